This design comes from an exercise in tuning for small area on the open sky130 flow, not from production work.
In this exercise RTL edits were held to simulation tests only and were not proved equivalent to the original.
The runs stand in the order in which they began. Some may have run side by side, so a run need not build on the results above it, and the first need not be the original design.
Not every run is shown, and edits may drop behaviour that the tests do not exercise.
No activity file was given, so power comes from the tool's default toggle rates.

==> config.mk <==
export PLATFORM = sky130hd
export DESIGN_NAME = sfc
export DESIGN_NICKNAME = sfc
export VERILOG_FILES = /design/flow/design.v
export SDC_FILE = /design/flow/constraint.sdc
export NUM_CORES = 4
export LEC_CHECK = 0
export CAP_MARGIN = 20
export CORE_MARGIN = 2
export CORE_UTILIZATION = 40
export SLEW_MARGIN = 20
==> design.v <==
module sfc_encoder (
    input  wire [7:0]   cmd,
    input  wire [95:0]  payload,    
    output wire [151:0] frame       
);
    reg [7:0] csum;
    integer i;
    always @* begin
        csum = cmd - 8'd2;
        for (i = 0; i < 12; i = i + 1)
            csum = csum + payload[8*i +: 8];
    end
    assign frame = {8'hAB, csum, 8'hFF, 8'hFF, payload, cmd, 8'hB4, 8'hAA};
endmodule
module sfc_decoder (
    input  wire [79:0] frame,       
    input  wire        fwcs_en,     
    output wire [7:0]  typetag,
    output wire [7:0]  csum_calc,
    output wire        csum_ok,
    output wire        malformed,   
    output wire        bad_csum,    
    output wire        is_data,     
    output wire        is_fw,       
    output wire [15:0] pm25,
    output wire [15:0] pm10,
    output wire [7:0]  fw_year,
    output wire [7:0]  fw_month,
    output wire [7:0]  fw_day,
    output wire [15:0] fw_id
);
    wire [7:0] f2 = frame[23:16];
    wire [7:0] f3 = frame[31:24];
    wire [7:0] f4 = frame[39:32];
    wire [7:0] f5 = frame[47:40];
    wire [7:0] f6 = frame[55:48];
    wire [7:0] f7 = frame[63:56];
    wire [7:0] f8 = frame[71:64];
    wire [7:0] f9 = frame[79:72];
    assign typetag   = frame[15:8];
    assign csum_calc = f2 + f3 + f4 + f5 + f6 + f7;
    assign csum_ok   = (csum_calc == f8);
    assign malformed = (f9 != 8'hAB);
    assign is_data   = (typetag == 8'hC0);
    assign is_fw     = (typetag == 8'hC5);
    assign bad_csum  = !csum_ok && !(is_fw && !fwcs_en);
    assign pm25     = {f3, f2};
    assign pm10     = {f5, f4};
    assign fw_year  = f3;
    assign fw_month = f4;
    assign fw_day   = f5;
    assign fw_id    = {f7, f6};
endmodule
module sfc (
    input  wire       clk,
    input  wire       rst,           
    input  wire       host_we,
    input  wire [7:0] host_addr,
    input  wire [7:0] host_wdata,
    output reg  [7:0] host_rdata,
    output wire       tx_valid,
    output wire [7:0] tx_data,
    input  wire       tx_ack,
    input  wire       tx_err,
    output wire       rx_ready,
    input  wire       rx_valid,
    input  wire [7:0] rx_data,
    input  wire       rx_err,
    input  wire       timeout
);
    localparam A_OP      = 8'h00, A_STATUS  = 8'h01, A_CTRL    = 8'h02,
               A_ERRCODE = 8'h03, A_RKIND   = 8'h04, A_CMD     = 8'h05,
               A_PLEN    = 8'h06, A_ARG0    = 8'h07, A_ARG1    = 8'h08,
               A_TYPETAG = 8'h09, A_CSCALC  = 8'h0A, A_CSOK    = 8'h0B,
               A_DISCLO  = 8'h0C, A_DISCHI  = 8'h0D, A_TXCNT   = 8'h0E,
               A_RXCNT   = 8'h0F, A_PAYLOAD = 8'h10, A_TXBUF   = 8'h20,
               A_RXBUF   = 8'h40, A_PM25LO  = 8'h50, A_PM25HI  = 8'h51,
               A_PM10LO  = 8'h52, A_PM10HI  = 8'h53, A_FWYEAR  = 8'h54,
               A_FWMONTH = 8'h55, A_FWDAY   = 8'h56, A_FWIDLO  = 8'h57,
               A_FWIDHI  = 8'h58;
    localparam OP_SET_MODE = 8'h02, OP_QUERY = 8'h04, OP_DEVID  = 8'h05,
               OP_SLEEP    = 8'h06, OP_FW    = 8'h07, OP_PERIOD = 8'h08,
               OP_ENCODE   = 8'h10, OP_SYNC  = 8'h11, OP_DECODE = 8'h12,
               OP_XACT     = 8'h13;
    localparam E_NONE = 8'd0, E_INVAL = 8'd1, E_TRANSPORT = 8'd2, E_MALFORMED = 8'd3,
               E_CSUM = 8'd4, E_TIMEOUT = 8'd5, E_ABORTED = 8'd6;
    localparam K_NONE = 8'd0, K_ACK = 8'd1, K_DATA = 8'd2, K_FW = 8'd3,
               K_UNKNOWN = 8'd4, K_ENCODED = 8'd5, K_FRAME = 8'd6;
    localparam P_IDLE = 2'd0, P_TX = 2'd1, P_HUNT = 2'd2, P_CAPTURE = 2'd3;
    reg [1:0]   phase;
    reg [7:0]   op_q;
    reg         done_q, err_q, collide_q;
    reg         fwcs_en_q, to_en_q;
    reg [7:0]   errcode_q, rkind_q;
    reg [7:0]   cmd_q, plen_q, arg0_q, arg1_q;
    reg [7:0]   typetag_q, csum_calc_q, csum_ok_q;
    reg [15:0]  disc_q;
    reg [7:0]   txcnt_q, rxcnt_q;
    reg [95:0]  payload_q;    
    reg [151:0] txbuf_q;      
    reg [79:0]  rxbuf_q;      
    reg [15:0]  pm25_q, pm10_q;
    reg [7:0]   fw_year_q, fw_month_q, fw_day_q;
    reg [15:0]  fw_id_q;
    wire busy = (phase != P_IDLE);
    wire wr_op     = host_we && (host_addr == A_OP);
    wire wr_status = host_we && (host_addr == A_STATUS);
    wire wr_ctrl   = host_we && (host_addr == A_CTRL);
    wire is_arg    = (host_addr >= A_CMD && host_addr <= A_ARG1) ||
                     (host_addr >= A_PAYLOAD && host_addr < A_PAYLOAD + 8'd12) ||
                     (host_addr >= A_RXBUF && host_addr < A_RXBUF + 8'd10);
    wire wr_arg    = host_we && is_arg;
    wire start     = wr_op && !busy;
    wire collide   = (wr_op || wr_arg) && busy;
    wire abort     = wr_ctrl && busy && host_wdata[2];
    reg [7:0]  enc_cmd;
    reg [95:0] enc_payload;
    reg        arg_bad;       
    integer i;
    always @* begin
        enc_cmd     = host_wdata;
        enc_payload = 96'd0;
        arg_bad     = 1'b0;
        case (host_wdata)
            OP_SET_MODE: begin
                arg_bad = (arg0_q > 8'd1);
                enc_payload[7:0]  = 8'h01;
                enc_payload[15:8] = (arg0_q == 8'd0) ? 8'h00 : 8'h01;
            end
            OP_SLEEP: begin
                arg_bad = (arg0_q > 8'd1);
                enc_payload[7:0]  = 8'h01;
                enc_payload[15:8] = (arg0_q == 8'd1) ? 8'h00 : 8'h01;
            end
            OP_PERIOD: begin
                enc_payload[7:0]  = 8'h01;
                enc_payload[15:8] = arg0_q;
            end
            OP_DEVID: begin
                enc_payload[87:80] = arg0_q;
                enc_payload[95:88] = arg1_q;
            end
            OP_ENCODE, OP_XACT: begin
                enc_cmd = cmd_q;
                arg_bad = (plen_q > 8'd12);
                for (i = 0; i < 12; i = i + 1)
                    if (i < plen_q)
                        enc_payload[8*i +: 8] = payload_q[8*i +: 8];
            end
            default: ;
        endcase
    end
    wire [151:0] enc_frame;
    sfc_encoder u_enc (
        .cmd     (enc_cmd),
        .payload (enc_payload),
        .frame   (enc_frame)
    );
    wire last_byte = (phase == P_CAPTURE) && (rxcnt_q == 8'd9);
    wire [79:0] dec_frame = last_byte ? {rx_data, rxbuf_q[71:0]} : rxbuf_q;
    wire [7:0]  dec_typetag, dec_csum_calc;
    wire        dec_csum_ok, dec_malformed, dec_bad_csum, dec_is_data, dec_is_fw;
    wire [15:0] dec_pm25, dec_pm10, dec_fw_id;
    wire [7:0]  dec_fw_year, dec_fw_month, dec_fw_day;
    sfc_decoder u_dec (
        .frame     (dec_frame),
        .fwcs_en   (fwcs_en_q),
        .typetag   (dec_typetag),
        .csum_calc (dec_csum_calc),
        .csum_ok   (dec_csum_ok),
        .malformed (dec_malformed),
        .bad_csum  (dec_bad_csum),
        .is_data   (dec_is_data),
        .is_fw     (dec_is_fw),
        .pm25      (dec_pm25),
        .pm10      (dec_pm10),
        .fw_year   (dec_fw_year),
        .fw_month  (dec_fw_month),
        .fw_day    (dec_fw_day),
        .fw_id     (dec_fw_id)
    );
    function [7:0] decode_kind;
        input [7:0] op;
        input       data, fw;
        begin
            case (op)
                OP_SET_MODE, OP_SLEEP, OP_PERIOD, OP_DEVID:
                    decode_kind = K_ACK;
                OP_QUERY:
                    decode_kind = data ? K_DATA : K_UNKNOWN;
                OP_FW:
                    decode_kind = fw ? K_FW : K_UNKNOWN;
                default:    
                    decode_kind = data ? K_DATA : (fw ? K_FW : K_UNKNOWN);
            endcase
        end
    endfunction
    task finish;
        input [7:0] kind;
        begin
            errcode_q <= E_NONE;
            rkind_q   <= kind;
            phase     <= P_IDLE;
            done_q    <= 1'b1;
            err_q     <= 1'b0;
        end
    endtask
    task fail;
        input [7:0] code;
        begin
            errcode_q <= code;
            rkind_q   <= K_NONE;
            phase     <= P_IDLE;
            done_q    <= 1'b1;
            err_q     <= 1'b1;
        end
    endtask
    task decode_and_record;
        input [7:0] op;
        reg   [7:0] kind;
        begin
            typetag_q   <= dec_typetag;
            csum_calc_q <= dec_csum_calc;
            csum_ok_q   <= {7'd0, dec_csum_ok};
            if (dec_malformed)
                fail(E_MALFORMED);
            else if (dec_bad_csum)
                fail(E_CSUM);
            else begin
                kind = decode_kind(op, dec_is_data, dec_is_fw);
                if (kind == K_DATA) begin
                    pm25_q <= dec_pm25;
                    pm10_q <= dec_pm10;
                end
                if (kind == K_FW) begin
                    fw_year_q  <= dec_fw_year;
                    fw_month_q <= dec_fw_month;
                    fw_day_q   <= dec_fw_day;
                    fw_id_q    <= dec_fw_id;
                end
                finish(kind);
            end
        end
    endtask
    always @(posedge clk) begin
        if (rst) begin
            phase       <= P_IDLE;
            op_q        <= 8'd0;
            done_q      <= 1'b0;
            err_q       <= 1'b0;
            collide_q   <= 1'b0;
            fwcs_en_q   <= 1'b1;
            to_en_q     <= 1'b0;
            errcode_q   <= 8'd0;
            rkind_q     <= 8'd0;
            cmd_q       <= 8'd0;
            plen_q      <= 8'd0;
            arg0_q      <= 8'd0;
            arg1_q      <= 8'd0;
            typetag_q   <= 8'd0;
            csum_calc_q <= 8'd0;
            csum_ok_q   <= 8'd0;
            disc_q      <= 16'd0;
            txcnt_q     <= 8'd0;
            rxcnt_q     <= 8'd0;
            payload_q   <= 96'd0;
            txbuf_q     <= 152'd0;
            rxbuf_q     <= 80'd0;
            pm25_q      <= 16'd0;
            pm10_q      <= 16'd0;
            fw_year_q   <= 8'd0;
            fw_month_q  <= 8'd0;
            fw_day_q    <= 8'd0;
            fw_id_q     <= 16'd0;
        end else begin
            if (collide)
                collide_q <= 1'b1;
            else if (wr_status && host_wdata[3])
                collide_q <= 1'b0;
            if (wr_ctrl && !busy) begin
                fwcs_en_q <= host_wdata[0];
                to_en_q   <= host_wdata[1];
            end
            if (wr_arg && !busy) begin
                case (host_addr)
                    A_CMD:  cmd_q  <= host_wdata;
                    A_PLEN: plen_q <= host_wdata;
                    A_ARG0: arg0_q <= host_wdata;
                    A_ARG1: arg1_q <= host_wdata;
                    default: ;
                endcase
                for (i = 0; i < 12; i = i + 1)
                    if (host_addr == A_PAYLOAD + i)
                        payload_q[8*i +: 8] <= host_wdata;
                for (i = 0; i < 10; i = i + 1)
                    if (host_addr == A_RXBUF + i)
                        rxbuf_q[8*i +: 8] <= host_wdata;
            end
            if (start) begin
                op_q        <= host_wdata;
                done_q      <= 1'b0;
                err_q       <= 1'b0;
                errcode_q   <= 8'd0;
                rkind_q     <= 8'd0;
                typetag_q   <= 8'd0;
                csum_calc_q <= 8'd0;
                csum_ok_q   <= 8'd0;
                disc_q      <= 16'd0;
                txcnt_q     <= 8'd0;
                rxcnt_q     <= 8'd0;
                pm25_q      <= 16'd0;
                pm10_q      <= 16'd0;
                fw_year_q   <= 8'd0;
                fw_month_q  <= 8'd0;
                fw_day_q    <= 8'd0;
                fw_id_q     <= 16'd0;
                case (host_wdata)
                    OP_SET_MODE, OP_QUERY, OP_DEVID, OP_SLEEP, OP_FW, OP_PERIOD,
                    OP_XACT: begin
                        if (arg_bad)
                            fail(E_INVAL);
                        else begin
                            txbuf_q <= enc_frame;
                            rxbuf_q <= 80'd0;
                            phase   <= P_TX;
                        end
                    end
                    OP_ENCODE: begin
                        if (arg_bad)
                            fail(E_INVAL);
                        else begin
                            txbuf_q <= enc_frame;
                            finish(K_ENCODED);
                        end
                    end
                    OP_SYNC: begin
                        rxbuf_q <= 80'd0;
                        phase   <= P_HUNT;
                    end
                    OP_DECODE:
                        decode_and_record(OP_DECODE);
                    default:
                        fail(E_INVAL);
                endcase
            end
            if (busy) begin
                if (abort)
                    fail(E_ABORTED);
                else if (phase == P_TX) begin
                    if (tx_err)
                        fail(E_TRANSPORT);
                    else if (tx_ack) begin
                        txcnt_q <= txcnt_q + 8'd1;
                        if (txcnt_q == 8'd18)
                            phase <= P_HUNT;
                    end
                end else begin
                    if (rx_err)
                        fail(E_TRANSPORT);
                    else if (timeout && to_en_q)
                        fail(E_TIMEOUT);
                    else if (rx_valid) begin
                        if (phase == P_HUNT) begin
                            if (rx_data == 8'hAA) begin
                                rxbuf_q[7:0] <= 8'hAA;
                                rxcnt_q      <= 8'd1;
                                phase        <= P_CAPTURE;
                            end else if (disc_q != 16'hFFFF)
                                disc_q <= disc_q + 16'd1;
                        end else begin
                            for (i = 1; i < 10; i = i + 1)
                                if (rxcnt_q == i)
                                    rxbuf_q[8*i +: 8] <= rx_data;
                            rxcnt_q <= rxcnt_q + 8'd1;
                            if (last_byte) begin
                                if (op_q == OP_SYNC)
                                    finish(K_FRAME);
                                else
                                    decode_and_record(op_q);
                            end
                        end
                    end
                end
            end
        end
    end
    assign tx_valid = (phase == P_TX);
    assign tx_data  = txbuf_q[8*txcnt_q[4:0] +: 8];
    assign rx_ready = (phase == P_HUNT) || (phase == P_CAPTURE);
    always @* begin
        host_rdata = 8'h00;
        case (host_addr)
            A_OP:      host_rdata = op_q;
            A_STATUS:  host_rdata = {4'd0, collide_q, err_q, done_q, busy};
            A_CTRL:    host_rdata = {6'd0, to_en_q, fwcs_en_q};
            A_ERRCODE: host_rdata = errcode_q;
            A_RKIND:   host_rdata = rkind_q;
            A_CMD:     host_rdata = cmd_q;
            A_PLEN:    host_rdata = plen_q;
            A_ARG0:    host_rdata = arg0_q;
            A_ARG1:    host_rdata = arg1_q;
            A_TYPETAG: host_rdata = typetag_q;
            A_CSCALC:  host_rdata = csum_calc_q;
            A_CSOK:    host_rdata = csum_ok_q;
            A_DISCLO:  host_rdata = disc_q[7:0];
            A_DISCHI:  host_rdata = disc_q[15:8];
            A_TXCNT:   host_rdata = txcnt_q;
            A_RXCNT:   host_rdata = rxcnt_q;
            A_PM25LO:  host_rdata = pm25_q[7:0];
            A_PM25HI:  host_rdata = pm25_q[15:8];
            A_PM10LO:  host_rdata = pm10_q[7:0];
            A_PM10HI:  host_rdata = pm10_q[15:8];
            A_FWYEAR:  host_rdata = fw_year_q;
            A_FWMONTH: host_rdata = fw_month_q;
            A_FWDAY:   host_rdata = fw_day_q;
            A_FWIDLO:  host_rdata = fw_id_q[7:0];
            A_FWIDHI:  host_rdata = fw_id_q[15:8];
            default: ;
        endcase
        for (i = 0; i < 12; i = i + 1)
            if (host_addr == A_PAYLOAD + i)
                host_rdata = payload_q[8*i +: 8];
        for (i = 0; i < 19; i = i + 1)
            if (host_addr == A_TXBUF + i)
                host_rdata = txbuf_q[8*i +: 8];
        for (i = 0; i < 10; i = i + 1)
            if (host_addr == A_RXBUF + i)
                host_rdata = rxbuf_q[8*i +: 8];
    end
endmodule
==> run.sh <==
#!/bin/bash
# synth_recipe.tcl (not shown) runs the flow's synth.tcl, then flattens the netlist and writes it again
# the make line also repeats each setting of config.mk as NAME=value (left out here)
make -C /OpenROAD-flow-scripts/flow DESIGN_CONFIG=/design/flow/config.mk WORK_HOME=/design/flow/orfs CLKGATE_MAP_FILE= SYNTH_SCRIPT=/design/flow/synth_recipe.tcl finish
==> constraint.sdc <==
create_clock -name core_clock -period 12.0 [get_ports {clk}]
set_input_delay 2.4000 -clock core_clock [delete_from_list [all_inputs] [get_ports {clk}]]
set_output_delay 2.4000 -clock core_clock [all_outputs]
set_load 0.01 [all_outputs]
==> summary.txt, run 1 <==
Synth
  • Synthesized area per cell: 8.27 um2
  • Post-synthesis cell area: 28900 um2
  • Netlist cell types: 92
  • Post-Syn Nets: 3656
  • Sequential share of the synthesized area: 33.2%
  • Syn Inst Count: 3498
  • EDFF count, synth: 0
  • Post-synthesis register bit count: 480
  • Syn. warnings: 2
  • Post-synth top flop: dfxtp_1
  • Asr flop ratio synth: 0%

Timing
  • Max-slew violation count: 0
  • Least-Margin Pin Slew: 1.23 ns
  • Hold Slack: 0.462 ns
  • Fmax: 97.4 MHz
  • Slew HR: 18.1%
  • Final hold viol count: 0
  • Crit path time final: 10.27 ns
  • Final Setup Violations: 0
  • Setup tns final: 0 ns
  • Max Clock Skew: 0.0671 ns
  • Period utilisation layout: 85.6%
  • RSZ-0062 raised after global routing: no

GRT
  • Vias in the first global route: 27387
  • Grt ovf: 0
  • First-pass GRT wire length: 211000 um
  • Initial antenna violation count: 11
  • Pin count of the biggest net entering global routing: 176
  • Gr usage total: 39.5%

Pwr
  • PwrDens: 117 nW/um2
  • P_int: 2.77 mW
  • Sw Ratio: 26.8%
  • Combinational fraction of design power: 7.0%
  • VDD IR max: 0.000117 V
  • Share of power burned in registers: 42.1%
  • Clk pwr share: 50.9%
  • Switching pwr: 1.01 mW
  • Lkg Pwr: 11.7 nW

Drt
  • Detailed Route WL: 151000 um
  • DRC marker count from the first detailed-route iteration: 5439
  • Detailed Routing Iterations Pass 1: 9
  • Vias/cell: 6.77
  • Routed wire length per instance: 34.1 um
  • DR vias: 30030
  • Post-route ant nets: 0
  • Remaining DRCs: 0

Layout
  • Fin nets: 3591
  • Util after Layout: 45.4%
  • Post-Layout Cell Count: 4436
  • P&R area growth vs syn: 12.3%
  • Final instance area: 32500 um2
  • Fillers: 7166
  • Share of layout cells above drive strength 1: 11.7%

Clock tree
  • Hold buffers post-CTS: 0
  • H-tree levels: 2
  • Clk slew on worst S/H paths: 0.06 ns
  • CTS tree: done
  • Setup bufs post-CTS: 0
  • Num CTS Buffers: 56
  • Skew-Pair Late Insertion Delay: 0.71 ns
  • Longest Clk Path Bufs: 3
  • # clock sinks: 480
  • CTS Root Cell: clkbuf_16
  • Resized Gates After CTS: 0

Placed design
  • Routability cong.: 1.07
  • Dpl hpwl: 111000 um
  • Area after DPL: 30400 um2
  • Post-Place Cells: 4325
  • IO buf count: 49

Die
  • Num ports: 50
  • Initial core utilization: 40.4%
  • Die footprint: 74500 um2
  • Die W: 273 um
  • Die Ht: 273 um
  • Core area: 71600 um2
  • Row count: 98

Critical path
  • WS Path Type: in2out
  • Crit. End Element: output port
  • Reg2reg setup slack: 4.36 ns
  • Crit path required time: 9.60 ns
  • Worst-path maximum fanout: 12
  • CP Launch Type: primary input
  • Arrival @ worst endpoint: 7.87 ns

Min path
  • Hold Crit Class: reg2reg

Run status
  • Status: no timing/DRC/antenna violations

Job
  • Maxcap violations: 0
## through the flow
step                power [mW]  setup WS [ns]
detailed placement        1.87           1.85
global placement          1.88           1.95
floorplan                 1.75           3.26
global route              3.84           1.84
CTS                       3.77           2.33
finish                    3.79           1.73
## kinds of logic after synthesis
family,count (synthesis),synth area share (%)
AND/OR/NAND/NOR,1228,19.7
AO/OA/AOI/OAI,1043,23.4
XOR/XNOR,49,1.73
adder cells (fa/ha/maj),126,7.91
flip-flops,480,33.2
multiplexers,196,8.91
buffers and inverters,376,5.15
## layer usage
layer  track usage, %  wire length, um  up-vias
met1             53.7            59400    14608
met3             13.0            21100      613
li1                 -                -    12488
met2             54.3            59500     2307
met5                0               90        -
met4             22.5            11000       14
## cell usage after synthesis, types with 18 or more instances
cell type    n  area, um2
o21ai_0    156        781
ha_1        31        388
buf_1       19       71.3
nor3_1      55        275
a221oi_1    20        175
fa_1        95       1900
nor2_1     310       1160
a211oi_1    33        248
nand4_1     24        150
mux2i_1     57        571
xnor2_1     35        307
a31oi_1     18        113
nand2_1    479       1800
nand3_1    128        641
clkbuf_1   190        713
mux2_2      99       1110
o22ai_1     52        325
inv_1      104        390
mux4_2      39        878
a22oi_1    130        976
o211ai_1    19        143
and2_1      79        494
and3_1      24        150
a21oi_1    366       1830
a22o_1     116       1020
dfxtp_1    480       9610
buf_2       57        285
nor2b_1     20        125
## state kept, by name (all words and copies together) (netlist names), 16 cells and up
register and count:
rxbuf_q 80, disc_q 16, pm10_q 16, fw_id_q 16, payload_q 96, txbuf_q 113, pm25_q 16
## layout by cell type (no fill, tap or decap), drive strengths merged, types with 19 or more instances in the layout
cell type        n
clkinv          20
nor2           320
a22o           116
nor2b           20
and3            24
mux4            39
o21ai          158
mux2i           58
buf            105
mux2            99
nand2          479
clkdlybuf4s50   41
nand3          130
a21oi          368
nand4           24
inv            108
xnor2           35
a22oi          130
fa              95
nor3            57
o211ai          19
and2            80
ha              31
dfxtp          480
a221oi          20
o22ai           52
clkbuf          69
a211oi          34
## critical path, cell delays in order
cell	delay, ns
clkdlybuf4s50_1	0.82
nor2_1	0.41
nand3b_1	0.45
buf_4	0.40
or3_1	0.40
nand4_1	0.34
a22oi_1	0.27
o41ai_1	0.37
a311oi_1	0.21
a2111oi_2	1.07
clkdlybuf4s50_1	0.71
## power groups by stage
stage               clock (mW)  combinational, mW  sequential, mW
global route              1.99              0.262            1.59
finish                    1.93              0.265            1.59
global placement             0              0.247            1.63
detailed placement           0              0.246            1.63
CTS                       1.93              0.246            1.59
floorplan                    0              0.124            1.63
## final cells by class
| type | instances | area (um2) | area share [%] |
|---|---|---|---|
| Antenna cell | 5 | 12.5 | 0.0385 |
| Clock buffer | 69 | 1550 | 4.77 |
| Clock inverter | 37 | 508 | 1.56 |
| Inverter | 107 | 402 | 1.24 |
| Multi-Input combinational cell | 2642 | 18000 | 55.4 |
| Sequential cell | 480 | 9610 | 29.6 |
| Tap cell | 950 | 1190 | 3.66 |
| Timing Repair Buffer | 146 | 1210 | 3.71 |
## worst paths after layout
path,startpoint,endpoint,depth (start not counted)
worst max register to register,plen_q[5]$_SDFFE_PP0P_,txbuf_q[143]$_SDFFE_PP0P_,24
worst max-delay path,host_addr[7],host_rdata[2],11
worst min-delay path,csum_ok_q[4]$_SDFF_PP0_,csum_ok_q[4]$_SDFF_PP0_,1
worst min register to register,csum_ok_q[4]$_SDFF_PP0_,csum_ok_q[4]$_SDFF_PP0_,1
==> run 2: changes to the inputs <==
==> design.v (replaced) <==
module sfc_encoder (
    input  wire [7:0]  cmd,
    input  wire [95:0] payload,    
    output reg  [7:0]  sum
);
    integer i;
    always @* begin
        sum = cmd;
        for (i = 0; i < 12; i = i + 1)
            sum = sum + payload[8*i +: 8];
    end
endmodule
module sfc_decoder (
    input  wire [7:0] typetag,
    input  wire [7:0] csum_calc,
    input  wire [7:0] f8,
    input  wire [7:0] f9,
    input  wire       fwcs_en,     
    output wire       csum_ok,
    output wire       malformed,   
    output wire       bad_csum,    
    output wire       is_data,     
    output wire       is_fw        
);
    assign csum_ok   = (csum_calc == f8);
    assign malformed = (f9 != 8'hAB);
    assign is_data   = (typetag == 8'hC0);
    assign is_fw     = (typetag == 8'hC5);
    assign bad_csum  = !csum_ok && !(is_fw && !fwcs_en);
endmodule
module sfc (
    input  wire       clk,
    input  wire       rst,           
    input  wire       host_we,
    input  wire [7:0] host_addr,
    input  wire [7:0] host_wdata,
    output reg  [7:0] host_rdata,
    output wire       tx_valid,
    output reg  [7:0] tx_data,
    input  wire       tx_ack,
    input  wire       tx_err,
    output wire       rx_ready,
    input  wire       rx_valid,
    input  wire [7:0] rx_data,
    input  wire       rx_err,
    input  wire       timeout
);
    localparam A_OP      = 8'h00, A_STATUS  = 8'h01, A_CTRL    = 8'h02,
               A_ERRCODE = 8'h03, A_RKIND   = 8'h04, A_CMD     = 8'h05,
               A_PLEN    = 8'h06, A_ARG0    = 8'h07, A_ARG1    = 8'h08,
               A_TYPETAG = 8'h09, A_CSCALC  = 8'h0A, A_CSOK    = 8'h0B,
               A_DISCLO  = 8'h0C, A_DISCHI  = 8'h0D, A_TXCNT   = 8'h0E,
               A_RXCNT   = 8'h0F, A_PAYLOAD = 8'h10, A_TXBUF   = 8'h20,
               A_RXBUF   = 8'h40, A_PM25LO  = 8'h50, A_PM25HI  = 8'h51,
               A_PM10LO  = 8'h52, A_PM10HI  = 8'h53, A_FWYEAR  = 8'h54,
               A_FWMONTH = 8'h55, A_FWDAY   = 8'h56, A_FWIDLO  = 8'h57,
               A_FWIDHI  = 8'h58;
    localparam OP_SET_MODE = 8'h02, OP_QUERY = 8'h04, OP_DEVID  = 8'h05,
               OP_SLEEP    = 8'h06, OP_FW    = 8'h07, OP_PERIOD = 8'h08,
               OP_ENCODE   = 8'h10, OP_SYNC  = 8'h11, OP_DECODE = 8'h12,
               OP_XACT     = 8'h13;
    localparam E_NONE = 3'd0, E_INVAL = 3'd1, E_TRANSPORT = 3'd2, E_MALFORMED = 3'd3,
               E_CSUM = 3'd4, E_TIMEOUT = 3'd5, E_ABORTED = 3'd6;
    localparam K_NONE = 3'd0, K_ACK = 3'd1, K_DATA = 3'd2, K_FW = 3'd3,
               K_UNKNOWN = 3'd4, K_ENCODED = 3'd5, K_FRAME = 3'd6;
    localparam P_IDLE = 2'd0, P_TX = 2'd1, P_HUNT = 2'd2, P_CAPTURE = 2'd3;
    reg [1:0]   phase;
    reg [7:0]   op_q;
    reg         done_q, err_q, collide_q;
    reg         fwcs_en_q, to_en_q;
    reg [2:0]   errcode_q, rkind_q;
    reg [7:0]   cmd_q, plen_q, arg0_q, arg1_q;
    reg [7:0]   typetag_q, csum_calc_q;
    reg         csum_ok_q;
    reg [15:0]  disc_q;
    reg [4:0]   txcnt_q;
    reg [3:0]   rxcnt_q;
    reg [95:0]  payload_q;    
    reg         txv_q;        
    reg [7:0]   txcmd_q;      
    reg [95:0]  txpay_q;      
    reg [7:0]   txcs_q;       
    reg [79:0]  rxbuf_q;      
    reg [47:0]  res_q;        
    wire busy = (phase != P_IDLE);
    integer i;
    wire wr_op     = host_we && (host_addr == A_OP);
    wire wr_status = host_we && (host_addr == A_STATUS);
    wire wr_ctrl   = host_we && (host_addr == A_CTRL);
    wire is_arg    = (host_addr >= A_CMD && host_addr <= A_ARG1) ||
                     (host_addr >= A_PAYLOAD && host_addr < A_PAYLOAD + 8'd12) ||
                     (host_addr >= A_RXBUF && host_addr < A_RXBUF + 8'd10);
    wire wr_arg    = host_we && is_arg;
    wire wr_idle   = host_we && !busy;
    wire start     = wr_op && !busy;
    wire collide   = (wr_op || wr_arg) && busy;
    wire abort     = wr_ctrl && busy && host_wdata[2];
    wire op_link   = (host_wdata == OP_SET_MODE) || (host_wdata == OP_QUERY) ||
                     (host_wdata == OP_DEVID) || (host_wdata == OP_SLEEP) ||
                     (host_wdata == OP_FW) || (host_wdata == OP_PERIOD) ||
                     (host_wdata == OP_XACT);
    wire op_enc    = (host_wdata == OP_ENCODE);
    wire op_sync   = (host_wdata == OP_SYNC);
    wire op_dec    = (host_wdata == OP_DECODE);
    reg [7:0]  enc_cmd;
    reg [95:0] enc_payload;
    reg        arg_bad;       
    always @* begin
        enc_cmd     = 8'd0;
        enc_payload = 96'd0;
        arg_bad     = 1'b0;
        if (!busy) begin
            enc_cmd = host_wdata;
            case (host_wdata)
                OP_SET_MODE: begin
                    arg_bad = (arg0_q[7:1] != 7'd0);
                    enc_payload[7:0] = 8'h01;
                    enc_payload[8]   = arg0_q[0];
                end
                OP_SLEEP: begin
                    arg_bad = (arg0_q[7:1] != 7'd0);
                    enc_payload[7:0] = 8'h01;
                    enc_payload[8]   = !arg0_q[0];
                end
                OP_PERIOD: begin
                    enc_payload[7:0]  = 8'h01;
                    enc_payload[15:8] = arg0_q;
                end
                OP_DEVID: begin
                    enc_payload[87:80] = arg0_q;
                    enc_payload[95:88] = arg1_q;
                end
                OP_ENCODE, OP_XACT: begin
                    enc_cmd = cmd_q;
                    arg_bad = (plen_q > 8'd12);
                    for (i = 0; i < 12; i = i + 1)
                        if (i < plen_q)
                            enc_payload[8*i +: 8] = payload_q[8*i +: 8];
                end
                OP_QUERY, OP_FW: ;
                default: enc_cmd = 8'd0;
            endcase
        end
    end
    wire dec_sel = busy || op_dec;
    wire [95:0] add_payload = {enc_payload[95:48],
                               enc_payload[47:0] | (rxbuf_q[63:16] & {48{dec_sel}})};
    wire [7:0] add_sum;
    sfc_encoder u_enc (
        .cmd     (enc_cmd),
        .payload (add_payload),
        .sum     (add_sum)
    );
    wire [7:0] enc_csum = add_sum - 8'd2;
    wire last_byte = (phase == P_CAPTURE) && (rxcnt_q == 4'd9);
    wire [7:0] dec_f9 = last_byte ? rx_data : rxbuf_q[79:72];
    wire dec_csum_ok, dec_malformed, dec_bad_csum, dec_is_data, dec_is_fw;
    sfc_decoder u_dec (
        .typetag   (rxbuf_q[15:8]),
        .csum_calc (add_sum),
        .f8        (rxbuf_q[71:64]),
        .f9        (dec_f9),
        .fwcs_en   (fwcs_en_q),
        .csum_ok   (dec_csum_ok),
        .malformed (dec_malformed),
        .bad_csum  (dec_bad_csum),
        .is_data   (dec_is_data),
        .is_fw     (dec_is_fw)
    );
    function [2:0] decode_kind;
        input [7:0] op;
        input       data, fw;
        begin
            case (op)
                OP_SET_MODE, OP_SLEEP, OP_PERIOD, OP_DEVID:
                    decode_kind = K_ACK;
                OP_QUERY:
                    decode_kind = data ? K_DATA : K_UNKNOWN;
                OP_FW:
                    decode_kind = fw ? K_FW : K_UNKNOWN;
                default:    
                    decode_kind = data ? K_DATA : (fw ? K_FW : K_UNKNOWN);
            endcase
        end
    endfunction
    wire in_tx   = (phase == P_TX);
    wire in_hunt = (phase == P_HUNT);
    wire in_cap  = (phase == P_CAPTURE);
    wire in_rx   = phase[1];
    wire to_ev   = timeout && to_en_q;
    wire eng_ok    = busy && !abort;
    wire tx_fail   = eng_ok && in_tx && tx_err;
    wire tx_take   = eng_ok && in_tx && !tx_err && tx_ack;
    wire rx_fail   = eng_ok && in_rx && rx_err;
    wire to_fail   = eng_ok && in_rx && !rx_err && to_ev;
    wire rx_take   = eng_ok && in_rx && !rx_err && !to_ev && rx_valid;
    wire rx_aa     = (rx_data == 8'hAA);
    wire hunt_aa   = rx_take && in_hunt && rx_aa;
    wire hunt_disc = rx_take && in_hunt && !rx_aa;
    wire cap       = rx_take && in_cap;
    wire cap_last  = cap && (rxcnt_q == 4'd9);
    wire op_q_sync = (op_q == OP_SYNC);
    wire s_link_ok = start && op_link && !arg_bad;
    wire s_enc_ok  = start && op_enc && !arg_bad;
    wire s_sync    = start && op_sync;
    wire s_dec     = start && op_dec;
    wire s_inval   = start && !s_link_ok && !s_enc_ok && !op_sync && !op_dec;
    wire encode_now = s_link_ok || s_enc_ok;
    wire dec_now    = s_dec || (cap_last && !op_q_sync);
    wire frame_done = cap_last && op_q_sync;
    wire dec_fail = dec_malformed || dec_bad_csum;
    wire [2:0] dec_kind = decode_kind(s_dec ? OP_DECODE : op_q, dec_is_data, dec_is_fw);
    reg       c_any, c_err;
    reg [2:0] c_code, c_kind;
    always @* begin
        c_any  = 1'b1;
        c_err  = 1'b1;
        c_code = E_NONE;
        c_kind = K_NONE;
        if (busy && abort)
            c_code = E_ABORTED;
        else if (tx_fail || rx_fail)
            c_code = E_TRANSPORT;
        else if (to_fail)
            c_code = E_TIMEOUT;
        else if (s_inval)
            c_code = E_INVAL;
        else if (dec_now && dec_malformed)
            c_code = E_MALFORMED;
        else if (dec_now && dec_bad_csum)
            c_code = E_CSUM;
        else begin
            c_err = 1'b0;
            if (dec_now)
                c_kind = dec_kind;
            else if (s_enc_ok)
                c_kind = K_ENCODED;
            else if (frame_done)
                c_kind = K_FRAME;
            else
                c_any = 1'b0;
        end
    end
    always @(posedge clk)
        if (rst || start || c_any) begin
            done_q    <= !rst && c_any;
            err_q     <= !rst && c_any && c_err;
            errcode_q <= rst ? E_NONE : c_code;
            rkind_q   <= rst ? K_NONE : c_kind;
        end
    always @(posedge clk)
        if (rst || (busy && c_any))
            phase <= P_IDLE;
        else if (s_link_ok)
            phase <= P_TX;
        else if (s_sync || (tx_take && txcnt_q == 5'd18))
            phase <= P_HUNT;
        else if (hunt_aa)
            phase <= P_CAPTURE;
    always @(posedge clk)
        if (rst || start)
            txcnt_q <= 5'd0;
        else if (tx_take)
            txcnt_q <= txcnt_q + 5'd1;
    always @(posedge clk)
        if (rst || start)
            rxcnt_q <= 4'd0;
        else if (hunt_aa)
            rxcnt_q <= 4'd1;
        else if (cap)
            rxcnt_q <= rxcnt_q + 4'd1;
    always @(posedge clk)
        if (rst || start)
            disc_q <= 16'd0;
        else if (hunt_disc && disc_q != 16'hFFFF)
            disc_q <= disc_q + 16'd1;
    always @(posedge clk)
        if (rst)
            collide_q <= 1'b0;
        else if (collide)
            collide_q <= 1'b1;
        else if (wr_status && host_wdata[3])
            collide_q <= 1'b0;
    always @(posedge clk)
        if (rst || (wr_ctrl && !busy)) begin
            fwcs_en_q <= rst || host_wdata[0];
            to_en_q   <= !rst && host_wdata[1];
        end
    wire [7:0] wd = host_wdata & {8{!rst}};
    always @(posedge clk) if (rst || start) op_q <= wd;
    always @(posedge clk) if (rst || (wr_idle && host_addr == A_CMD))  cmd_q  <= wd;
    always @(posedge clk) if (rst || (wr_idle && host_addr == A_PLEN)) plen_q <= wd;
    always @(posedge clk) if (rst || (wr_idle && host_addr == A_ARG0)) arg0_q <= wd;
    always @(posedge clk) if (rst || (wr_idle && host_addr == A_ARG1)) arg1_q <= wd;
    genvar g;
    generate
        for (g = 0; g < 12; g = g + 1) begin : g_pay
            always @(posedge clk)
                if (rst || (wr_idle && host_addr == A_PAYLOAD + g))
                    payload_q[8*g +: 8] <= wd;
        end
    endgenerate
    wire       rx_clr = rst || s_link_ok || s_sync;
    wire [7:0] rx_d0  = {8{!rx_clr}} & (busy ? 8'hAA : host_wdata);
    wire [7:0] rx_dn  = {8{!rx_clr}} & (busy ? rx_data : host_wdata);
    always @(posedge clk)
        if (rx_clr || (wr_idle && host_addr == A_RXBUF) || hunt_aa)
            rxbuf_q[7:0] <= rx_d0;
    generate
        for (g = 1; g < 10; g = g + 1) begin : g_rx
            always @(posedge clk)
                if (rx_clr || (wr_idle && host_addr == A_RXBUF + g) ||
                    (cap && rxcnt_q == g))
                    rxbuf_q[8*g +: 8] <= rx_dn;
        end
    endgenerate
    always @(posedge clk) if (rst || encode_now) txv_q <= !rst;
    always @(posedge clk)
        if (encode_now) begin
            txcmd_q <= enc_cmd;
            txpay_q <= enc_payload;
            txcs_q  <= enc_csum;
        end
    always @(posedge clk)
        if (dec_now) begin
            typetag_q   <= rxbuf_q[15:8];
            csum_calc_q <= add_sum;
            csum_ok_q   <= dec_csum_ok;
            res_q       <= rxbuf_q[63:16];
        end
    assign tx_valid = (phase == P_TX);
    assign rx_ready = phase[1];
    function [7:0] txbyte;
        input [4:0] idx;
        begin
            case (idx)
                5'd0:  txbyte = 8'hAA;
                5'd1:  txbyte = 8'hB4;
                5'd2:  txbyte = txcmd_q;
                5'd15: txbyte = 8'hFF;
                5'd16: txbyte = 8'hFF;
                5'd17: txbyte = txcs_q;
                5'd18: txbyte = 8'hAB;
                default: txbyte = txpay_q[8*(idx - 5'd3) +: 8];
            endcase
        end
    endfunction
    always @* tx_data = txbyte(txcnt_q);
    wire rep_v = (rkind_q == K_ACK) || (rkind_q == K_DATA) || (rkind_q == K_FW) ||
                 (rkind_q == K_UNKNOWN) || (errcode_q == E_MALFORMED) ||
                 (errcode_q == E_CSUM);
    wire rk_data = (rkind_q == K_DATA);
    wire rk_fw   = (rkind_q == K_FW);
    wire [127:0] blk0 = {
        {4'd0, rxcnt_q}, {3'd0, txcnt_q}, disc_q[15:8], disc_q[7:0],
        {7'd0, rep_v && csum_ok_q}, csum_calc_q & {8{rep_v}}, typetag_q & {8{rep_v}},
        arg1_q, arg0_q, plen_q, cmd_q, {5'd0, rkind_q}, {5'd0, errcode_q},
        {6'd0, to_en_q, fwcs_en_q}, {4'd0, collide_q, err_q, done_q, busy}, op_q};
    wire [127:0] blk1 = {32'd0, payload_q};
    wire [255:0] blk2 = {104'd0, 8'hAB, txcs_q, 8'hFF, 8'hFF, txpay_q, txcmd_q, 8'hB4, 8'hAA};
    wire [127:0] blk4 = {48'd0, rxbuf_q};
    wire [47:0]  rd = res_q & {48{rk_fw}};
    wire [127:0] blk5 = {56'd0, rd[47:40], rd[39:32], rd[31:24], rd[23:16], rd[15:8],
                         res_q[31:0] & {32{rk_data}}};
    wire [7:0] r0 = blk0[8*host_addr[3:0] +: 8];
    wire [7:0] r1 = blk1[8*host_addr[3:0] +: 8];
    wire [7:0] r2 = blk2[8*host_addr[4:0] +: 8];
    wire [7:0] r4 = blk4[8*host_addr[3:0] +: 8];
    wire [7:0] r5 = blk5[8*host_addr[3:0] +: 8];
    always @* begin
        case (host_addr[7:4])
            4'h0:      host_rdata = r0;
            4'h1:      host_rdata = r1;
            4'h2, 4'h3: host_rdata = txv_q ? r2 : 8'h00;
            4'h4:      host_rdata = r4;
            4'h5:      host_rdata = r5;
            default:   host_rdata = 8'h00;
        endcase
    end
endmodule
--- a/config.mk
+++ b/config.mk
@@ -8,4 +8,7 @@
 export CAP_MARGIN = 20
 export CORE_MARGIN = 2
 export CORE_UTILIZATION = 40
+export CTS_BUF_LIST = sky130_fd_sc_hd__clkbuf_16
+export CTS_CLUSTER_DIAMETER = 80
+export CTS_CLUSTER_SIZE = 25
 export SLEW_MARGIN = 20
==> run 2 against run 1 <==
Count of clock-buffer cells in the layout fell by 42. Critical endpoint is now err_q$_DFFE_PP_. Total power fell by 20%. First-iteration DRC count fell by 28%. Largest power group is now registers. Global-route usage fell by 6.0 points. Sequential share of layout area rose by 19 points.
==> summary.txt, run 2 <==
Critical path
  • FF-to-FF path depth: 23
  • Reg2reg start: phase[1]$_SDFFE_PP0P_
  • Crit-path cells: clkdlybuf4s50_1, or3b_4, or4_4, nor3_1, nand2_1, fa_1, inv_1, fa_1, fa_1, fa_1, inv_1, fa_1, inv_1, ha_1, a211oi_1, o21bai_1, a21oi_1, xnor2_1, xnor2_1, xnor3_1, xnor3_2, a21oi_2, o311a_1
  • Reg2reg setup slack: 3.74 ns
  • Crit path required time: 12.35 ns
  • Crit path top cell by count: fa_1
  • CP Launch Type: primary input
  • Slowest CP cell: nor3_1
  • Worst-path maximum fanout: 12
  • Arrival @ worst endpoint: 10.65 ns
  • Crit. End Element: register
  • Worst path bufs/invs: 4
  • Max incr delay on CP: 0.81 ns
  • R2R Path End: err_q$_DFFE_PP_
  • Cell family with most CP delay: adder cells
  • WS Path Type: in2reg

Timing
  • Hold Slack: 0.505 ns
  • Least-Margin Pin Slew: 1.27 ns
  • Setup tns final: 0 ns
  • RSZ-0062 raised after global routing: no
  • Crit path time final: 10.30 ns
  • Slew HR: 15.1%
  • Max Clock Skew: 0.0261 ns
  • Final hold viol count: 0
  • Max-slew violation count: 0
  • Fmax: 97.1 MHz
  • Period utilisation layout: 85.8%
  • Final Setup Violations: 0

Layout
  • Largest regs: payload_q: 96 flops, txpay_q: 96 flops, rxbuf_q: 80 flops
  • Util after Layout: 45.0%
  • P&R area growth vs syn: 10.8%
  • Fin nets: 2113
  • Share of layout cells above drive strength 1: 10.9%
  • Commonest non-fill, non-tap cell in the layout: edfxtp_1
  • Post-Layout Cell Count: 2775
  • Fillers: 5236
  • Commonest cells after routing, fill and taps aside: 404 x edfxtp_1, 163 x nand2_1, 117 x inv_1

Synth
  • Count leader, synth: edfxtp_1
  • Sequential share of the synthesized area: 54.1%
  • EDFF count, synth: 404
  • Yosys top cell by area: edfxtp_1
  • Post-synth top flop: edfxtp_1
  • Post-synthesis register bit count: 432
  • Netlist cell types: 87
  • Synthesized area per cell: 11.9 um2
  • Top cells by area, synth: edfxtp_1 52%, fa_1 5.9%, mux4_2 3.1%
  • Syn Inst Count: 1972
  • Syn. warnings: 2
  • Yosys top cell area share: 51.7%
  • Post-Syn Nets: 2094
  • Asr flop ratio synth: 0%
  • Post-synthesis cell area: 23500 um2
  • Top cells by count, synth: 404 x edfxtp_1, 164 x nand2_1, 116 x inv_1

Placed design
  • Dpl hpwl: 75100 um
  • IO buf count: 49
  • Post-Place Cells: 2727
  • Routability cong.: 1.03

GRT
  • Pin count of the biggest net entering global routing: 85
  • Grt ovf: 0
  • Vias in the first global route: 17687
  • First-pass GRT wire length: 141000 um
  • Initial antenna violation count: 7
  • Gr usage total: 33.4%

Min path
  • Hold Startpoint: rxbuf_q[41]$_DFFE_PP_
  • Worst Hold Path EP: res_q[25]$_DFFE_PN_
  • Hold Crit Class: reg2reg
  • Hold depth: 0

Clock tree
  • CTS tree: done
  • Resized Gates After CTS: 0
  • Clk slew on worst S/H paths: 0.10 ns
  • Hold buffers post-CTS: 0
  • Skew-Pair Late Insertion Delay: 0.61 ns
  • Longest Clk Path Bufs: 3
  • CTS Root Cell: clkbuf_16
  • Num CTS Buffers: 26
  • Setup bufs post-CTS: 0
  • H-tree levels: 1
  • # clock sinks: 432

Drt
  • DRC marker count from the first detailed-route iteration: 3913
  • DR vias: 18902
  • Remaining DRCs: 0
  • Detailed Routing Iterations Pass 1: 9
  • Vias/cell: 6.81
  • Routed wire length per instance: 36.6 um
  • Detailed Route WL: 102000 um
  • Post-route ant nets: 0

Die
  • Die Ht: 246 um
  • Row count: 88
  • Initial core utilization: 40.6%
  • Die footprint: 60600 um2
  • Core area: 57800 um2
  • Die W: 246 um
  • Num ports: 50

Pwr
  • PwrDens: 117 nW/um2
  • Clk pwr share: 33.2%
  • Share of power burned in registers: 57.4%
  • Switching pwr: 0.835 mW
  • P_int: 2.21 mW
  • Total Power: 3.05 mW
  • VDD IR max: 0.000111 V
  • Lkg Pwr: 9.18 nW
  • Sw Ratio: 27.4%
  • Combinational fraction of design power: 9.4%

Job
  • Maxcap violations: 0

Run status
  • Status: no timing/DRC/antenna violations
==> run 2: per-stage QoR <==
stage / worst slack [ns] / area [um2]
4_1_cts: 1.78 / 26000
2_1_floorplan: 2.64 / 23500
3_3_place_gp: 1.27 / 25100
6_report: 1.70 / 26000
3_5_place_dp: 1.17 / 25100
5_1_grt: 1.42 / 26000
==> run 2: cell families after synthesis <==
| kind of cell | Yosys count | synth area share (%) |
|---|---|---|
| fa+ha+maj | 90 | 7.00 |
| buf+inv | 242 | 3.94 |
| simple gates | 587 | 12.6 |
| flops | 432 | 54.1 |
| xor+xnor | 58 | 2.44 |
| compound gates | 501 | 15.5 |
| mux | 62 | 4.45 |
==> run 2: power groups by stage <==
stage	clock network, mW	registers, mW	logic, mW
6_report	1.01	1.75	0.286
4_1_cts	1.01	1.75	0.272
2_1_floorplan	0	1.75	0.145
3_5_place_dp	0	1.78	0.271
3_3_place_gp	0	1.78	0.271
5_1_grt	1.06	1.75	0.292
==> run 2: layout make-up <==
| type | instances | area (um2) | area share, % |
|---|---|---|---|
| Inverter | 118 | 443 | 1.70 |
| Clock buffer | 27 | 676 | 2.60 |
| Sequential cell | 432 | 12700 | 48.8 |
| Antenna cell | 1 | 2.50 | 0.00963 |
| Clock inverter | 19 | 193 | 0.741 |
| Tap cell | 765 | 957 | 3.68 |
| Multi-Input combinational cell | 1298 | 10000 | 38.6 |
| Timing Repair Buffer | 115 | 1000 | 3.86 |
==> run 2: worst max path at each step <==
stage / start / endpoint / slack (ns) / depth (start not counted)
final: host_wdata[4] / err_q$_DFFE_PP_ / 1.70 / 23
after global routing: host_wdata[4] / err_q$_DFFE_PP_ / 1.42 / 23
after CTS: host_wdata[4] / err_q$_DFFE_PP_ / 1.78 / 23
after detailed placement: host_wdata[4] / err_q$_DFFE_PP_ / 1.17 / 23
after global placement: host_wdata[4] / err_q$_DFFE_PP_ / 1.27 / 23
after floorplan: host_wdata[4] / err_q$_DFFE_PP_ / 2.64 / 24
==> run 2: routing by layer <==
metal / part of all wire [%] / track usage [%] / up-vias
li1: - / - / 7575
met5: 0 / 0 / -
met1: 38 / 46.9 / 9499
met3: 14 / 8.94 / 248
met2: 43 / 49.2 / 1580
met4: 5.0 / 13.1 / 0
==> run 3: changes to the inputs <==
==> flow/run.sh (new file) <==
#!/bin/bash
# Own layout flow: the standard ORFS flow (same make targets, config.mk,
# SDC and synth_recipe.tcl) with these changes:
#  1. Synthesis maps the combinational logic for area: Yosys's synth skips
#     its quick ABC pre-mapping in the "fine" stage (so full adders are
#     extracted from the $macc mapping without polarity inverters), and the
#     final ABC call runs flow/area.abc instead of ORFS's delay script.
#     Every other synthesis step, and so every register, is unchanged.
#  2. Port buffers are sky130_fd_sc_hd__buf_1 (every port still gets one).
#  3. CTS clusters 25 flip-flops per clkbuf_16 and adds no dummy loads.
# Each tool's output goes to a log of its own in this folder (make.log,
# write_def.log); ORFS also keeps its per-step logs under orfs/logs/.
set -euo pipefail
W=$(pwd)
export MY_ABC_SCRIPT="$W/flow/area.abc"
export BUFFER_PORTS_ARGS="-buffer_cell sky130_fd_sc_hd__buf_1"
export CTS_ARGS="-sink_clustering_enable -repair_clock_nets -sink_clustering_size 25 -sink_clustering_max_diameter 80 -buf_list sky130_fd_sc_hd__clkbuf_16 -dont_use_dummy_load"

cat > "$W/own_synth.tcl" <<EOF
source {$W/synth_recipe_head.tcl}
proc abc {args} {
  set i [lsearch -exact \$args -script]
  if {\$i >= 0} { set args [lreplace \$args [expr {\$i + 1}] [expr {\$i + 1}] \$::env(MY_ABC_SCRIPT)] }
  yosys abc {*}\$args
}
source {$W/synth_recipe_rest.tcl}
EOF
# synth_recipe.tcl's first line defines synth (with -nofsm -noshare); keep it
# and add -noabc to the "fine:" run.
head -n 1 "$W/synth_recipe.tcl" > "$W/synth_recipe_head.tcl"
cat >> "$W/synth_recipe_head.tcl" <<'EOF'
rename synth synth_recipe_proc
proc synth {args} {
  if {[lsearch -exact $args fine:] >= 0} { lappend args -noabc }
  synth_recipe_proc {*}$args
}
EOF
tail -n +2 "$W/synth_recipe.tcl" > "$W/synth_recipe_rest.tcl"

make -C "$FLOW_HOME" DESIGN_CONFIG="$W/config.mk" WORK_HOME="$W/orfs" CLKGATE_MAP_FILE= \
  SYNTH_SCRIPT="$W/own_synth.tcl" finish > "$W/make.log" 2>&1

R="$W/orfs/results/sky130hd/sfc/base"
: # left out here: write the final layout as DEF
==> flow/area.abc (new file) <==
strash
ifraig
dc2
strash
&get -n
&st
&syn3
&dch -f
&nf -R 1000 -p
&st
&syn2
&dch -f
&nf -R 1000 -p
&st
&syn3
&dch -f
&nf -R 1000 -p
&put
==> standard.sh (new file) <==
#!/bin/bash
# synth_recipe.tcl (not shown) runs the flow's synth.tcl, then flattens the netlist and writes it again
# the make line also repeats each setting of config.mk as NAME=value (left out here)
make -C /OpenROAD-flow-scripts/flow DESIGN_CONFIG=/design/flow/config.mk WORK_HOME=/design/flow/orfs CLKGATE_MAP_FILE= SYNTH_SCRIPT=/design/flow/synth_recipe.tcl "${@:-finish}"
--- a/config.mk
+++ b/config.mk
@@ -8,7 +8,4 @@
 export CAP_MARGIN = 20
 export CORE_MARGIN = 2
 export CORE_UTILIZATION = 40
-export CTS_BUF_LIST = sky130_fd_sc_hd__clkbuf_16
-export CTS_CLUSTER_DIAMETER = 80
-export CTS_CLUSTER_SIZE = 25
 export SLEW_MARGIN = 20
removed: run.sh
==> run 3 against run 2 <==
Still clean. Clock skew rose by 0.024 ns. Worst setup slack lost 0.24 ns. Utilization down 0.62 points. Cell count shrank 11%. Clock power decreased by 16%. Maximum frequency is 2.3% lower. Global-route usage decreased by 2.1 points. Count of clock-buffer cells in the layout down 3. Die area down 7.7%. Critical endpoint is now rkind_q[1]$_SDFFCE_PP0P_. Largest power group unchanged.
==> summary.txt, run 3 <==
Drt
  • Detailed Routing Iterations Pass 1: 11
  • Routed wire length per instance: 36.1 um
  • Vias/cell: 6.88
  • DR vias: 16928
  • Remaining DRCs: 0
  • DRC marker count from the first detailed-route iteration: 3749
  • Detailed Route WL: 88600 um
  • Post-route ant nets: 0

Critical path
  • FF-to-FF path depth: 26
  • Reg2reg start: plen_q[7]$_DFFE_PP_
  • Max incr delay on CP: 0.70 ns
  • WS Path Type: in2reg
  • Worst-path maximum fanout: 11
  • R2R Path End: rkind_q[1]$_SDFFCE_PP0P_
  • Reg2reg setup slack: 2.98 ns
  • Crit path top cell by count: fa_1
  • Crit path required time: 12.43 ns
  • CP Launch Type: primary input
  • Crit. End Element: register
  • Arrival @ worst endpoint: 10.97 ns
  • Slowest CP cell: nor2b_1

Die
  • Initial core utilization: 40.3%
  • Die footprint: 55900 um2
  • Core area: 53600 um2
  • Die W: 237 um
  • Row count: 85
  • Die Ht: 237 um
  • Num ports: 50

Clock tree
  • # clock sinks: 432
  • Resized Gates After CTS: 0
  • H-tree levels: 1
  • Setup bufs post-CTS: 0
  • CTS Root Cell: clkbuf_16
  • CTS tree: done
  • Hold buffers post-CTS: 0
  • Num CTS Buffers: 24
  • Skew-Pair Late Insertion Delay: 0.59 ns
  • Longest Clk Path Bufs: 3
  • Clk slew on worst S/H paths: 0.09 ns

Synth
  • Yosys top cell by area: edfxtp_1
  • Count leader, synth: edfxtp_1
  • Syn. warnings: 2
  • Asr flop ratio synth: 0%
  • Post-Syn Nets: 1762
  • EDFF count, synth: 404
  • Yosys top cell area share: 56.1%
  • Synthesized area per cell: 13.2 um2
  • Post-synth top flop: edfxtp_1
  • Top cells by count, synth: 404 x edfxtp_1, 141 x nand2_1, 100 x nor2_1
  • Post-synthesis cell area: 21600 um2
  • Syn Inst Count: 1637
  • Netlist cell types: 57
  • Sequential share of the synthesized area: 58.7%
  • Post-synthesis register bit count: 432
  • Top cells by area, synth: edfxtp_1 56%, fa_1 6.4%, a222oi_1 3.1%

Timing
  • Slew HR: 13.0%
  • Final Setup Violations: 0
  • Setup tns final: 0 ns
  • Min setup slack post-route: 1.46 ns
  • RSZ-0062 raised after global routing: no
  • Fmax: 94.9 MHz
  • Period utilisation layout: 87.8%
  • Max-slew violation count: 0
  • Final hold viol count: 0
  • Max Clock Skew: 0.0498 ns
  • Crit path time final: 10.54 ns
  • Least-Margin Pin Slew: 1.30 ns

GRT
  • First-pass GRT wire length: 124000 um
  • Gr usage total: 31.3%
  • Pin count of the biggest net entering global routing: 83
  • Grt ovf: 0
  • Initial antenna violation count: 3
  • Vias in the first global route: 16147

Placed design
  • Pre-CTS setup slack: 1.09 ns
  • Dpl hpwl: 66300 um
  • Post-Place Cells: 2433
  • IO buf count: 49
  • Routability cong.: 0.995

Layout
  • P&R area growth vs syn: 9.94%
  • Post-Layout Cell Count: 2459
  • Share of layout cells above drive strength 1: 6.53%
  • Util after Layout: 44.4%
  • Commonest non-fill, non-tap cell in the layout: edfxtp_1
  • Fin nets: 1889
  • Largest regs: payload_q: 96 flops, txpay_q: 96 flops, rxbuf_q: 80 flops
  • Commonest cells after routing, fill and taps aside: 404 x edfxtp_1, 137 x nand2_1, 98 x nor2_1

Min path
  • Hold Startpoint: rxbuf_q[62]$_DFFE_PP_
  • Worst Hold Path EP: res_q[46]$_DFFE_PP_
  • Hold Crit Class: reg2reg
  • Hold depth: 0

Pwr
  • Lkg Pwr: 8.25 nW
  • PwrDens: 118 nW/um2
  • VDD IR max: 0.0000832 V

Run status
  • Status: no timing/DRC/antenna violations

Job
  • Maxcap violations: 0
==> run 3: changes by cell type in the layout (fill, tap and decap cells not counted), moves of 40 or more <==
cell and delta:
clkdlybuf4s50_1 -46, and2_0 +66, a222oi_1 +54, inv_1 -117
buf_1 +49, and2_1 -40
==> run 3: worst max-delay path by stage <==
stage / cells past startpoint / endpoint / slack (ns) / start
after floorplan: 10 / host_rdata[0] / 0.55 / host_addr[7]
after global placement: 28 / rkind_q[0]$_SDFFCE_PP0P_ / 1.27 / host_wdata[5]
after detailed placement: 28 / rkind_q[1]$_SDFFCE_PP0P_ / 1.09 / host_wdata[0]
after CTS: 28 / rkind_q[1]$_SDFFCE_PP0P_ / 1.69 / host_wdata[0]
after global routing: 30 / rkind_q[0]$_SDFFCE_PP0P_ / 1.06 / host_wdata[0]
final: 30 / rkind_q[1]$_SDFFCE_PP0P_ / 1.46 / host_wdata[0]
==> run 3: cell type report <==
type | count | area, um2
Inverter | 29 | 109
Antenna cell | 1 | 2.50
Sequential cell | 432 | 12700
Timing Repair Buffer | 101 | 607
Tap cell | 696 | 871
Clock buffer | 24 | 601
Fill cell | 4927 | 29800
Multi-Input combinational cell | 1176 | 8890
==> run 3: cells by family after synthesis <==
| family | synth area share (%) |
|---|---|
| DFF | 58.7 |
| adders and majority gates | 7.78 |
| xor gates and xnor gates | 2.07 |
| and+or+nand+nor | 11.8 |
| buffers and inverters | 0.503 |
| AOI/OAI and AO/OA | 15.8 |
| muxes | 3.38 |
==> run 3: worst max-delay path, delay by kind of cell <==
family | cells | cell delay, ns
buffers and inverters | 2 | 0.55
AOI/OAI and AO/OA | 7 | 1.43
and+or+nand+nor | 10 | 2.74
adders and majority gates | 6 | 2.86
xor gates and xnor gates | 5 | 0.96
==> run 3: stage by stage <==
stage          hold WS (ns)  instance area, um2  power, mW
5_1_grt               0.496               23800       2.86
6_report              0.484               23800       2.81
3_3_place_gp          0.475               23100       1.98
2_1_floorplan         0.451               21600       1.85
4_1_cts               0.485               23700       2.80
3_5_place_dp          0.481               23100       1.98
==> run 3: metal layers <==
metal  wire length (um)  global-route usage, %  vias to the layer above
met5                 30                      0                        -
met4               3760                   11.5                        4
met3              13100                   10.1                      226
met2              37400                   45.9                     1437
met1              34300                   43.6                     8441
li1                   -                      -                     6820
==> run 3: power breakdown <==
| group | internal (mW) | switching (mW) |
|---|---|---|
| combinational | 0.0591 | 0.166 |
| clock | 0.357 | 0.491 |
| sequential | 1.69 | 0.0462 |
| total | 2.11 | 0.703 |
==> run 4: changes to the inputs <==
==> flow/run.sh (replaced) <==
#!/bin/bash
# Own layout flow: the standard ORFS flow (same make targets, config.mk,
# SDC and synth_recipe.tcl) with these changes:
#  1. Synthesis maps the combinational logic for area: Yosys's synth skips
#     its quick ABC pre-mapping in the "fine" stage (so full adders are
#     extracted from the $macc mapping without polarity inverters), and the
#     final ABC call runs flow/area.abc instead of ORFS's delay script.
#     Every other synthesis step is unchanged, so the registers are the
#     standard synthesis's; the standard synthesis is run first and each
#     register gets the exact name it has there (without the pre-mapping
#     Yosys can record an enable's polarity differently in the name suffix).
#  2. Port buffers are sky130_fd_sc_hd__buf_1 (every port still gets one).
#  3. CTS clusters 25 flip-flops per clkbuf_16 and adds no dummy loads.
# Each tool's output goes to a log of its own in this folder (std_synth.log,
# std_regs.log, make.log, write_def.log); ORFS keeps its per-step logs under
# orfs/logs/ (orfs_std/logs/ for the standard synthesis).
set -euo pipefail
W=$(pwd)
R="$W/orfs/results/sky130hd/sfc/base"

# Standard synthesis, for the register names.
bash "$W/standard.sh" synth > "$W/std_synth.log" 2>&1
yosys -q -p "read_verilog $R/1_2_yosys.v; hierarchy -top $FLOW_TOP; select -write $W/std_regs.txt t:sky130_fd_sc_hd__*df*" > "$W/std_regs.log" 2>&1
mv "$W/orfs" "$W/orfs_std"

export MY_ABC_SCRIPT="$W/flow/area.abc"
export MY_STD_REGS="$W/std_regs.txt"
export BUFFER_PORTS_ARGS="-buffer_cell sky130_fd_sc_hd__buf_1"
export CTS_ARGS="-sink_clustering_enable -repair_clock_nets -sink_clustering_size 25 -sink_clustering_max_diameter 80 -buf_list sky130_fd_sc_hd__clkbuf_16 -dont_use_dummy_load"

# synth_recipe.tcl's first line defines synth (with -nofsm -noshare); keep it
# and add -noabc to the "fine:" run.
head -n 1 "$W/synth_recipe.tcl" > "$W/own_synth.tcl"
tail -n +2 "$W/synth_recipe.tcl" > "$W/synth_recipe_rest.tcl"
cat >> "$W/own_synth.tcl" <<EOF
rename synth synth_recipe_proc
proc synth {args} {
  if {[lsearch -exact \$args fine:] >= 0} { lappend args -noabc }
  synth_recipe_proc {*}\$args
}
proc abc {args} {
  set i [lsearch -exact \$args -script]
  if {\$i >= 0} { set args [lreplace \$args [expr {\$i + 1}] [expr {\$i + 1}] \$::env(MY_ABC_SCRIPT)] }
  yosys abc {*}\$args
}
source {$W/synth_recipe_rest.tcl}
source {$W/flow/std_names.tcl}
EOF

make -C "$FLOW_HOME" DESIGN_CONFIG="$W/config.mk" WORK_HOME="$W/orfs" CLKGATE_MAP_FILE= \
  SYNTH_SCRIPT="$W/own_synth.tcl" finish > "$W/make.log" 2>&1

: # left out here: write the final layout as DEF
==> flow/std_names.tcl (new file) <==
# Give each register the name the standard synthesis gave it: same register
# (same name up to Yosys's "$_..." cell-type suffix), same cell type.
set top $::env(DESIGN_NAME)
set std [dict create]
set f [open $::env(MY_STD_REGS) r]
foreach l [split [read $f] "\n"] {
  if {$l eq ""} continue
  set n [string range $l [expr {[string first / $l] + 1}] end]
  dict set std [regsub {\$_[A-Z0-9_]+$} $n ""] $n
}
close $f
yosys cd $top
yosys select -write $::env(RESULTS_DIR)/own_regs.txt t:sky130_fd_sc_hd__*df*
set f [open $::env(RESULTS_DIR)/own_regs.txt r]
set renamed 0
foreach l [split [read $f] "\n"] {
  if {$l eq ""} continue
  set n [string range $l [expr {[string first / $l] + 1}] end]
  set b [regsub {\$_[A-Z0-9_]+$} $n ""]
  if {[dict exists $std $b] && [dict get $std $b] ne $n} {
    yosys rename $n [dict get $std $b]
    incr renamed
  }
}
close $f
yosys cd ..
puts "std_names: renamed $renamed registers"
# left out here: write 1_2_yosys.v
==> run 4 against run 3 <==
Maximum frequency unchanged. Flip-flop and latch count unchanged. Critical path depth unchanged. Utilization unchanged. Non-clock buffer count unchanged. Register-to-register slack about the same. Cell count unchanged. Synthesized area unchanged. Cell area unchanged. Largest power group unchanged.
==> summary.txt, run 4 <==
Run status
  • Status: no timing/DRC/antenna violations

Critical path
  • Crit path top cell by count: fa_1
  • Crit path required time: 12.43 ns
  • Crit. End Element: register
  • CP Launch Type: primary input
  • WS Path Type: in2reg
  • Slowest CP cell: nor2b_1
  • Max incr delay on CP: 0.70 ns
  • Worst-path maximum fanout: 11
  • Arrival @ worst endpoint: 10.97 ns

Synth
  • Synthesized area per cell: 13.2 um2
  • Top cells by area, synth: edfxtp_1 56%, fa_1 6.4%, a222oi_1 3.1%
  • Post-synthesis register bit count: 432
  • Yosys top cell area share: 56.1%
  • Syn Inst Count: 1637
  • Syn. warnings: 2
  • Post-synthesis cell area: 21600 um2
  • Count leader, synth: edfxtp_1
  • Post-Syn Nets: 1762
  • Top cells by count, synth: 404 x edfxtp_1, 141 x nand2_1, 100 x nor2_1
  • Post-synth top flop: edfxtp_1
  • Asr flop ratio synth: 0%
  • Sequential share of the synthesized area: 58.7%
  • EDFF count, synth: 404
  • Yosys top cell by area: edfxtp_1
  • Netlist cell types: 57

Timing
  • Setup tns final: 0 ns
  • RSZ-0062 raised after global routing: no
  • Final Setup Violations: 0
  • Period utilisation layout: 87.8%
  • Min setup slack post-route: 1.46 ns
  • Crit path time final: 10.54 ns
  • Max-slew violation count: 0
  • Final hold viol count: 0
  • Slew HR: 13.0%
  • Max Clock Skew: 0.0498 ns
  • Least-Margin Pin Slew: 1.30 ns
  • Fmax: 94.9 MHz

Layout
  • Post-Layout Cell Count: 2459
  • Fillers: 4927
  • Fin nets: 1889
  • Largest regs: payload_q: 96 flops, txpay_q: 96 flops, rxbuf_q: 80 flops
  • Final instance area: 23800 um2
  • P&R area growth vs syn: 9.94%
  • Commonest non-fill, non-tap cell in the layout: edfxtp_1
  • Share of layout cells above drive strength 1: 6.53%
  • Commonest cells after routing, fill and taps aside: 404 x edfxtp_1, 137 x nand2_1, 98 x nor2_1

Clock tree
  • Hold buffers post-CTS: 0
  • # clock sinks: 432
  • H-tree levels: 1
  • CTS Root Cell: clkbuf_16
  • Setup bufs post-CTS: 0
  • CTS tree: done
  • Clk slew on worst S/H paths: 0.09 ns
  • Num CTS Buffers: 24
  • Skew-Pair Late Insertion Delay: 0.59 ns
  • Resized Gates After CTS: 0
  • Longest Clk Path Bufs: 3

Drt
  • Routed wire length per instance: 36.1 um
  • Detailed Routing Iterations Pass 1: 11
  • Post-route ant nets: 0
  • Detailed Route WL: 88600 um
  • Remaining DRCs: 0
  • DRC marker count from the first detailed-route iteration: 3749
  • DR vias: 16928
  • Vias/cell: 6.88

Die
  • Core area: 53600 um2
  • Die Ht: 237 um
  • Die W: 237 um
  • Die footprint: 55900 um2
  • Num ports: 50
  • Row count: 85
  • Initial core utilization: 40.3%

GRT
  • Initial antenna violation count: 3
  • Vias in the first global route: 16147
  • Grt ovf: 0
  • First-pass GRT wire length: 124000 um
  • Pin count of the biggest net entering global routing: 83
  • Gr usage total: 31.3%

Placed design
  • Routability cong.: 0.995
  • Dpl hpwl: 66300 um
  • Pre-CTS setup slack: 1.09 ns
  • Area after DPL: 23100 um2
  • Post-Place Cells: 2433
  • IO buf count: 49

Job
  • Maxcap violations: 0

Pwr
  • PwrDens: 118 nW/um2
  • Lkg Pwr: 8.25 nW
  • VDD IR max: 0.0000832 V

Min path
  • Hold Crit Class: reg2reg
==> run 4: cell counts in the layout (fill, tap and decap cells not counted) <==
Identical to the previous run, type by type.
==> run 4: logic make-up after synthesis <==
family	share of synthesized area [%]
and+or+nand+nor	11.8
AOI/OAI and AO/OA	15.8
DFF	58.7
adders and majority gates	7.78
xor gates and xnor gates	2.07
muxes	3.38
buffers and inverters	0.503
==> run 4: per-stage QoR <==
step / util [%] / hold slack, ns / total power, mW
6_report: 44.4 / 0.484 / 2.81
5_1_grt: 44.3 / 0.496 / 2.86
4_1_cts: 44.3 / 0.485 / 2.80
3_5_place_dp: 43.2 / 0.481 / 1.98
3_3_place_gp: 43.2 / 0.475 / 1.98
2_1_floorplan: - / 0.451 / 1.85
==> run 4: path summary, 6_finish.rpt <==
kind	to	startpoint	slack [ns]	cells after the start
max	rkind_q[1]$_SDFFCE_PP0P_	host_wdata[0]	1.46	30
max reg2reg	rkind_q[1]$_SDFFCE_PP0P_	plen_q[7]$_DFFE_PP_	2.98	26
min reg2reg	res_q[46]$_DFFE_PN_	rxbuf_q[62]$_DFFE_PP_	0.48	0
min	res_q[46]$_DFFE_PN_	rxbuf_q[62]$_DFFE_PP_	0.48	0
==> run 4: layer usage <==
metal  GRT usage (%)  share of wire (%)
met5               0              0.034
met4            11.5                4.2
met3            10.1                 15
met2            45.9                 42
met1            43.6                 39
==> run 4: final cells by class <==
class | count | area [um2] | share of cell area (%)
sequential | 432 | 12700 | 53.4
multi-input combinational | 1176 | 8890 | 37.4
tap | 696 | 871 | 3.66
timing repair buffer | 101 | 607 | 2.55
clock buffer | 24 | 601 | 2.53
inverter | 29 | 109 | 0.458
antenna | 1 | 2.50 | 0.0105
==> run 4: power by group <==
group / internal (mW) / leakage [nW] / switching, mW
clock: 0.357 / 0.296 / 0.491
sequential: 1.69 / 3.94 / 0.0462
combinational: 0.0591 / 4.02 / 0.166
==> run 4: worst max-delay path, delay by kind of cell <==
kind,cells,cell delay (ns)
adders and majority gates,6,2.86
and+or+nand+nor,10,2.74
AOI/OAI and AO/OA,7,1.43
xor gates and xnor gates,5,0.96
buffers and inverters,2,0.55
==> run 5: changes to the inputs <==
--- a/design.v
+++ b/design.v
@@ -330,22 +330,14 @@
         end
     assign tx_valid = (phase == P_TX);
     assign rx_ready = phase[1];
-    function [7:0] txbyte;
-        input [4:0] idx;
-        begin
-            case (idx)
-                5'd0:  txbyte = 8'hAA;
-                5'd1:  txbyte = 8'hB4;
-                5'd2:  txbyte = txcmd_q;
-                5'd15: txbyte = 8'hFF;
-                5'd16: txbyte = 8'hFF;
-                5'd17: txbyte = txcs_q;
-                5'd18: txbyte = 8'hAB;
-                default: txbyte = txpay_q[8*(idx - 5'd3) +: 8];
-            endcase
-        end
-    endfunction
-    always @* tx_data = txbyte(txcnt_q);
+    wire [151:0] txframe = {8'hAB, txcs_q, 8'hFF, 8'hFF, txpay_q, txcmd_q, 8'hB4, 8'hAA};
+    integer t;
+    always @* begin
+        tx_data = 8'h00;
+        for (t = 0; t < 19; t = t + 1)
+            if (txcnt_q == t)
+                tx_data = tx_data | txframe[8*t +: 8];
+    end
     wire rep_v = (rkind_q == K_ACK) || (rkind_q == K_DATA) || (rkind_q == K_FW) ||
                  (rkind_q == K_UNKNOWN) || (errcode_q == E_MALFORMED) ||
                  (errcode_q == E_CSUM);
@@ -362,19 +354,26 @@
     wire [47:0]  rd = res_q & {48{rk_fw}};
     wire [127:0] blk5 = {56'd0, rd[47:40], rd[39:32], rd[31:24], rd[23:16], rd[15:8],
                          res_q[31:0] & {32{rk_data}}};
-    wire [7:0] r0 = blk0[8*host_addr[3:0] +: 8];
-    wire [7:0] r1 = blk1[8*host_addr[3:0] +: 8];
-    wire [7:0] r2 = blk2[8*host_addr[4:0] +: 8];
-    wire [7:0] r4 = blk4[8*host_addr[3:0] +: 8];
-    wire [7:0] r5 = blk5[8*host_addr[3:0] +: 8];
+    wire [15:0] lo_sel, hi_sel;
+    genvar gi;
+    generate
+        for (gi = 0; gi < 16; gi = gi + 1) begin : g_dec
+            assign lo_sel[gi] = (host_addr[3:0] == gi);
+            assign hi_sel[gi] = (host_addr[7:4] == gi);
+        end
+    endgenerate
+    reg [7:0] rmux;
+    integer k;
     always @* begin
-        case (host_addr[7:4])
-            4'h0:      host_rdata = r0;
-            4'h1:      host_rdata = r1;
-            4'h2, 4'h3: host_rdata = txv_q ? r2 : 8'h00;
-            4'h4:      host_rdata = r4;
-            4'h5:      host_rdata = r5;
-            default:   host_rdata = 8'h00;
-        endcase
+        rmux = 8'h00;
+        for (k = 0; k < 16; k = k + 1) begin
+            rmux = rmux | (blk0[8*k +: 8] & {8{hi_sel[0] & lo_sel[k]}});
+            rmux = rmux | (blk1[8*k +: 8] & {8{hi_sel[1] & lo_sel[k]}});
+            rmux = rmux | (blk2[8*k +: 8] & {8{txv_q & hi_sel[2] & lo_sel[k]}});
+            rmux = rmux | (blk2[128 + 8*k +: 8] & {8{txv_q & hi_sel[3] & lo_sel[k]}});
+            rmux = rmux | (blk4[8*k +: 8] & {8{hi_sel[4] & lo_sel[k]}});
+            rmux = rmux | (blk5[8*k +: 8] & {8{hi_sel[5] & lo_sel[k]}});
+        end
     end
+    always @* host_rdata = rmux;
 endmodule
==> run 5 against run 4 <==
Synthesized cell count fell by 3.2%. Sequential share of layout area grew 0.73 points. Via count is 3.6% higher. Sequential power is essentially flat. Hold slack worse by 0.0020 ns. Critical endpoint is now rkind_q[0]$_SDFFCE_PP0P_. Largest power group unchanged.
==> summary.txt, run 5 <==
Min path
  • Hold Startpoint: rxbuf_q[34]$_DFFE_PP_
  • Hold Crit Class: reg2reg
  • Worst Hold Path EP: res_q[18]$_DFFE_PN_
  • Hold depth: 0

Clock tree
  • # clock sinks: 432
  • Num CTS Buffers: 31
  • Clk slew on worst S/H paths: 0.07 ns
  • Setup bufs post-CTS: 0
  • Hold buffers post-CTS: 0
  • Resized Gates After CTS: 0
  • CTS tree: done
  • CTS Root Cell: clkbuf_16
  • H-tree levels: 1
  • Skew-Pair Late Insertion Delay: 0.64 ns
  • Longest Clk Path Bufs: 3

Synth
  • Post-synthesis cell area: 20900 um2
  • Yosys top cell area share: 58.0%
  • Post-synthesis register bit count: 432
  • Yosys top cell by area: edfxtp_1
  • Post-synth top flop: edfxtp_1
  • Post-Syn Nets: 1709
  • EDFF count, synth: 404
  • Top cells by count, synth: 404 x edfxtp_1, 145 x nor2_1, 139 x nand2_1
  • Sequential share of the synthesized area: 60.7%
  • Top cells by area, synth: edfxtp_1 58%, fa_1 6.6%, a222oi_1 3.3%
  • Netlist cell types: 51
  • Asr flop ratio synth: 0%
  • Syn Inst Count: 1584
  • Count leader, synth: edfxtp_1
  • Syn. warnings: 2
  • Synthesized area per cell: 13.2 um2

Placed design
  • Dpl hpwl: 89400 um
  • IO buf count: 49
  • Routability cong.: 1.03
  • Pre-CTS setup slack: 1.03 ns

GRT
  • First-pass GRT wire length: 153000 um
  • Pin count of the biggest net entering global routing: 114
  • Vias in the first global route: 16377
  • Grt ovf: 0
  • Gr usage total: 43.3%
  • Initial antenna violation count: 11

Critical path
  • FF-to-FF path depth: 24
  • Worst-path maximum fanout: 9
  • CP Launch Type: primary input
  • Reg2reg start: plen_q[4]$_DFFE_PP_
  • Max incr delay on CP: 0.96 ns
  • Slowest CP cell: nor2_1
  • Reg2reg setup slack: 2.34 ns
  • Arrival @ worst endpoint: 11.13 ns
  • Crit path top cell by count: fa_1
  • Crit path required time: 12.46 ns
  • Crit path from: host_wdata[6]
  • Crit. End Element: register
  • WS Path Type: in2reg
  • R2R Path End: rkind_q[0]$_SDFFCE_PP0P_

Drt
  • DRC marker count from the first detailed-route iteration: 3795
  • Remaining DRCs: 0
  • Post-route ant nets: 0
  • Detailed Routing Iterations Pass 1: 7
  • DR vias: 17529
  • Vias/cell: 7.25
  • Detailed Route WL: 117000 um
  • Routed wire length per instance: 48.5 um

Pwr
  • Lkg Pwr: 8.41 nW
  • PwrDens: 123 nW/um2
  • VDD IR max: 0.000123 V

Die
  • Die Ht: 233 um
  • Die W: 233 um
  • Num ports: 50
  • Die footprint: 54200 um2
  • Core area: 51500 um2
  • Row count: 83
  • Initial core utilization: 40.6%

Layout
  • Share of layout cells above drive strength 1: 8.36%
  • Commonest cells after routing, fill and taps aside: 404 x edfxtp_1, 139 x nand2_1, 116 x nor2_1
  • P&R area growth vs syn: 12.1%
  • Fin nets: 1861
  • Fillers: 4754
  • Commonest non-fill, non-tap cell in the layout: edfxtp_1
  • Largest regs: payload_q: 96 flops, txpay_q: 96 flops, rxbuf_q: 80 flops

Timing
  • Min setup slack post-route: 1.33 ns
  • RSZ-0062 raised after global routing: no
  • Final Setup Violations: 0
  • Fmax: 93.7 MHz
  • Final hold viol count: 0
  • Max-slew violation count: 0
  • Crit path time final: 10.67 ns
  • Setup tns final: 0 ns
  • Max Clock Skew: 0.0687 ns
  • Slew HR: 17.2%
  • Period utilisation layout: 88.9%
  • Least-Margin Pin Slew: 1.24 ns

Job
  • Maxcap violations: 0

Run status
  • Status: no timing/DRC/antenna violations
-- run 5: changes by cell type after synthesis, sizes merged, moves of 28 or more --
| cell | delta |
|---|---|
| a21oi | -30 |
| a22oi | +54 |
| nand4 | +28 |
| nor2 | +45 |
| o21ai | -42 |
| o22ai | -54 |
-- run 5: worst max path at each step --
stage / endpoint / cells past startpoint
CTS: rkind_q[0]$_SDFFCE_PP0P_ / 25
detailed placement: rkind_q[0]$_SDFFCE_PP0P_ / 25
global placement: rkind_q[1]$_SDFFCE_PP0P_ / 29
global route: rkind_q[0]$_SDFFCE_PP0P_ / 25
finish: rkind_q[0]$_SDFFCE_PP0P_ / 25
floorplan: done_q$_DFFE_PP_ / 8
-- run 5: per-layer routing --
layer | vias to the layer above | track usage [%] | wire (um) | part of all wire [%]
met5 | - | 0 | 72 | 0.061
met4 | 10 | 18.5 | 5970 | 5.1
met3 | 265 | 15.4 | 17100 | 15
met2 | 1651 | 60.7 | 47800 | 41
met1 | 8982 | 60.5 | 46100 | 39
li1 | 6621 | - | - | -
-- run 5: critical path, delay by kind of cell --
family / cells / cell delay [ns]
XOR/XNOR: 1 / 0.14
AO/OA/AOI/OAI: 3 / 0.79
buffers and inverters: 3 / 0.60
adder cells (fa/ha/maj): 7 / 3.38
AND/OR/NAND/NOR: 11 / 3.80
-- run 5: through the flow --
step / instances / utilization [%] / power, mW / hold slack [ns] / instance area (um2)
floorplan: 1584 / - / 1.80 / 0.425 / 20900
global placement: 2383 / 44.0 / 1.92 / 0.474 / 22700
detailed placement: 2383 / 44.0 / 1.92 / 0.465 / 22700
CTS: 2414 / 45.5 / 2.87 / 0.478 / 23400
global route: 2414 / 45.5 / 2.93 / 0.507 / 23400
finish: 2417 / 45.5 / 2.89 / 0.481 / 23500
-- run 5: logic make-up (layout without fill, tap and decap cells) --
family | count (synthesis) | in the layout | share of synthesized area [%]
flops | 432 | 432 | 60.7
mux | 3 | 3 | 0.144
fa+ha+maj | 93 | 93 | 8.04
compound gates | 393 | 393 | 14.8
xor+xnor | 53 | 53 | 2.22
buf+inv | 26 | 176 | 0.466
simple gates | 584 | 584 | 13.7
other cells | 0 | 3 | 0
-- run 5: power breakdown --
group | internal (mW) | switching (mW)
logic | 0.0323 | 0.115
clock network | 0.454 | 0.541
registers | 1.69 | 0.0576
-- run 5: final cells by class --
cell class | count | area [um2] | area share, %
sequential | 432 | 12700 | 54.1
tap | 680 | 851 | 3.63
antenna | 3 | 7.51 | 0.0320
multi-input combinational | 1126 | 8290 | 35.4
timing repair buffer | 119 | 734 | 3.13
clock buffer | 31 | 776 | 3.31
inverter | 26 | 97.6 | 0.416
==> run 6: changes to the inputs <==
--- a/flow/run.sh
+++ b/flow/run.sh
@@ -11,6 +11,8 @@
 #     Yosys can record an enable's polarity differently in the name suffix).
 #  2. Port buffers are sky130_fd_sc_hd__buf_1 (every port still gets one).
 #  3. CTS clusters 25 flip-flops per clkbuf_16 and adds no dummy loads.
+#  4. After global routing, ORFS's power recovery (RECOVER_POWER) downsizes
+#     gates on paths with positive slack.
 # Each tool's output goes to a log of its own in this folder (std_synth.log,
 # std_regs.log, make.log, write_def.log); ORFS keeps its per-step logs under
 # orfs/logs/ (orfs_std/logs/ for the standard synthesis).
@@ -26,6 +28,7 @@
 export MY_ABC_SCRIPT="$W/flow/area.abc"
 export MY_STD_REGS="$W/std_regs.txt"
 export BUFFER_PORTS_ARGS="-buffer_cell sky130_fd_sc_hd__buf_1"
+export RECOVER_POWER=100
 export CTS_ARGS="-sink_clustering_enable -repair_clock_nets -sink_clustering_size 25 -sink_clustering_max_diameter 80 -buf_list sky130_fd_sc_hd__clkbuf_16 -dont_use_dummy_load"
 
 # synth_recipe.tcl's first line defines synth (with -nofsm -noshare); keep it
==> run 6 against run 5 <==
The layout now fails its checks (capacitance limit, slew limit). Combinational power about the same. Synthesized cell count stayed put. Largest power group unchanged. Flip-flop and latch count unchanged. Synthesized area stayed put. Global-route usage did not move. Utilization decreased by 0.21 points. Die area unchanged.
==> summary.txt, run 6 <==
Critical path
  • Max incr delay on CP: 0.96 ns
  • Crit path from: host_wdata[6]
  • Crit path to: rkind_q[0]$_SDFFCE_PP0P_
  • WS Path Type: in2reg
  • Crit path top cell by count: fa_1
  • Arrival @ worst endpoint: 11.32 ns
  • R2R Path End: rkind_q[0]$_SDFFCE_PP0P_
  • Reg2reg setup slack: 2.34 ns
  • Worst-path maximum fanout: 9
  • Crit path required time: 12.46 ns
  • Reg2reg start: plen_q[4]$_DFFE_PP_
  • FF-to-FF path depth: 24
  • Slowest CP cell: nor2_1
  • CP Launch Type: primary input
  • Crit. End Element: register

Run status
  • Status: finished with violations
  • Layout Check Fails: capacitance limit, slew limit

Timing
  • Slew HR: -146%
  • Least-Margin Pin Slew: 3.68 ns
  • Crit path time final: 10.86 ns
  • Final hold viol count: 0
  • Fmax: 92.1 MHz
  • Setup tns final: 0 ns
  • Final Setup Violations: 0
  • RSZ-0062 raised after global routing: no
  • Max Clock Skew: 0.0593 ns
  • Period utilisation layout: 90.5%
  • Max-slew violation count: 304
  • Min setup slack post-route: 1.14 ns

GRT
  • Pin count of the biggest net entering global routing: 114
  • Initial antenna violation count: 11
  • Gr usage total: 43.3%
  • Vias in the first global route: 16377
  • Grt ovf: 0
  • First-pass GRT wire length: 153000 um

Drt
  • DR vias: 17439
  • Vias/cell: 7.21
  • Routed wire length per instance: 48.5 um
  • Detailed Routing Iterations Pass 1: 8
  • Post-route ant nets: 0
  • DRC marker count from the first detailed-route iteration: 3700
  • Detailed Route WL: 117000 um
  • Remaining DRCs: 0

Clock tree
  • Resized Gates After CTS: 0
  • Num CTS Buffers: 31
  • # clock sinks: 432
  • Hold buffers post-CTS: 0
  • Clk slew on worst S/H paths: 0.07 ns
  • CTS Root Cell: clkbuf_16
  • Longest Clk Path Bufs: 3
  • Skew-Pair Late Insertion Delay: 0.64 ns
  • Setup bufs post-CTS: 0
  • CTS tree: done
  • H-tree levels: 1

Synth
  • Netlist cell types: 51
  • Yosys top cell area share: 58.0%
  • Post-synthesis cell area: 20900 um2
  • Synthesized area per cell: 13.2 um2
  • Sequential share of the synthesized area: 60.7%
  • Syn. warnings: 2
  • Post-Syn Nets: 1709
  • Top cells by area, synth: edfxtp_1 58%, fa_1 6.6%, a222oi_1 3.3%
  • Count leader, synth: edfxtp_1
  • Post-synthesis register bit count: 432
  • EDFF count, synth: 404
  • Yosys top cell by area: edfxtp_1
  • Asr flop ratio synth: 0%
  • Top cells by count, synth: 404 x edfxtp_1, 145 x nor2_1, 139 x nand2_1
  • Syn Inst Count: 1584
  • Post-synth top flop: edfxtp_1

Layout
  • P&R area growth vs syn: 11.5%
  • Commonest cells after routing, fill and taps aside: 404 x edfxtp_1, 139 x nand2_1, 117 x nor2_1
  • Commonest non-fill, non-tap cell in the layout: edfxtp_1
  • Largest regs: payload_q: 96 flops, txpay_q: 96 flops, rxbuf_q: 80 flops
  • Multi-input logic area: 8260 um2
  • Register cell area after layout: 12700 um2
  • Final instance area: 23300 um2
  • Share of layout cells above drive strength 1: 6.86%
  • Util after Layout: 45.3%
  • Post-Layout Cell Count: 2418
  • Fin nets: 1861
  • Fillers: 4769

Pwr
  • VDD IR max: 0.000122 V
  • Lkg Pwr: 8.32 nW
  • PwrDens: 124 nW/um2

Die
  • Die Ht: 233 um
  • Initial core utilization: 40.6%
  • Die W: 233 um
  • Core area: 51500 um2
  • Num ports: 50
  • Row count: 83
  • Die footprint: 54200 um2

Placed design
  • Area after DPL: 22700 um2
  • Dpl hpwl: 89400 um
  • Post-Place Cells: 2383
  • IO buf count: 49
  • Routability cong.: 1.03
  • Pre-CTS setup slack: 1.03 ns

Job
  • Maxcap violations: 10

Min path
  • Hold Crit Class: reg2reg
  • Hold depth: 0
-- run 6: kinds of logic (layout without fill, tap and decap cells) --
| family | Yosys count | in the layout | share of synthesized area, % |
|---|---|---|---|
| other | 0 | 4 | 0 |
| buffers and inverters | 26 | 176 | 0.466 |
| xor gates and xnor gates | 53 | 53 | 2.22 |
| adders and majority gates | 93 | 93 | 8.04 |
| AOI/OAI and AO/OA | 393 | 393 | 14.8 |
| and+or+nand+nor | 584 | 584 | 13.7 |
| muxes | 3 | 3 | 0.144 |
| DFF | 432 | 432 | 60.7 |
-- run 6: through the flow --
step | total power, mW | hold WS, ns
floorplan | 1.80 | 0.425
global placement | 1.92 | 0.474
detailed placement | 1.92 | 0.465
CTS | 2.87 | 0.478
global route | 2.93 | 0.507
finish | 2.89 | 0.482
-- run 6: worst max-delay path, delay by kind of cell --
family / cells / cell delay, ns
AND/OR/NAND/NOR: 11 / 3.90
adder cells (fa/ha/maj): 7 / 3.38
AO/OA/AOI/OAI: 3 / 0.78
buffers and inverters: 3 / 0.70
XOR/XNOR: 1 / 0.14
-- run 6: final cells by class --
type,instances,share of cell area (%)
diodes,4,0.0429
clock buffers,31,3.32
inverters,26,0.418
multi-input cells,1126,35.4
flip-flops and latches,432,54.4
well taps,680,3.65
repair buffers,119,2.79
-- run 6: worst min-delay path by stage --
stage                            from                      to  slack [ns]
6_report        rxbuf_q[34]$_DFFE_PP_     res_q[18]$_DFFE_PN_        0.48
3_5_place_dp    rxbuf_q[34]$_DFFE_PP_     res_q[18]$_DFFE_PN_        0.46
5_1_grt         rxbuf_q[34]$_DFFE_PP_     res_q[18]$_DFFE_PN_        0.51
4_1_cts         rxbuf_q[34]$_DFFE_PP_     res_q[18]$_DFFE_PN_        0.48
2_1_floorplan  collide_q$_SDFFE_PP0P_  collide_q$_SDFFE_PP0P_        0.43
3_3_place_gp    rxbuf_q[34]$_DFFE_PP_     res_q[18]$_DFFE_PN_        0.47
-- run 6: metal layers --
metal | vias to the layer above | track usage, % | wire length, um
li1 | 6628 | - | -
met1 | 8932 | 60.5 | 45900
met2 | 1599 | 60.7 | 47800
met3 | 270 | 15.4 | 17300
met4 | 10 | 18.5 | 6170
met5 | - | 0 | 72
-- run 6: where the power goes --
part,internal (mW),switching (mW)
Sequential,1.69,0.0575
Clock,0.454,0.543
Combinational,0.0302,0.114
==> run 7: changes to the inputs <==
--- a/flow/run.sh
+++ b/flow/run.sh
@@ -11,8 +11,6 @@
 #     Yosys can record an enable's polarity differently in the name suffix).
 #  2. Port buffers are sky130_fd_sc_hd__buf_1 (every port still gets one).
 #  3. CTS clusters 25 flip-flops per clkbuf_16 and adds no dummy loads.
-#  4. After global routing, ORFS's power recovery (RECOVER_POWER) downsizes
-#     gates on paths with positive slack.
 # Each tool's output goes to a log of its own in this folder (std_synth.log,
 # std_regs.log, make.log, write_def.log); ORFS keeps its per-step logs under
 # orfs/logs/ (orfs_std/logs/ for the standard synthesis).
@@ -28,7 +26,6 @@
 export MY_ABC_SCRIPT="$W/flow/area.abc"
 export MY_STD_REGS="$W/std_regs.txt"
 export BUFFER_PORTS_ARGS="-buffer_cell sky130_fd_sc_hd__buf_1"
-export RECOVER_POWER=100
 export CTS_ARGS="-sink_clustering_enable -repair_clock_nets -sink_clustering_size 25 -sink_clustering_max_diameter 80 -buf_list sky130_fd_sc_hd__clkbuf_16 -dont_use_dummy_load"
 
 # synth_recipe.tcl's first line defines synth (with -nofsm -noshare); keep it
--- a/config.mk
+++ b/config.mk
@@ -7,5 +7,5 @@
 export LEC_CHECK = 0
 export CAP_MARGIN = 20
 export CORE_MARGIN = 2
-export CORE_UTILIZATION = 40
+export CORE_UTILIZATION = 60
 export SLEW_MARGIN = 20
==> run 7 against run 6 <==
Now clean on timing, DRC and antenna. Combinational power down 4%. Register-to-register slack better by 0.29 ns. Synthesized area is the same. Count of clock-buffer cells in the layout is 8 lower. Sequential share of layout area is 1.1 points higher. Total power down 6.0%. Clock skew decreased by 0.0059 ns. Critical path depth increased by 3. Utilization grew 21 points.
==> summary.txt, run 7 <==
GRT
  • Grt ovf: 0
  • First-pass GRT wire length: 134000 um
  • Pin count of the biggest net entering global routing: 77
  • Initial antenna violation count: 7
  • Vias in the first global route: 16489
  • Gr usage total: 55.6%

Synth
  • Asr flop ratio synth: 0%
  • Top cells by count, synth: 404 x edfxtp_1, 145 x nor2_1, 139 x nand2_1
  • Post-synthesis register bit count: 432
  • Post-synthesis cell area: 20900 um2
  • Syn Inst Count: 1584
  • EDFF count, synth: 404
  • Count leader, synth: edfxtp_1
  • Top cells by area, synth: edfxtp_1 58%, fa_1 6.6%, a222oi_1 3.3%
  • Syn. warnings: 2
  • Yosys top cell by area: edfxtp_1
  • Yosys top cell area share: 58.0%
  • Netlist cell types: 51
  • Post-Syn Nets: 1709
  • Synthesized area per cell: 13.2 um2
  • Sequential share of the synthesized area: 60.7%
  • Post-synth top flop: edfxtp_1

Critical path
  • Crit. End Element: register
  • R2R Path End: rkind_q[0]$_SDFFCE_PP0P_
  • Slowest CP cell: a21oi_1
  • CP Launch Type: primary input
  • Arrival @ worst endpoint: 11.10 ns
  • Crit path top cell by count: fa_1
  • Cell family with most CP delay: adder cells
  • Max incr delay on CP: 1.01 ns
  • Crit path required time: 12.32 ns
  • WS Path Type: in2reg
  • FF-to-FF path depth: 27
  • Reg2reg start: plen_q[4]$_DFFE_PP_
  • Worst path bufs/invs: 2
  • Worst-path maximum fanout: 9
  • Reg2reg setup slack: 2.63 ns

Clock tree
  • Longest Clk Path Bufs: 3
  • Setup bufs post-CTS: 0
  • CTS Root Cell: clkbuf_16
  • Num CTS Buffers: 23
  • Hold buffers post-CTS: 0
  • Skew-Pair Late Insertion Delay: 0.61 ns
  • # clock sinks: 432
  • H-tree levels: 1
  • Clk slew on worst S/H paths: 0.11 ns
  • Resized Gates After CTS: 0
  • CTS tree: done

Pwr
  • Lkg Pwr: 8.27 nW
  • VDD IR max: 0.000164 V
  • Total Power: 2.72 mW
  • PwrDens: 119 nW/um2

Timing
  • Max Clock Skew: 0.0535 ns
  • Final hold viol count: 0
  • Min setup slack post-route: 1.22 ns
  • Final Setup Violations: 0
  • Hold Slack: 0.495 ns
  • Period utilisation layout: 89.9%
  • Max-slew violation count: 0
  • Fmax: 92.7 MHz
  • Slew HR: 11.5%
  • Least-Margin Pin Slew: 1.33 ns
  • Setup tns final: 0 ns
  • Crit path time final: 10.78 ns
  • RSZ-0062 raised after global routing: no

Job
  • Maxcap violations: 0

Die
  • Core area: 34500 um2
  • Die Ht: 191 um
  • Num ports: 50
  • Initial core utilization: 60.7%
  • Die footprint: 36400 um2
  • Row count: 68
  • Die W: 191 um

Layout
  • Largest regs: payload_q: 96 flops, txpay_q: 96 flops, rxbuf_q: 80 flops
  • Commonest cells after routing, fill and taps aside: 404 x edfxtp_1, 139 x nand2_1, 129 x nor2_1
  • Register cell area after layout: 12700 um2
  • P&R area growth vs syn: 9.35%
  • Fin nets: 1846
  • Commonest non-fill, non-tap cell in the layout: edfxtp_1
  • Share of layout cells above drive strength 1: 6.52%
  • Util after Layout: 66.4%
  • Multi-input logic area: 8240 um2
  • Fillers: 2518

Min path
  • Hold Crit Class: reg2reg
  • Hold Startpoint: collide_q$_SDFFE_PP0P_
  • Worst Hold Path EP: collide_q$_SDFFE_PP0P_
  • Hold depth: 2

Drt
  • Post-route ant nets: 0
  • Remaining DRCs: 0
  • Routed wire length per instance: 46.2 um
  • Detailed Route WL: 101000 um
  • Max Used Layer: met5
  • Detailed route wirelength on metal2: 37600 um
  • Vias/cell: 8.36
  • DRC marker count from the first detailed-route iteration: 5010
  • Met1 wire length: 33000 um
  • WL met3: 21600 um
  • DR vias: 18272
  • Detailed Routing Iterations Pass 1: 12

Placed design
  • Dpl hpwl: 75900 um
  • IO buf count: 49
  • Pre-CTS setup slack: 0.998 ns
  • Routability cong.: 1.16

Run status
  • Status: no timing/DRC/antenna violations
-- run 7: cell count changes in the layout (fill, tap and decap cells not counted), sizes merged --
cell	delta
clkbuf	-29
buf	+14
diode	+8
-- run 7: final cells by class --
| cell class | count | share of cell area (%) |
|---|---|---|
| Multi-Input combinational cell | 1126 | 36.0 |
| Sequential cell | 432 | 55.5 |
| Clock buffer | 23 | 2.52 |
| Antenna cell | 12 | 0.131 |
| Timing Repair Buffer | 112 | 2.95 |
| Tap cell | 455 | 2.49 |
| Inverter | 26 | 0.427 |
-- run 7: power by group --
group | switching, mW | leakage (nW) | internal, mW
combinational | 0.107 | 4.05 | 0.0308
clock | 0.491 | 0.283 | 0.342
sequential | 0.0553 | 3.94 | 1.69
-- run 7: worst max-delay path by stage --
stage	from	endpoint	slack (ns)	cells after the start
2_1_floorplan	host_addr[5]	done_q$_DFFE_PP_	1.17	8
3_3_place_gp	host_wdata[6]	rkind_q[2]$_SDFFCE_PP0P_	1.19	28
3_5_place_dp	host_wdata[6]	rkind_q[0]$_SDFFCE_PP0P_	1.0	28
4_1_cts	host_wdata[6]	rkind_q[0]$_SDFFCE_PP0P_	1.55	28
5_1_grt	host_wdata[6]	rkind_q[0]$_SDFFCE_PP0P_	1.16	30
6_report	host_wdata[6]	rkind_q[0]$_SDFFCE_PP0P_	1.22	28
-- run 7: worst reg2reg max path, delay by kind of cell (launching register included) --
kind                     cells  cell delay, ns
adder cells (fa/ha/maj)      6            2.73
AND/OR/NAND/NOR              8            2.64
AO/OA/AOI/OAI                8            2.17
buffers and inverters        1            0.26
flip-flops                   1            0.49
XOR/XNOR                     4            0.81
-- run 7: cell families after synthesis --
group	Yosys count	share of synthesized area, %
and+or+nand+nor	584	13.7
AOI/OAI and AO/OA	393	14.8
buffers and inverters	26	0.466
adders and majority gates	93	8.04
DFF	432	60.7
muxes	3	0.144
xor gates and xnor gates	53	2.22
-- run 7: metrics by stage --
step           cell area [um2]  std cells
3_3_place_gp             22200       2149
4_1_cts                  22800       2173
3_5_place_dp             22300       2150
5_1_grt                  22900       2174
6_report                 22900       2186
2_1_floorplan            20900       1584
-- run 7: metal layers --
metal  vias to the layer above  GRT usage, %
met5                         -          4.53
met4                         8          32.5
met3                       590          34.2
met2                      2387          71.8
met1                      8686          70.3
li1                       6601             -
==> run 8: changes to the inputs <==
==> run.sh (new file) <==
#!/bin/bash
# synth_recipe.tcl (not shown) runs the flow's synth.tcl, then flattens the netlist and writes it again
# the make line also repeats each setting of config.mk as NAME=value (left out here)
make -C /OpenROAD-flow-scripts/flow DESIGN_CONFIG=/design/flow/config.mk WORK_HOME=/design/flow/orfs CLKGATE_MAP_FILE= SYNTH_SCRIPT=/design/flow/synth_recipe.tcl finish
--- a/config.mk
+++ b/config.mk
@@ -8,4 +8,7 @@
 export CAP_MARGIN = 20
 export CORE_MARGIN = 2
 export CORE_UTILIZATION = 60
+export CTS_BUF_LIST = sky130_fd_sc_hd__clkbuf_16
+export CTS_CLUSTER_DIAMETER = 80
+export CTS_CLUSTER_SIZE = 25
 export SLEW_MARGIN = 20
removed: flow/run.sh
removed: flow/area.abc
removed: flow/std_names.tcl
removed: standard.sh
==> run 8 against run 7 <==
Register-to-register slack improved by 0.91 ns. Clock skew decreased by 0.010 ns. First-iteration DRC count is 2.4% higher. Total power increased by 9.9%. Cell count is 10% higher. Synthesized cell count up 17%. Global-route usage increased by 0.34 points. Maximum frequency is 3.3% higher. Via count grew 10%. Critical path depth decreased by 6. Combinational power is 45% higher. Non-clock buffer count increased by 7. Critical endpoint is now err_q$_DFFE_PP_. Largest power group unchanged. Highest routed layer unchanged.
==> summary.txt, run 8 <==
Run status
  • Status: no timing/DRC/antenna violations

GRT
  • Grt ovf: 0
  • Pin count of the biggest net entering global routing: 70
  • First-pass GRT wire length: 146000 um
  • Vias in the first global route: 18270
  • Gr usage total: 56.0%
  • Initial antenna violation count: 8

Layout
  • Largest regs: payload_q: 96 flops, txpay_q: 96 flops, rxbuf_q: 80 flops
  • P&R area growth vs syn: 10.2%
  • Commonest non-fill, non-tap cell in the layout: edfxtp_1
  • Fillers: 2694
  • Share of layout cells above drive strength 1: 8.07%
  • Fin nets: 2044
  • Commonest cells after routing, fill and taps aside: 404 x edfxtp_1, 146 x nor2_1, 137 x nand2_1

Clock tree
  • H-tree levels: 1
  • Longest Clk Path Bufs: 3
  • Skew-Pair Late Insertion Delay: 0.63 ns
  • Num CTS Buffers: 25
  • CTS tree: done
  • Hold buffers post-CTS: 0
  • CTS Root Cell: clkbuf_16
  • # clock sinks: 432
  • Clk slew on worst S/H paths: 0.11 ns
  • Setup bufs post-CTS: 0
  • Resized Gates After CTS: 0

Critical path
  • Reg2reg start: phase[1]$_SDFFE_PP0P_
  • Crit-path cells: clkdlybuf4s50_1, or3b_1, or4_4, nor2_1, and2_1, a21o_1, fa_1, fa_1, inv_1, fa_1, inv_1, fa_1, fa_1, xnor2_1, xnor2_1, xnor2_1, xnor2_1, xnor3_1, xor2_1, xor3_1, o211ai_2, a31oi_1
  • Crit path from: host_wdata[2]
  • Worst-path maximum fanout: 14
  • CP Launch Type: primary input
  • WS Path Type: in2reg
  • Arrival @ worst endpoint: 10.79 ns
  • Crit. End Element: register
  • Crit path required time: 12.35 ns
  • Slowest CP cell: nor2_1
  • Crit path top cell by count: fa_1
  • Max incr delay on CP: 0.81 ns

Die
  • Die footprint: 38900 um2
  • Row count: 70
  • Num ports: 50
  • Die Ht: 197 um
  • Initial core utilization: 61.0%
  • Die W: 197 um
  • Core area: 36700 um2

Drt
  • DRC marker count from the first detailed-route iteration: 5131
  • Remaining DRCs: 0
  • DR vias: 20185
  • Routed wire length per instance: 44.9 um
  • Detailed Routing Iterations Pass 1: 12
  • Detailed Route WL: 108000 um
  • Vias/cell: 8.37
  • Post-route ant nets: 0

Timing
  • Least-Margin Pin Slew: 1.30 ns
  • RSZ-0062 raised after global routing: no
  • Max-slew violation count: 0
  • Fmax: 95.8 MHz
  • Period utilisation layout: 87.0%
  • Setup tns final: 0 ns
  • Hold Slack: 0.518 ns
  • Slew HR: 13.5%
  • Crit path time final: 10.44 ns
  • Final hold viol count: 0
  • Final Setup Violations: 0
  • Max Clock Skew: 0.0434 ns

Placed design
  • IO buf count: 49
  • Dpl hpwl: 80800 um
  • Routability cong.: 1.12

Synth
  • Netlist cell types: 78
  • Synthesized area per cell: 12.1 um2
  • Top cells by area, synth: edfxtp_1 54%, fa_1 6.2%, a22oi_1 4.3%
  • Count leader, synth: edfxtp_1
  • Asr flop ratio synth: 0%
  • Post-synthesis cell area: 22400 um2
  • Top cells by count, synth: 404 x edfxtp_1, 151 x nor2_1, 138 x nand2_1
  • Post-synthesis register bit count: 432
  • Sequential share of the synthesized area: 56.7%
  • Yosys top cell area share: 54.2%
  • Syn. warnings: 2
  • Post-synth top flop: edfxtp_1
  • Post-Syn Nets: 1979
  • Syn Inst Count: 1856
  • Yosys top cell by area: edfxtp_1
  • EDFF count, synth: 404

Pwr
  • PwrDens: 121 nW/um2
  • Sw Ratio: 26.5%
  • Lkg Pwr: 8.83 nW
  • VDD IR max: 0.000171 V
  • Share of power burned in registers: 59.5%
  • Combinational fraction of design power: 6.7%
  • P_int: 2.19 mW
  • Clk pwr share: 33.8%
  • Switching pwr: 0.792 mW
  • Total Power: 2.99 mW

Min path
  • Hold Crit Class: reg2reg
  • Hold Startpoint: rxbuf_q[49]$_DFFE_PP_

Job
  • Maxcap violations: 0
run 8: cell types whose count changed after synthesis, moves of 20 or more:
cell      change
inv_1        +96
clkbuf_1     +73
a22oi_1      +61
and2_1       +61
and2_0       -50
a222oi_1     -29
a21oi_1      +27
clkinv_1     -25
a22o_1       -20
and3_1       -20
run 8: power groups by stage:
stage	registers (mW)	logic (mW)	clock network, mW
final	1.78	0.200	1.01
after global routing	1.77	0.200	1.03
after CTS	1.77	0.183	0.979
after detailed placement	1.80	0.182	0
after global placement	1.80	0.180	0
after floorplan	1.76	0.0980	0
run 8: logic make-up after synthesis:
group,count (synthesis),synth area share (%)
adder cells (fa/ha/maj),91,7.40
multiplexers,3,0.134
AO/OA/AOI/OAI,512,17.2
flip-flops,432,56.7
buffers and inverters,178,3.05
XOR/XNOR,55,2.34
AND/OR/NAND/NOR,585,13.2
run 8: final cells by class:
cell class                 instances  area (um2)  area share (%)
inverter                          97         364            1.48
timing repair buffer             119        1020            4.12
tap                              468         586            2.37
multi-input combinational       1246        9160            37.1
antenna                           10        25.0           0.101
clock inverter                    15         194           0.786
clock buffer                      25         626            2.54
sequential                       432       12700            51.5
run 8: final timing paths:
path                            cells past startpoint  slack (ns)                   to
worst max-delay path                               22        1.56      err_q$_DFFE_PP_
worst min-delay path                                0        0.52  res_q[33]$_DFFE_PN_
worst max register to register                     21        3.54      err_q$_DFFE_PP_
worst min register to register                      0        0.52  res_q[33]$_DFFE_PN_
run 8: through the flow:
step | std cells | cell area [um2] | utilization [%] | worst slack (ns)
3_3_place_gp | 2360 | 23800 | 64.8 | 1.05
5_1_grt | 2402 | 24600 | 67.1 | 1.42
2_1_floorplan | 1856 | 22400 | - | 2.75
3_5_place_dp | 2360 | 23800 | 64.8 | 1.18
4_1_cts | 2400 | 24600 | 67.0 | 1.78
6_report | 2412 | 24700 | 67.2 | 1.56
run 8: layer usage:
metal	global-route usage, %	up-vias	share of wire [%]
met4	39.8	4	11
met5	0	-	0.053
li1	-	7327	-
met1	67.1	9476	31
met3	31.7	756	20
met2	75.5	2622	38
run 8: worst max-delay path: cells and delay by family:
family                     cells  cell delay (ns)
AOI/OAI and AO/OA              3             0.51
xor gates and xnor gates       7             2.19
adders and majority gates      5             2.41
buffers and inverters          3             0.78
and+or+nand+nor                4             2.47

[static timing again, ports no longer ideal]
Ports are ideal in the flow. The routed layouts listed here were re-timed in OpenROAD. Step 1 assumes that a clkbuf_16 drives the clock port and a buf_2 every other input. Step 2 adds t to the input delays and takes it off the output delays; t is the mean of the earliest and latest rising clock arrival at the registers after step 1. Input paths then give back, and output paths get back, about the clock's delay inside the block. Three values: ideal, step 1, step 2; two values: the first two.
run | t (ns) | setup WS [ns] | worst setup path after step 2
run 1 | 0.737 | 1.733 / 1.702 / 1.632 | input to register
run 2 | 0.652 | 1.701 / 1.727 / 1.075 | input to register
run 3 | 0.623 | 1.459 / 1.458 / 0.835 | input to register
run 4 | 0.623 | 1.459 / 1.458 / 0.835 | input to register
run 5 | 0.661 | 1.331 / 1.365 / 0.703 | input to register
run 6 | 0.664 | 1.138 / 1.171 / 0.507 | input to register
run 7 | 0.637 | 1.216 / 1.255 / 0.618 | input to register
run 8 | 0.663 | 1.561 / 1.597 / 0.934 | input to register
The setup slack of run 6, which loses most, moves by +0.033 ns with the drivers and by -0.631 ns with both steps.
